What follows belongs to an exercise in optimizing a design on an open flow for small area, a short achievable clock period and few clock cycles per item; a production flow would make more cautious choices. Where RTL was checked, it was by simulation tests only, not by an equivalence proof against the original. Runs are listed by start time; runs that overlapped did not see each other's results, and the first one shown may already differ from the original design. Not every run is shown, and edits may drop behaviour that the tests do not exercise. Only the layout flow was run in run 1; the RTL was not checked for function there.

## flow/design.v

```verilog
module r4_rnd_sat #(
    parameter W = 18,
    parameter K = 1
) (
    input  wire signed [W-1:0] v,
    output wire        [15:0]  y
);
    localparam [W:0] HALF = 1 << (K - 1);
    wire        [W:0]   vr = {v[W-1], v} + HALF;
    wire signed [W-K:0] q  = vr[W:K];
    assign y = (q > $signed(32767))  ? 16'h7fff :
               (q < $signed(-32768)) ? 16'h8000 : q[15:0];
endmodule
module r4_addsub (
    input  wire [15:0] a,
    input  wire [15:0] b,
    input  wire        sub,
    input  wire        half,
    output wire [15:0] y
);
    wire signed [16:0] ax = {a[15], a};
    wire signed [16:0] bx = {b[15], b};
    wire signed [16:0] s  = sub ? ax - bx : ax + bx;
    wire [15:0] full_y = (s[16] != s[15]) ? (s[16] ? 16'h8000 : 16'h7fff) : s[15:0];
    wire [15:0] half_y;
    r4_rnd_sat #(.W(17), .K(1)) u_half (.v(s), .y(half_y));
    assign y = half ? half_y : full_y;
endmodule
module r4_rot (
    input  wire [31:0] x,     
    input  wire [31:0] w,     
    input  wire        inv,   
    output wire [31:0] y      
);
    wire signed [15:0] u = x[15:0];
    wire signed [15:0] v = x[31:16];
    wire signed [15:0] c = w[15:0];
    wire signed [15:0] s = w[31:16];
    wire signed [31:0] uc = u * c;
    wire signed [31:0] vs = v * s;
    wire signed [31:0] vc = v * c;
    wire signed [31:0] us = u * s;
    wire signed [33:0] sum_re = inv ? ($signed({{2{uc[31]}}, uc}) - $signed({{2{vs[31]}}, vs}))
                                    : ($signed({{2{uc[31]}}, uc}) + $signed({{2{vs[31]}}, vs}));
    wire signed [33:0] sum_im = inv ? ($signed({{2{vc[31]}}, vc}) + $signed({{2{us[31]}}, us}))
                                    : ($signed({{2{vc[31]}}, vc}) - $signed({{2{us[31]}}, us}));
    wire [15:0] re, im;
    r4_rnd_sat #(.W(34), .K(16)) u_re (.v(sum_re), .y(re));
    r4_rnd_sat #(.W(34), .K(16)) u_im (.v(sum_im), .y(im));
    assign y = {im, re};
endmodule
module r4_butterfly (
    input  wire        clk,
    input  wire        rst,
    input  wire        in_valid,
    output wire        in_ready,
    input  wire [1:0]  in_kind,
    input  wire        in_dir,
    input  wire [31:0] in_a,
    input  wire [31:0] in_b,
    input  wire [31:0] in_c,
    input  wire [31:0] in_d,
    input  wire [31:0] in_w1,
    input  wire [31:0] in_w2,
    input  wire [31:0] in_w3,
    output reg         out_valid,
    output reg  [31:0] out_o0,
    output reg  [31:0] out_o1,
    output reg  [31:0] out_o2,
    output reg  [31:0] out_o3
);
    assign in_ready = 1'b1;
    reg        s0_valid;
    reg [1:0]  s0_kind;
    reg        s0_dir;
    reg [31:0] s0_a, s0_b, s0_c, s0_d;
    reg [31:0] s0_w1, s0_w2, s0_w3;
    always @(posedge clk) begin
        if (rst)
            s0_valid <= 1'b0;
        else
            s0_valid <= in_valid;
        if (in_valid) begin
            s0_kind <= in_kind;
            s0_dir  <= in_dir;
            s0_a    <= in_a;
            s0_b    <= in_b;
            s0_c    <= in_c;
            s0_d    <= in_d;
            s0_w1   <= in_w1;
            s0_w2   <= in_w2;
            s0_w3   <= in_w3;
        end
    end
    wire is_s1 = (s0_kind == 2'd0);
    wire is_s2 = (s0_kind == 2'd1);
    wire halve = !is_s1;    
    function [15:0] pre;
        input [15:0] x;
        input        en;
        pre = en ? {{2{x[15]}}, x[15:2]} : x;
    endfunction
    wire [15:0] xa = pre(s0_a[15:0],  is_s1), ya = pre(s0_a[31:16], is_s1);
    wire [15:0] xb = pre(s0_b[15:0],  is_s1), yb = pre(s0_b[31:16], is_s1);
    wire [15:0] xc = pre(s0_c[15:0],  is_s1), yc = pre(s0_c[31:16], is_s1);
    wire [15:0] xd = pre(s0_d[15:0],  is_s1), yd = pre(s0_d[31:16], is_s1);
    wire [15:0] px, py, qx, qy, rx, ry, sx, sy;
    r4_addsub u_px (.a(xa), .b(xc), .sub(1'b0), .half(1'b0), .y(px));
    r4_addsub u_py (.a(ya), .b(yc), .sub(1'b0), .half(1'b0), .y(py));
    r4_addsub u_qx (.a(xa), .b(xc), .sub(1'b1), .half(1'b0), .y(qx));
    r4_addsub u_qy (.a(ya), .b(yc), .sub(1'b1), .half(1'b0), .y(qy));
    r4_addsub u_rx (.a(xb), .b(xd), .sub(1'b0), .half(1'b0), .y(rx));
    r4_addsub u_ry (.a(yb), .b(yd), .sub(1'b0), .half(1'b0), .y(ry));
    r4_addsub u_sx (.a(xb), .b(xd), .sub(1'b1), .half(1'b0), .y(sx));
    r4_addsub u_sy (.a(yb), .b(yd), .sub(1'b1), .half(1'b0), .y(sy));
    wire [15:0] ax0, ay0, dx, dy, mnx, mny, plx, ply;
    r4_addsub u_ax  (.a(px), .b(rx), .sub(1'b0), .half(1'b1),  .y(ax0));
    r4_addsub u_ay  (.a(py), .b(ry), .sub(1'b0), .half(1'b1),  .y(ay0));
    r4_addsub u_dx  (.a(px), .b(rx), .sub(1'b1), .half(halve), .y(dx));
    r4_addsub u_dy  (.a(py), .b(ry), .sub(1'b1), .half(halve), .y(dy));
    r4_addsub u_mnx (.a(qx), .b(sy), .sub(1'b0), .half(halve), .y(mnx));    
    r4_addsub u_mny (.a(qy), .b(sx), .sub(1'b1), .half(halve), .y(mny));
    r4_addsub u_plx (.a(qx), .b(sy), .sub(1'b1), .half(halve), .y(plx));    
    r4_addsub u_ply (.a(qy), .b(sx), .sub(1'b0), .half(halve), .y(ply));
    wire [15:0] ax1, ay1;
    r4_rnd_sat #(.W(16), .K(1)) u_shx (.v(ax0), .y(ax1));
    r4_rnd_sat #(.W(16), .K(1)) u_shy (.v(ay0), .y(ay1));
    wire [31:0] a_out  = is_s2 ? {ay1, ax1} : {ay0, ax0};
    wire [31:0] d_out  = {dy, dx};
    wire [31:0] mn_out = {mny, mnx};
    wire [31:0] pl_out = {ply, plx};
    reg        s1_valid;
    reg        s1_rot;
    reg        s1_dir;
    reg [31:0] s1_a, s1_d, s1_b1, s1_b3;
    reg [31:0] s1_w1, s1_w2, s1_w3;
    always @(posedge clk) begin
        if (rst)
            s1_valid <= 1'b0;
        else
            s1_valid <= s0_valid;
        if (s0_valid) begin
            s1_rot <= !s0_kind[1];
            s1_dir <= s0_dir;
            s1_a   <= a_out;
            s1_d   <= d_out;
            s1_b1  <= s0_dir ? pl_out : mn_out;
            s1_b3  <= s0_dir ? mn_out : pl_out;
            s1_w1  <= s0_w1;
            s1_w2  <= s0_w2;
            s1_w3  <= s0_w3;
        end
    end
    wire [31:0] r1, r2, r3;
    r4_rot u_rot1 (.x(s1_d),  .w(s1_w2), .inv(s1_dir), .y(r1));
    r4_rot u_rot2 (.x(s1_b1), .w(s1_w1), .inv(s1_dir), .y(r2));
    r4_rot u_rot3 (.x(s1_b3), .w(s1_w3), .inv(s1_dir), .y(r3));
    always @(posedge clk) begin
        if (rst)
            out_valid <= 1'b0;
        else
            out_valid <= s1_valid;
        if (s1_valid) begin
            out_o0 <= s1_a;
            out_o1 <= s1_rot ? r1 : s1_d;
            out_o2 <= s1_rot ? r2 : s1_b1;
            out_o3 <= s1_rot ? r3 : s1_b3;
        end
    end
endmodule
```

## flow/run.sh

```bash
#!/bin/bash
# synth_recipe.tcl (not shown) runs the flow's synth.tcl, then flattens the netlist and writes it again
# the make line also repeats each setting of config.mk as NAME=value (left out here)
make -C /OpenROAD-flow-scripts/flow DESIGN_CONFIG=/design/flow/config.mk WORK_HOME=/design/flow/orfs CLKGATE_MAP_FILE= SYNTH_SCRIPT=/design/flow/synth_recipe.tcl finish
```

## flow/config.mk

```make
export PLATFORM = sky130hd
export DESIGN_NAME = r4_butterfly
export DESIGN_NICKNAME = r4_butterfly
export VERILOG_FILES = /design/flow/design.v
export SDC_FILE = /design/flow/constraint.sdc
export NUM_CORES = 4
export LEC_CHECK = 0
export CAP_MARGIN = 20
export CORE_MARGIN = 2
export CORE_UTILIZATION = 40
export PLACE_DENSITY = 0.6
export SLEW_MARGIN = 20
```

## flow/constraint.sdc

```tcl
create_clock -name core_clock -period 12.0 [get_ports {clk}]
set_input_delay 2.4000 -clock core_clock [delete_from_list [all_inputs] [get_ports {clk}]]
set_output_delay 2.4000 -clock core_clock [all_outputs]
set_load 0.01 [all_outputs]
```

==> impl_metrics.py, run 1 <==
metrics = {
    "logic_synthesis": {
        "synth-adder-area-share_pct": 47.7,
        "muxShareOfSynthArea_pct": 0.625,
        "synth-compound-area-share_pct": 9.62,
        "synth_top_area_share_pct": 37.0,
        "synth-simple-area-share_pct": 16.4,
        "synthesis.area_um2": 171000,
        "syn_inst": 19185,
        "synth_xor_area_share_pct": 5.20,
        "netlist_top_cells_area": "fa_1 (37%), ha_1 (11%), edfxtp_1 (10%)",
        "synth_warnings": 1,
        "synthFlopType": "edfxtp_1",
        "synth_comb_area_leader": "adder cells",
        "async_flop_share_pct": 0,
        "synth_top_cell_by_area": "fa_1",
        "ys_seq_area_share_pct": 10.2,
        "synth_common_cells": "inv_1 (3,787), fa_1 (3,160), nand2_1 (2,379), ha_1 (1,458), and2_1 (1,367)",
        "yosysMostFrequentCell": "inv_1",
        "yosys_register_bits": 584,
        "yosysUniqueCellTypes": 121,
        "synth-edff-count": 581,
        "avgSynthCellArea_um2": 8.91,
        "syn-num-nets": 24033,
    },
    "sta": {
        "worst-slew-pin-transition_ns": 1.18,
        "finalCritPeriodShare_pct": 94.6,
        "finalHoldViolations": 0,
        "clock.fmax_ghz": 0.0881,
        "finClkSkew_ns": 0.0709,
        "tns_ns": 0,
        "maxSlewHeadroom_pct": 21.1,
        "rsz0062_at_grt": "no",
        "period_minus_slack_ns": 11.35,
        "report.final.slew_viol_count": 0,
        "finalSetupViolations": 0,
    },
    "cells_and_area": {
        "nFillCells": 42003,
        "multi_input_area_um2": 136000,
        "regArea_um2": 17500,
        "area.growth.synth_to_final_pct": 7.87,
        "drive_gt1_share_pct": 3.71,
        "layout.nets": 24021,
        "post-route-cell-area_um2": 184000,
    },
    "clock_network": {
        "clk_path_buf_depth": 4,
        "path_clk_slew_ns": 0.06,
        "postCtsHoldBufs": 0,
        "cts_root_buffer": "clkbuf_16",
        "h-tree-depth": 3,
        "clkLatencyLatePin_ns": 0.88,
        "cts_tree": "built",
        "clock_sinks": 584,
        "numCtsBuffers": 90,
    },
    "global_route": {
        "grt_max_degree": 84,
        "grt_pass1_vias": 133612,
        "grt_use_total_pct": 23.9,
        "antenna_found_initial": 22,
        "grt_pass1_wl_um": 800000,
        "overflow": 0,
    },
    "route": {
        "routed_wl_um": 511000,
        "wire_per_inst_um": 20.5,
        "firstDrtPassIters": 6,
        "via_count": 130417,
        "ant_nets": 0,
        "route.detailed.drc": 0,
        "drt_iter0_drc": 9549,
        "via_per_inst": 5.23,
    },
    "critical_path": {
        "arrival_ns": 11.98,
        "endpoint_kind": "register",
        "worstPathMaxFanout": 15,
        "slowest_delay_ns": 1.02,
        "cp_top_family": "adder cells",
        "critical_path_class": "register to register",
        "required_ns": 12.63,
        "worst_setup_path_start_kind": "register",
        "critPathSlowestCell": "edfxtp_1",
        "critPathBufInv": 5,
        "crit_top_cell": "fa_1",
    },
    "place": {
        "dp_hpwl_um": 421000,
        "dpl-instance-area_um2": 181000,
        "port_buffers": 358,
        "routabilityCongestion": 0.929,
    },
    "die": {
        "dieHeight_um": 658,
        "die_w_um": 658,
        "rows": 240,
        "start_util_pct": 40.1,
        "dieArea_um2": 433000,
        "core_area_um2": 426000,
        "ioPinCount": 360,
    },
    "flow_run": {
        "max-cap-violations": 0,
    },
    "min_path": {
        "min_path_type": "register to register",
    },
    "status": {
        "status": "complete, no violations",
    },
}
==> layout by cell type (no fill, tap or decap), types with 349 or more instances in the layout <==
| master | instances |
|---|---|
| and2_1 | 1367 |
| clkdlybuf4s50_1 | 357 |
| buf_4 | 349 |
| fa_1 | 3160 |
| nand2_1 | 2379 |
| inv_1 | 3787 |
| edfxtp_1 | 581 |
| xnor2_1 | 727 |
| nor2_1 | 728 |
| a21oi_1 | 719 |
| ha_1 | 1458 |
| o21ai_0 | 422 |
==> worst reg2reg max path: cells and delay by family, from the launching register on <==
family / cells / cell delay [ns]
xor gates and xnor gates: 3 / 0.86
buffers and inverters: 5 / 0.61
AOI/OAI and AO/OA: 6 / 2.43
and+or+nand+nor: 11 / 2.54
DFF: 1 / 1.02
adders and majority gates: 8 / 3.66
==> logic make-up (layout without fill, tap and decap cells) <==
logic type | after synthesis | after routing
simple gates | 5755 | 5755
xor+xnor | 1008 | 1008
fa+ha+maj | 4632 | 4632
mux | 99 | 99
buf+inv | 4612 | 4666
flops | 584 | 584
compound gates | 2494 | 2494
other cells | 1 | 14
==> worst paths after layout <==
check	from	end	slack (ns)	cells past startpoint
hold reg to reg	s0_w1[6]$_DFFE_PP_	s1_w1[6]$_DFFE_PP_	0.42	0
setup / recovery	s1_d[18]$_DFFE_PP_	out_o1[5]$_DFFE_PP_	0.65	33
hold / removal	s0_w1[6]$_DFFE_PP_	s1_w1[6]$_DFFE_PP_	0.42	0
setup reg to reg	s1_d[18]$_DFFE_PP_	out_o1[5]$_DFFE_PP_	0.65	33
==> final cells by class <==
class | instances | share of cell area [%]
Antenna cell | 13 | 0.0176
Sequential cell | 584 | 9.50
Tap cell | 5687 | 3.86
Timing Repair Buffer | 718 | 3.47
Inverter | 3790 | 7.71
Multi-Input combinational cell | 13989 | 73.9
Clock inverter | 59 | 0.328
Clock buffer | 99 | 1.24
==> metal layers <==
layer  vias up  GRT usage, %  part of all wire, %
li1      60021             -                    -
met1     66018          33.6                   45
met5         -             0                0.015
met3       638          3.05                  6.3
met4        12          7.84                  3.8
met2      3728          38.1                   45
==> metrics by stage <==
| step | setup WS [ns] | hold WS, ns | util [%] | instances |
|---|---|---|---|---|
| final | 0.645 | 0.417 | 43.3 | 24939 |
| after global routing | 0.0206 | 0.420 | 43.3 | 24931 |
| after CTS | 0.518 | 0.411 | 43.2 | 24895 |
| after detailed placement | 0.638 | 0.405 | 42.5 | 24737 |
| after global placement | 0.730 | 0.402 | 42.5 | 24737 |
| after floorplan | 1.89 | 0.400 | - | 19185 |
==> timing repair <==
action,CTS,global route
resized for setup,0,8
setup buffers,0,31
endpoints found under the setup margin,0,79
Power of run 1 is left out: the tool's default activity adds up to more than one toggle a clock period on the data nets, which glitch-free logic cannot reach.
--- run 2: outline of the changes from run 1 ---
flow/design.v: 170 -> 1694 lines; modules unchanged: 1
  r4_addsub_sat: new, 17 lines
  r4_addsub: edited, 15 -> 14 lines
  r4_rot: edited, 23 -> 1502 lines, shown in part
  r4_booth_enc: new, 26 lines
  r4_butterfly: edited, 119 -> 122 lines
==> module r4_addsub_sat as of run 2 <==
module r4_addsub_sat #(
    parameter SUB = 0
) (
    input  wire [15:0] a,
    input  wire [15:0] c,
    input  wire        pre,
    output wire [15:0] y
);
    wire [15:0] cb = SUB ? ~c : c;
    wire [2:0]  lo = {1'b0, a[1:0]} + {1'b0, cb[1:0]} + SUB;
    wire        hi_ci = pre ? SUB[0] : lo[2];
    wire [15:0] hi2 = {a[15], a[15:2], 1'b1} + {cb[15], cb[15:2], hi_ci};
    wire [14:0] hi  = hi2[15:1];
    wire [16:0] s   = {hi, lo[1:0]};
    wire [15:0] sat_s = (s[16] != s[15]) ? (s[16] ? 16'h8000 : 16'h7fff) : s[15:0];
    assign y = pre ? {hi[14], hi} : sat_s;
endmodule
==> module r4_addsub as of run 2 <==
module r4_addsub (
    input  wire [15:0] a,
    input  wire [15:0] b,
    input  wire        sub,
    input  wire        half,
    output wire [15:0] y
);
    wire signed [16:0] ax = {a[15], a};
    wire signed [16:0] bx = {b[15], b};
    wire signed [16:0] s  = sub ? ax - bx : ax + bx;
    wire [15:0] half_y;
    r4_rnd_sat #(.W(17), .K(1)) u_half (.v(s), .y(half_y));
    assign y = half ? half_y : s[15:0];
endmodule
==> module r4_rot, changes in run 2, first 38 of 1523 lines <==
@@ -1,23 +1,1502 @@
 module r4_rot (
-    input  wire [31:0] x,     
-    input  wire [31:0] w,     
-    input  wire        inv,   
-    output wire [31:0] y      
+    input  wire        clk,
+    input  wire [31:0] x,       
+    input  wire [8:0]  c_one,   
+    input  wire [7:0]  c_two,
+    input  wire [7:0]  c_neg,
+    input  wire [7:0]  s_one,   
+    input  wire [7:0]  s_two,
+    input  wire [7:0]  s_neg,
+    output wire [31:0] y        
 );
-    wire signed [15:0] u = x[15:0];
-    wire signed [15:0] v = x[31:16];
-    wire signed [15:0] c = w[15:0];
-    wire signed [15:0] s = w[31:16];
-    wire signed [31:0] uc = u * c;
-    wire signed [31:0] vs = v * s;
-    wire signed [31:0] vc = v * c;
-    wire signed [31:0] us = u * s;
-    wire signed [33:0] sum_re = inv ? ($signed({{2{uc[31]}}, uc}) - $signed({{2{vs[31]}}, vs}))
-                                    : ($signed({{2{uc[31]}}, uc}) + $signed({{2{vs[31]}}, vs}));
-    wire signed [33:0] sum_im = inv ? ($signed({{2{vc[31]}}, vc}) + $signed({{2{us[31]}}, us}))
-                                    : ($signed({{2{vc[31]}}, vc}) - $signed({{2{us[31]}}, us}));
-    wire [15:0] re, im;
-    r4_rnd_sat #(.W(34), .K(16)) u_re (.v(sum_re), .y(re));
-    r4_rnd_sat #(.W(34), .K(16)) u_im (.v(sum_im), .y(im));
-    assign y = {im, re};
+    wire [15:0] u = x[15:0];
+    wire [15:0] v = x[31:16];
+    wire [7:0] sp_neg = s_neg, sm_neg = ~s_neg;
+    wire [7:0] sp_one = s_one, sp_two = s_two, sm_one = s_one, sm_two = s_two;
+    wire re_s1 = (((c_one[0] & u[10]) | (c_two[0] & u[9])) ^ c_neg[0]) ^ (((c_one[1] & u[8]) | (c_two[1] & u[7])) ^ c_neg[1]);
+    wire re_c2 = (((c_one[0] & u[10]) | (c_two[0] & u[9])) ^ c_neg[0]) & (((c_one[1] & u[8]) | (c_two[1] & u[7])) ^ c_neg[1]);
==> module r4_booth_enc as of run 2 <==
module r4_booth_enc (
    input  wire [31:0] w,       
    input  wire        inv,
    input  wire        pass,
    output wire [8:0]  c_one,
    output wire [7:0]  c_two,
    output wire [7:0]  c_neg,
    output wire [7:0]  s_one,
    output wire [7:0]  s_two,
    output wire [7:0]  s_neg
);
    wire [16:0] c_ext = {w[15:0], 1'b0};
    wire [16:0] s_ext = {w[31:16], 1'b0};
    genvar i;
    generate for (i = 0; i < 8; i = i + 1) begin : enc
        wire c0 = c_ext[2*i], c1 = c_ext[2*i+1], c2 = c_ext[2*i+2];
        wire s0 = s_ext[2*i], s1 = s_ext[2*i+1], s2 = s_ext[2*i+2];
        assign c_one[i] = !pass & (c1 ^ c0);
        assign c_two[i] = !pass & ((c2 & !c1 & !c0) | (!c2 & c1 & c0));
        assign c_neg[i] = !pass & c2 & !(c1 & c0);
        assign s_one[i] = !pass & (s1 ^ s0);
        assign s_two[i] = !pass & ((s2 & !s1 & !s0) | (!s2 & s1 & s0));
        assign s_neg[i] = !pass & ((s2 & !(s1 & s0)) ^ inv);
    end endgenerate
    assign c_one[8] = pass;
endmodule
==> module r4_butterfly as of run 2 <==
module r4_butterfly (
    input  wire        clk,
    input  wire        rst,
    input  wire        in_valid,
    output wire        in_ready,
    input  wire [1:0]  in_kind,
    input  wire        in_dir,
    input  wire [31:0] in_a,
    input  wire [31:0] in_b,
    input  wire [31:0] in_c,
    input  wire [31:0] in_d,
    input  wire [31:0] in_w1,
    input  wire [31:0] in_w2,
    input  wire [31:0] in_w3,
    output reg         out_valid,
    output reg  [31:0] out_o0,
    output reg  [31:0] out_o1,
    output reg  [31:0] out_o2,
    output reg  [31:0] out_o3
);
    assign in_ready = 1'b1;
    wire is_s1 = (in_kind == 2'd0);
    wire [15:0] px, py, qx, qy, rx, ry, sx, sy;
    r4_addsub_sat #(.SUB(0)) u_px (.a(in_a[15:0]),  .c(in_c[15:0]),  .pre(is_s1), .y(px));
    r4_addsub_sat #(.SUB(0)) u_py (.a(in_a[31:16]), .c(in_c[31:16]), .pre(is_s1), .y(py));
    r4_addsub_sat #(.SUB(1)) u_qx (.a(in_a[15:0]),  .c(in_c[15:0]),  .pre(is_s1), .y(qx));
    r4_addsub_sat #(.SUB(1)) u_qy (.a(in_a[31:16]), .c(in_c[31:16]), .pre(is_s1), .y(qy));
    r4_addsub_sat #(.SUB(0)) u_rx (.a(in_b[15:0]),  .c(in_d[15:0]),  .pre(is_s1), .y(rx));
    r4_addsub_sat #(.SUB(0)) u_ry (.a(in_b[31:16]), .c(in_d[31:16]), .pre(is_s1), .y(ry));
    r4_addsub_sat #(.SUB(1)) u_sx (.a(in_b[15:0]),  .c(in_d[15:0]),  .pre(is_s1), .y(sx));
    r4_addsub_sat #(.SUB(1)) u_sy (.a(in_b[31:16]), .c(in_d[31:16]), .pre(is_s1), .y(sy));
    reg        s1_valid;
    reg [1:0]  s1_kind;
    reg        s1_dir;
    reg [15:0] s1_px, s1_py, s1_qx, s1_qy, s1_rx, s1_ry, s1_sx, s1_sy;
    reg [31:0] s1_w1, s1_w2, s1_w3;
    always @(posedge clk) begin
        if (rst)
            s1_valid <= 1'b0;
        else
            s1_valid <= in_valid;
        s1_kind <= in_kind;
        s1_dir  <= in_dir;
        s1_px <= px; s1_py <= py; s1_qx <= qx; s1_qy <= qy;
        s1_rx <= rx; s1_ry <= ry; s1_sx <= sx; s1_sy <= sy;
        s1_w1 <= in_w1;
        s1_w2 <= in_w2;
        s1_w3 <= in_w3;
    end
    wire is2_s1 = (s1_kind == 2'd0);
    wire is2_s2 = (s1_kind == 2'd1);
    wire halve  = !is2_s1;    
    wire dir    = s1_dir;
    wire pass   = s1_kind[1];  
    wire [15:0] ax0, ay0, dx, dy, b1x, b1y, b3x, b3y;
    r4_addsub u_ax  (.a(s1_px), .b(s1_rx), .sub(1'b0), .half(1'b1),  .y(ax0));
    r4_addsub u_ay  (.a(s1_py), .b(s1_ry), .sub(1'b0), .half(1'b1),  .y(ay0));
    r4_addsub u_dx  (.a(s1_px), .b(s1_rx), .sub(1'b1), .half(halve), .y(dx));
    r4_addsub u_dy  (.a(s1_py), .b(s1_ry), .sub(1'b1), .half(halve), .y(dy));
    r4_addsub u_b1x (.a(s1_qx), .b(s1_sy), .sub(dir),  .half(halve), .y(b1x));
    r4_addsub u_b1y (.a(s1_qy), .b(s1_sx), .sub(!dir), .half(halve), .y(b1y));
    r4_addsub u_b3x (.a(s1_qx), .b(s1_sy), .sub(!dir), .half(halve), .y(b3x));
    r4_addsub u_b3y (.a(s1_qy), .b(s1_sx), .sub(dir),  .half(halve), .y(b3y));
    wire [15:0] ax1, ay1;
    r4_rnd_sat #(.W(16), .K(1)) u_shx (.v(ax0), .y(ax1));
    r4_rnd_sat #(.W(16), .K(1)) u_shy (.v(ay0), .y(ay1));
    wire [8:0] e1_c_one, e2_c_one, e3_c_one;
    wire [7:0] e1_c_two, e1_c_neg, e1_s_one, e1_s_two, e1_s_neg;
    wire [7:0] e2_c_two, e2_c_neg, e2_s_one, e2_s_two, e2_s_neg;
    wire [7:0] e3_c_two, e3_c_neg, e3_s_one, e3_s_two, e3_s_neg;
    r4_booth_enc u_enc1 (.w(s1_w2), .inv(dir), .pass(pass),
                         .c_one(e1_c_one), .c_two(e1_c_two), .c_neg(e1_c_neg),
                         .s_one(e1_s_one), .s_two(e1_s_two), .s_neg(e1_s_neg));
    r4_booth_enc u_enc2 (.w(s1_w1), .inv(dir), .pass(pass),
                         .c_one(e2_c_one), .c_two(e2_c_two), .c_neg(e2_c_neg),
                         .s_one(e2_s_one), .s_two(e2_s_two), .s_neg(e2_s_neg));
    r4_booth_enc u_enc3 (.w(s1_w3), .inv(dir), .pass(pass),
                         .c_one(e3_c_one), .c_two(e3_c_two), .c_neg(e3_c_neg),
                         .s_one(e3_s_one), .s_two(e3_s_two), .s_neg(e3_s_neg));
    reg        s2_valid;
    reg [31:0] s2_a, s2_d, s2_b1, s2_b3;
    reg [48:0] s2_e1, s2_e2, s2_e3;
    always @(posedge clk) begin
        if (rst)
            s2_valid <= 1'b0;
        else
            s2_valid <= s1_valid;
        s2_a  <= is2_s2 ? {ay1, ax1} : {ay0, ax0};
        s2_d  <= {dy, dx};
        s2_b1 <= {b1y, b1x};
        s2_b3 <= {b3y, b3x};
        s2_e1 <= {e1_c_one, e1_c_two, e1_c_neg, e1_s_one, e1_s_two, e1_s_neg};
        s2_e2 <= {e2_c_one, e2_c_two, e2_c_neg, e2_s_one, e2_s_two, e2_s_neg};
        s2_e3 <= {e3_c_one, e3_c_two, e3_c_neg, e3_s_one, e3_s_two, e3_s_neg};
    end
    wire [31:0] r1, r2, r3;
    r4_rot u_rot1 (.clk(clk), .x(s2_d),
                   .c_one(s2_e1[48:40]), .c_two(s2_e1[39:32]), .c_neg(s2_e1[31:24]),
                   .s_one(s2_e1[23:16]), .s_two(s2_e1[15:8]),  .s_neg(s2_e1[7:0]), .y(r1));
    r4_rot u_rot2 (.clk(clk), .x(s2_b1),
                   .c_one(s2_e2[48:40]), .c_two(s2_e2[39:32]), .c_neg(s2_e2[31:24]),
                   .s_one(s2_e2[23:16]), .s_two(s2_e2[15:8]),  .s_neg(s2_e2[7:0]), .y(r2));
    r4_rot u_rot3 (.clk(clk), .x(s2_b3),
                   .c_one(s2_e3[48:40]), .c_two(s2_e3[39:32]), .c_neg(s2_e3[31:24]),
                   .s_one(s2_e3[23:16]), .s_two(s2_e3[15:8]),  .s_neg(s2_e3[7:0]), .y(r3));
    reg        s3_valid;
    reg [31:0] s3_a;
    always @(posedge clk) begin
        if (rst) begin
            s3_valid  <= 1'b0;
            out_valid <= 1'b0;
        end else begin
            s3_valid  <= s2_valid;
            out_valid <= s3_valid;
        end
        s3_a   <= s2_a;
        out_o0 <= s3_a;
        out_o1 <= r1;
        out_o2 <= r2;
        out_o3 <= r3;
    end
endmodule
--- a/flow/config.mk
+++ b/flow/config.mk
@@ -8,5 +8,5 @@
 export CAP_MARGIN = 20
 export CORE_MARGIN = 2
-export CORE_UTILIZATION = 40
+export CORE_UTILIZATION = 50
 export PLACE_DENSITY = 0.6
 export SLEW_MARGIN = 20
==> run 2 against run 1 <==
Net effect:
- still clean
- die area fell by 45%
- final area is 30% lower
- clock skew fell by 0.026 ns
- area after synthesis down 31%
- critical path depth is 17 lower
- first-iteration DRC count is 7.3% higher
- utilization up 11 points
- worst setup slack improved by 4.6 ns
- critical path type is now primary input to register
- largest cell class unchanged
==> impl_metrics.py, run 2 <==
metrics = {
    "critical_path": {
        "worstPathMaxFanout": 63,
        "worst_setup_path_start_kind": "primary input",
        "endpoint_kind": "register",
        "required_ns": 12.76,
        "arrival_ns": 7.49,
        "critical_path_class": "primary input to register",
    },
    "die": {
        "rows": 178,
        "dieArea_um2": 240000,
        "ioPinCount": 360,
        "core_area_um2": 235000,
        "start_util_pct": 50.2,
        "dieHeight_um": 490,
        "die_w_um": 490,
    },
    "sta": {
        "report.final.slew_viol_count": 0,
        "finalSetupViolations": 0,
        "maxSlewHeadroom_pct": 17.5,
        "finalHoldViolations": 0,
        "clock.fmax_ghz": 0.149,
        "tns_ns": 0,
        "rsz0062_at_grt": "no",
        "period_minus_slack_ns": 6.73,
        "worst-slew-pin-transition_ns": 1.24,
        "finClkSkew_ns": 0.0450,
        "finalCritPeriodShare_pct": 56.1,
    },
    "route": {
        "via_per_inst": 6.08,
        "via_count": 94784,
        "routed_wl_um": 408000,
        "firstDrtPassIters": 8,
        "ant_nets": 0,
        "route.detailed.drc": 0,
        "drt_iter0_drc": 10248,
        "wire_per_inst_um": 26.2,
    },
    "clock_network": {
        "clk_path_buf_depth": 3,
        "numCtsBuffers": 146,
        "path_clk_slew_ns": 0.06,
        "clkLatencyLatePin_ns": 0.87,
        "cts_root_buffer": "clkbuf_16",
        "cts_resized": 0,
        "postCtsHoldBufs": 0,
        "clock_sinks": 1246,
        "h-tree-depth": 4,
        "cts_tree": "built",
        "cts_setup_buffers": 0,
    },
    "logic_synthesis": {
        "synth_comb_area_leader": "adder cells",
        "synthesis.area_um2": 118000,
        "synthFlopType": "dfxtp_1",
        "synth_top_area_share_pct": 24.0,
        "muxShareOfSynthArea_pct": 0.865,
        "synth_warnings": 2,
        "synth_xor_area_share_pct": 14.6,
        "netlist_top_cells_area": "fa_1 (24%), dfxtp_1 (21%), xnor2_1 (9.5%)",
        "synth_top_cell_by_area": "fa_1",
        "synth_common_cells": "inv_1 (1,519), a22oi_1 (1,487), fa_1 (1,416), xnor2_1 (1,283), dfxtp_1 (1,246)",
        "yosys_register_bits": 1246,
        "yosysMostFrequentCell": "inv_1",
        "synth-edff-count": 0,
        "async_flop_share_pct": 0,
        "synth-compound-area-share_pct": 16.8,
        "syn_inst": 12630,
        "synth-adder-area-share_pct": 31.0,
        "syn-num-nets": 14934,
        "synth-simple-area-share_pct": 7.12,
        "avgSynthCellArea_um2": 9.35,
        "ys_seq_area_share_pct": 21.1,
        "yosysUniqueCellTypes": 122,
    },
    "global_route": {
        "overflow": 0,
        "grt_pass1_vias": 99346,
        "grt.met1_usage_pct": 43.5,
        "met2_usage_pct": 52.2,
        "grt_max_degree": 91,
        "grt_use_total_pct": 33.5,
        "met3_usage_pct": 8.00,
        "grt_pass1_wl_um": 617000,
        "antenna_found_initial": 9,
        "grt_most_used_layer": "met2",
    },
    "cells_and_area": {
        "drive_gt1_share_pct": 5.99,
        "layout_commonest_cell": "inv_1",
        "largest_reg_flops": 49,
        "area.growth.synth_to_final_pct": 8.88,
        "layout_common_cells": "inv_1 (1,519), a22oi_1 (1,487), fa_1 (1,416), xnor2_1 (1,283), dfxtp_1 (1,136)",
        "regMostFlops": "s2_e1",
        "top_regs": "s2_e1 (49), s2_e2 (48), s2_e3 (48)",
        "layout.nets": 14602,
        "regArea_um2": 25100,
        "multi_input_area_um2": 83300,
        "nFillCells": 21101,
    },
    "flow_run": {
        "max-cap-violations": 0,
    },
    "status": {
        "status": "complete, no violations",
    },
    "place": {
        "routabilityCongestion": 0.916,
        "dp_hpwl_um": 263000,
        "port_buffers": 358,
    },
    "min_path": {
        "min_path_type": "register to register",
    },
}
[run 2: metal layers]
metal,share of wire [%],vias to the layer above
li1,-,40877
met2,44,5751
met5,0.011,-
met1,40,46776
met3,10,1374
met4,5.6,6
[run 2: cell type report]
class,count,area share [%]
inverter,1537,4.49
tap,3150,3.07
multi-input combinational,8774,64.8
clock buffer,202,3.28
timing repair buffer,593,4.16
antenna,14,0.0273
sequential,1246,19.5
clock inverter,62,0.662
[run 2: per-stage QoR]
stage	worst slack, ns	instance area [um^2]	std cells	util (%)	hold WS [ns]
after floorplan	6.30	118000	12630	-	0.310
after global placement	4.56	123000	15300	52.5	0.312
after detailed placement	4.44	123000	15300	52.5	0.312
after CTS	5.32	128000	15564	54.7	0.324
after global routing	4.86	129000	15572	54.7	0.331
final	5.27	129000	15578	54.7	0.324
[run 2: cell families after synthesis]
group                      Yosys count
DFF                               1246
muxes                               97
adders and majority gates         2081
other                                1
and+or+nand+nor                   1767
buffers and inverters             2610
xor gates and xnor gates          1971
AOI/OAI and AO/OA                 2857
[run 2: path summary, 6_finish.rpt]
kind / startpoint / end / slack, ns / depth (start not counted)
worst max register to register: u_rot1.re_q9_2$_DFF_P_ / out_o1[11]$_SDFF_PN1_ / 6.74 / 12
worst min-delay path: s3_a[13]$_DFF_P_ / out_o0[13]$_DFF_P_ / 0.32 / 0
worst min register to register: s3_a[13]$_DFF_P_ / out_o0[13]$_DFF_P_ / 0.32 / 0
worst max-delay path: in_kind[0] / s1_rx[10]$_DFF_P_ / 5.27 / 16
[run 2: worst max-delay path, cell delays in order]
cell and delay (ns):
clkdlybuf4s50_1 0.74, or2_2 0.53, buf_4 0.62, nand2b_1 0.19
fa_1 0.44, o21bai_1 0.15, a21oi_1 0.14, o221a_2 0.30
o311ai_0 0.33, a31oi_1 0.19, nor2_1 0.13, o21ba_2 0.17
nor2_1 0.11, a221oi_2 0.62, inv_1 0.16, o221ai_1 0.22
Testbench counts for the RTL of run 2, summed over its fixed seeds: cycles 4,128, items 4,096.
Power of run 2 is not shown: the default activity estimate is doubtful for this run.
==> run 3, diff against run 2 <==
==> flow/flow/run.sh (new file) <==
#!/bin/bash
# The standard layout (standard.sh: the standard flow's synthesis and ORFS flow), with timing
# repair aiming for more setup slack than the default, and without gate cloning.
set -euo pipefail
bash standard.sh SETUP_SLACK_MARGIN=7.3 SKIP_GATE_CLONING=1 finish > orfs_flow.log 2>&1
==> flow/standard.sh (new file) <==
#!/bin/bash
# synth_recipe.tcl (not shown) runs the flow's synth.tcl, then flattens the netlist and writes it again
# the make line also repeats each setting of config.mk as NAME=value (left out here)
make -C /OpenROAD-flow-scripts/flow DESIGN_CONFIG=/design/flow/config.mk WORK_HOME=/design/flow/orfs CLKGATE_MAP_FILE= SYNTH_SCRIPT=/design/flow/synth_recipe.tcl "${@:-finish}"
removed: flow/run.sh
==> run 3 against run 2 <==
Net effect:
- die area unchanged
- register-to-register slack improved by 0.64 ns
- largest cell class unchanged
- critical path depth increased by 2
- highest routed layer unchanged
==> impl_metrics.py, run 3 <==
metrics = {
    "cells_and_area": {
        "layout.nets": 14745,
        "regMostFlops": "s2_e1",
        "largest_reg_flops": 49,
        "final_util_pct": 56.2,
        "top_regs": "s2_e1 (49), s2_e2 (48), s2_e3 (48)",
        "layout_commonest_cell": "inv_1",
        "area.growth.synth_to_final_pct": 11.8,
        "drive_gt1_share_pct": 9.52,
        "layout_common_cells": "inv_1 (1,494), a22oi_1 (1,476), fa_1 (1,400), xnor2_1 (1,270), dfxtp_1 (1,138)",
        "multi_input_area_um2": 85200,
        "nFillCells": 20633,
        "regArea_um2": 25100,
    },
    "clock_network": {
        "clock_sinks": 1246,
        "clk_path_buf_depth": 3,
        "numCtsBuffers": 147,
        "path_clk_slew_ns": 0.06,
        "h-tree-depth": 4,
        "clkLatencyLatePin_ns": 0.87,
        "cts_tree": "built",
        "cts_root_buffer": "clkbuf_16",
    },
    "route": {
        "drt_iter0_drc": 10984,
        "ant_nets": 0,
        "firstDrtPassIters": 9,
        "via_per_inst": 6.13,
        "via_count": 96390,
        "wire_per_inst_um": 26.5,
        "routed_wl_um": 416000,
        "route.detailed.drc": 0,
    },
    "logic_synthesis": {
        "synthFlopType": "dfxtp_1",
        "yosysUniqueCellTypes": 122,
        "avgSynthCellArea_um2": 9.35,
        "synth_top_cell_by_area": "fa_1",
        "syn-num-nets": 14934,
        "async_flop_share_pct": 0,
        "yosysMostFrequentCell": "inv_1",
        "ys_seq_area_share_pct": 21.1,
        "synth_top_area_share_pct": 24.0,
        "synthesis.area_um2": 118000,
        "synth-edff-count": 0,
        "syn_inst": 12630,
        "synth_warnings": 2,
        "netlist_top_cells_area": "fa_1 (24%), dfxtp_1 (21%), xnor2_1 (9.5%)",
        "yosys_register_bits": 1246,
        "synth_common_cells": "inv_1 (1,519), a22oi_1 (1,487), fa_1 (1,416), xnor2_1 (1,283), dfxtp_1 (1,246)",
    },
    "die": {
        "dieArea_um2": 240000,
        "die_w_um": 490,
        "rows": 178,
        "core_area_um2": 235000,
        "start_util_pct": 50.2,
        "dieHeight_um": 490,
        "ioPinCount": 360,
    },
    "sta": {
        "clock.fmax_ghz": 0.207,
        "finClkSkew_ns": 0.0487,
        "finalCritPeriodShare_pct": 40.2,
        "rsz0062_at_grt": "yes",
        "maxSlewHeadroom_pct": 16.1,
        "report.final.slew_viol_count": 0,
        "finalHoldViolations": 0,
        "tns_ns": 0,
        "finalSetupViolations": 0,
        "period_minus_slack_ns": 4.82,
        "worst-slew-pin-transition_ns": 1.26,
    },
    "critical_path": {
        "arrival_ns": 5.63,
        "required_ns": 12.81,
        "critical_path_class": "primary input to register",
        "worst_setup_path_start_kind": "primary input",
        "worstPathMaxFanout": 7,
        "endpoint_kind": "register",
    },
    "global_route": {
        "grt_max_degree": 85,
        "overflow": 0,
        "antenna_found_initial": 8,
        "grt_pass1_wl_um": 627000,
        "grt_use_total_pct": 34.0,
        "grt_pass1_vias": 100811,
    },
    "min_path": {
        "min_path_type": "register to register",
    },
    "flow_run": {
        "max-cap-violations": 0,
    },
    "place": {
        "dp_hpwl_um": 263000,
        "port_buffers": 358,
        "routabilityCongestion": 0.912,
    },
    "status": {
        "status": "complete, no violations",
    },
}
## run 3: changes by cell type in the layout (fill, tap and decap cells not counted), moves of 17 or more
cell,before,now
buf_4,235,323
buf_6,0,42
o21ai_0,340,298
a21oi_1,424,386
a21oi_2,1,35
ha_1,658,625
clkdlybuf4s50_1,358,331
inv_1,1519,1494
ha_4,0,21
o21ai_2,0,21
inv_2,17,37
nor2_1,522,502
o21ai_1,16,34
nand2_1,550,533
## run 3: kinds of logic (layout without fill, tap and decap cells)
group	after synthesis	after routing	synth area share [%]
xor+xnor	1971	1971	14.6
fa+ha+maj	2081	2081	31.0
mux	97	97	0.865
other cells	1	5	0.00318
flops	1246	1246	21.1
simple gates	1767	1767	7.12
buf+inv	2610	2538	8.36
compound gates	2857	2857	16.8
## run 3: routing by layer
metal | up-vias | track usage (%) | routed length, um | share of wire [%]
met5 | - | 0 | 27 | 0.0065
met4 | 4 | 16.7 | 23900 | 5.7
met3 | 1518 | 7.73 | 44800 | 11
met2 | 6022 | 53.2 | 185000 | 44
met1 | 47689 | 44.3 | 163000 | 39
li1 | 41157 | - | - | -
## run 3: final cells by class
type / count / area share [%]
multi-input cells: 8774 / 64.5
flip-flops and latches: 1246 / 19.0
repair buffers: 735 / 5.09
inverters: 1537 / 4.41
clock buffers: 207 / 3.23
well taps: 3150 / 2.99
clock inverters: 59 / 0.718
diodes: 4 / 0.00759
## run 3: repair_timing
action | 4_1_cts | 5_1_grt
pin swaps | 81 | 102
setup buffers | 91 | 47
hold endpoints to repair | 0 | 0
resized for setup | 230 | 225
hold buffers | 0 | 0
setup endpoints to repair | 179 | 208
## run 3: path summary, 6_finish.rpt
kind / from / to / slack, ns / depth (start not counted)
worst max-delay path: in_b[0] / s1_rx[4]$_DFF_P_ / 7.18 / 18
worst min-delay path: s2_a[24]$_DFF_P_ / s3_a[24]$_DFF_P_ / 0.32 / 0
worst max register to register: s1_rx[4]$_DFF_P_ / s2_d[12]$_DFF_P_ / 7.38 / 13
worst min register to register: s2_a[24]$_DFF_P_ / s3_a[24]$_DFF_P_ / 0.32 / 0
## run 3: worst max-delay path: stages
cell	delay, ns
buf_12	0.08
ha_4	0.12
inv_2	0.03
fa_2	0.34
nand2b_4	0.16
fa_2	0.35
o21bai_1	0.20
a21oi_2	0.10
o221a_2	0.29
o311ai_2	0.24
a31oi_1	0.15
nor2_1	0.15
o21ba_4	0.18
nor2_4	0.06
xnor2_2	0.16
or3_4	0.41
buf_6	0.16
nand2_2	0.05
## run 3: through the flow
| step | cells | hold slack, ns | instance area, um^2 | worst slack [ns] |
|---|---|---|---|---|
| 6_report | 15712 | 0.323 | 132000 | 7.18 |
| 3_5_place_dp | 15303 | 0.312 | 124000 | 5.15 |
| 4_1_cts | 15660 | 0.323 | 131000 | 7.15 |
| 2_1_floorplan | 12630 | 0.310 | 119000 | 6.66 |
| 5_1_grt | 15709 | 0.330 | 132000 | 7.11 |
| 3_3_place_gp | 15303 | 0.314 | 124000 | 5.20 |
Power of run 3 is not shown: the default activity estimate is doubtful for this run.
--- run 4: outline of the changes from run 3 ---
flow/design.v: 1694 -> 1583 lines; modules unchanged: 3
  r4_addsub_sat: edited, 17 -> 15 lines
  r4_sat: new, 6 lines
  r4_rot: edited, 1502 -> 1378 lines, shown in part
  r4_butterfly: edited, 122 -> 131 lines
==> module r4_addsub_sat as of run 4 <==
module r4_addsub_sat #(
    parameter SUB = 0
) (
    input  wire [15:0] a,
    input  wire [15:0] c,
    input  wire        pre,
    output wire [16:0] t
);
    wire [15:0] cb = SUB ? ~c : c;
    wire [2:0]  lo = {1'b0, a[1:0]} + {1'b0, cb[1:0]} + SUB;
    wire        hi_ci = pre ? SUB[0] : lo[2];
    wire [15:0] hi2 = {a[15], a[15:2], 1'b1} + {cb[15], cb[15:2], hi_ci};
    wire [14:0] hi  = hi2[15:1];
    assign t = pre ? {{2{hi[14]}}, hi} : {hi, lo[1:0]};
endmodule
==> module r4_sat as of run 4 <==
module r4_sat (
    input  wire [16:0] t,
    output wire [15:0] y
);
    assign y = (t[16] != t[15]) ? (t[16] ? 16'h8000 : 16'h7fff) : t[15:0];
endmodule
==> module r4_rot as of run 4, first 22 of 1378 lines <==
module r4_rot (
    input  wire        clk,
    input  wire [31:0] x,       
    input  wire [8:0]  c_one,   
    input  wire [7:0]  c_two,
    input  wire [7:0]  c_neg,
    input  wire [7:0]  s_one,   
    input  wire [7:0]  s_two,
    input  wire [7:0]  s_neg,
    output wire [31:0] y        
);
    wire [15:0] u = x[15:0];
    wire [15:0] v = x[31:16];
    wire [7:0] sp_neg = s_neg, sm_neg = ~s_neg;
    wire [7:0] sp_one = s_one, sp_two = s_two, sm_one = s_one, sm_two = s_two;
    wire re_s1 = (((c_one[0] & u[10]) | (c_two[0] & u[9])) ^ c_neg[0]) ^ (((c_one[1] & u[8]) | (c_two[1] & u[7])) ^ c_neg[1]);
    wire re_c2 = (((c_one[0] & u[10]) | (c_two[0] & u[9])) ^ c_neg[0]) & (((c_one[1] & u[8]) | (c_two[1] & u[7])) ^ c_neg[1]);
    wire re_s3 = (((c_one[0] & u[12]) | (c_two[0] & u[11])) ^ c_neg[0]) ^ (((c_one[1] & u[10]) | (c_two[1] & u[9])) ^ c_neg[1]) ^ (((c_one[2] & u[8]) | (c_two[2] & u[7])) ^ c_neg[2]);
    wire re_c4 = ((((c_one[0] & u[12]) | (c_two[0] & u[11])) ^ c_neg[0]) & (((c_one[1] & u[10]) | (c_two[1] & u[9])) ^ c_neg[1])) | ((((c_one[0] & u[12]) | (c_two[0] & u[11])) ^ c_neg[0]) & (((c_one[2] & u[8]) | (c_two[2] & u[7])) ^ c_neg[2])) | ((((c_one[1] & u[10]) | (c_two[1] & u[9])) ^ c_neg[1]) & (((c_one[2] & u[8]) | (c_two[2] & u[7])) ^ c_neg[2]));
    wire re_s5 = (((c_one[3] & u[6]) | (c_two[3] & u[5])) ^ c_neg[3]) ^ (((c_one[4] & u[4]) | (c_two[4] & u[3])) ^ c_neg[4]);
    wire re_c6 = (((c_one[3] & u[6]) | (c_two[3] & u[5])) ^ c_neg[3]) & (((c_one[4] & u[4]) | (c_two[4] & u[3])) ^ c_neg[4]);
    wire re_s7 = (((c_one[0] & u[13]) | (c_two[0] & u[12])) ^ c_neg[0]) ^ (((c_one[1] & u[11]) | (c_two[1] & u[10])) ^ c_neg[1]) ^ (((c_one[2] & u[9]) | (c_two[2] & u[8])) ^ c_neg[2]);
==> module r4_butterfly, changes in run 4 <==
@@ -21,17 +21,17 @@
     assign in_ready = 1'b1;
     wire is_s1 = (in_kind == 2'd0);
-    wire [15:0] px, py, qx, qy, rx, ry, sx, sy;
-    r4_addsub_sat #(.SUB(0)) u_px (.a(in_a[15:0]),  .c(in_c[15:0]),  .pre(is_s1), .y(px));
-    r4_addsub_sat #(.SUB(0)) u_py (.a(in_a[31:16]), .c(in_c[31:16]), .pre(is_s1), .y(py));
-    r4_addsub_sat #(.SUB(1)) u_qx (.a(in_a[15:0]),  .c(in_c[15:0]),  .pre(is_s1), .y(qx));
-    r4_addsub_sat #(.SUB(1)) u_qy (.a(in_a[31:16]), .c(in_c[31:16]), .pre(is_s1), .y(qy));
-    r4_addsub_sat #(.SUB(0)) u_rx (.a(in_b[15:0]),  .c(in_d[15:0]),  .pre(is_s1), .y(rx));
-    r4_addsub_sat #(.SUB(0)) u_ry (.a(in_b[31:16]), .c(in_d[31:16]), .pre(is_s1), .y(ry));
-    r4_addsub_sat #(.SUB(1)) u_sx (.a(in_b[15:0]),  .c(in_d[15:0]),  .pre(is_s1), .y(sx));
-    r4_addsub_sat #(.SUB(1)) u_sy (.a(in_b[31:16]), .c(in_d[31:16]), .pre(is_s1), .y(sy));
+    wire [16:0] tpx, tpy, tqx, tqy, trx, try_, tsx, tsy;
+    r4_addsub_sat #(.SUB(0)) u_px (.a(in_a[15:0]),  .c(in_c[15:0]),  .pre(is_s1), .t(tpx));
+    r4_addsub_sat #(.SUB(0)) u_py (.a(in_a[31:16]), .c(in_c[31:16]), .pre(is_s1), .t(tpy));
+    r4_addsub_sat #(.SUB(1)) u_qx (.a(in_a[15:0]),  .c(in_c[15:0]),  .pre(is_s1), .t(tqx));
+    r4_addsub_sat #(.SUB(1)) u_qy (.a(in_a[31:16]), .c(in_c[31:16]), .pre(is_s1), .t(tqy));
+    r4_addsub_sat #(.SUB(0)) u_rx (.a(in_b[15:0]),  .c(in_d[15:0]),  .pre(is_s1), .t(trx));
+    r4_addsub_sat #(.SUB(0)) u_ry (.a(in_b[31:16]), .c(in_d[31:16]), .pre(is_s1), .t(try_));
+    r4_addsub_sat #(.SUB(1)) u_sx (.a(in_b[15:0]),  .c(in_d[15:0]),  .pre(is_s1), .t(tsx));
+    r4_addsub_sat #(.SUB(1)) u_sy (.a(in_b[31:16]), .c(in_d[31:16]), .pre(is_s1), .t(tsy));
     reg        s1_valid;
     reg [1:0]  s1_kind;
     reg        s1_dir;
-    reg [15:0] s1_px, s1_py, s1_qx, s1_qy, s1_rx, s1_ry, s1_sx, s1_sy;
+    reg [16:0] s1_tpx, s1_tpy, s1_tqx, s1_tqy, s1_trx, s1_try, s1_tsx, s1_tsy;
     reg [31:0] s1_w1, s1_w2, s1_w3;
     always @(posedge clk) begin
@@ -42,6 +42,6 @@
         s1_kind <= in_kind;
         s1_dir  <= in_dir;
-        s1_px <= px; s1_py <= py; s1_qx <= qx; s1_qy <= qy;
-        s1_rx <= rx; s1_ry <= ry; s1_sx <= sx; s1_sy <= sy;
+        s1_tpx <= tpx; s1_tpy <= tpy; s1_tqx <= tqx; s1_tqy <= tqy;
+        s1_trx <= trx; s1_try <= try_; s1_tsx <= tsx; s1_tsy <= tsy;
         s1_w1 <= in_w1;
         s1_w2 <= in_w2;
@@ -53,4 +53,13 @@
     wire dir    = s1_dir;
     wire pass   = s1_kind[1];  
+    wire [15:0] s1_px, s1_py, s1_qx, s1_qy, s1_rx, s1_ry, s1_sx, s1_sy;
+    r4_sat     u_spx (.t(s1_tpx), .y(s1_px));
+    r4_sat     u_spy (.t(s1_tpy), .y(s1_py));
+    r4_sat     u_sqx (.t(s1_tqx), .y(s1_qx));
+    r4_sat     u_sqy (.t(s1_tqy), .y(s1_qy));
+    r4_sat     u_srx (.t(s1_trx), .y(s1_rx));
+    r4_sat     u_sry (.t(s1_try), .y(s1_ry));
+    r4_sat     u_ssx (.t(s1_tsx), .y(s1_sx));
+    r4_sat     u_ssy (.t(s1_tsy), .y(s1_sy));
     wire [15:0] ax0, ay0, dx, dy, b1x, b1y, b3x, b3y;
     r4_addsub u_ax  (.a(s1_px), .b(s1_rx), .sub(1'b0), .half(1'b1),  .y(ax0));
==> flow/flow/run.sh (replaced) <==
#!/bin/bash
# The standard layout (standard.sh: the standard flow's synthesis and ORFS flow), with timing
# repair aiming for more setup slack than the default, and without gate cloning.
set -euo pipefail
bash standard.sh SETUP_SLACK_MARGIN=7.5 SKIP_GATE_CLONING=1 finish > orfs_flow.log 2>&1
--- a/flow/config.mk
+++ b/flow/config.mk
@@ -8,5 +8,5 @@
 export CAP_MARGIN = 20
 export CORE_MARGIN = 2
-export CORE_UTILIZATION = 50
-export PLACE_DENSITY = 0.6
+export CORE_UTILIZATION = 55
+export PLACE_DENSITY = 0.62
 export SLEW_MARGIN = 20
==> run 4 against run 3 <==
Net effect:
- register-to-register slack improved by 0.15 ns
- count of clock-buffer cells in the layout decreased by 50
- worst setup slack improved by 0.31 ns
- clock skew increased by 0.020 ns
- die area decreased by 10%
- sequential cell count decreased by 178
- final area decreased by 0.41%
- area after synthesis decreased by 1.1%
- cell count decreased by 1.5%
- largest cell class unchanged
- sequential share of layout area decreased by 2.6 points
- synthesized cell count increased by 1.3%
==> impl_metrics.py, run 4 <==
metrics = {
    "cells_and_area": {
        "nFillCells": 17956,
        "layout.nets": 14846,
        "final_util_pct": 62.1,
        "area.growth.synth_to_final_pct": 12.6,
        "layout_common_cells": "a22oi_1 (1,461), fa_1 (1,395), inv_1 (1,359), xnor2_1 (1,105), dfxtp_1 (980)",
        "largest_reg_flops": 49,
        "regMostFlops": "s2_e1",
        "drive_gt1_share_pct": 9.20,
        "top_regs": "s2_e1 (49), s2_e2 (48), s2_e3 (48)",
        "instances_no_fill": 15479,
        "layout_commonest_cell": "a22oi_1",
    },
    "sta": {
        "worst-slew-pin-transition_ns": 1.16,
        "finalHoldViolations": 0,
        "tns_ns": 0,
        "finalSetupViolations": 0,
        "maxSlewHeadroom_pct": 22.3,
        "rsz0062_at_grt": "yes",
        "report.final.slew_viol_count": 0,
        "clock.fmax_ghz": 0.222,
        "period_minus_slack_ns": 4.51,
        "finClkSkew_ns": 0.0685,
        "worst_slack_ns": 7.49,
        "finalCritPeriodShare_pct": 37.6,
    },
    "place": {
        "routabilityCongestion": 0.944,
        "dp_cells": 15084,
        "dp_hpwl_um": 257000,
        "pre_cts_slack_ns": 5.18,
        "port_buffers": 358,
    },
    "logic_synthesis": {
        "synth_warnings": 2,
        "syn-num-nets": 15097,
        "synth-edff-count": 0,
        "synth_top_cell_by_area": "fa_1",
        "yosysMostFrequentCell": "a22oi_1",
        "ys_seq_area_share_pct": 18.3,
        "yosysUniqueCellTypes": 110,
        "synthFlopType": "dfxtp_1",
        "async_flop_share_pct": 0,
        "synth_common_cells": "a22oi_1 (1,472), fa_1 (1,412), inv_1 (1,377), xnor2_1 (1,130), dfxtp_1 (1,068)",
        "yosys_register_bits": 1068,
        "avgSynthCellArea_um2": 9.13,
        "synthesis.area_um2": 117000,
        "synth_top_area_share_pct": 24.2,
        "netlist_top_cells_area": "fa_1 (24%), dfxtp_1 (18%), a22oi_1 (9.5%)",
        "syn_inst": 12794,
    },
    "critical_path": {
        "arrival_ns": 5.23,
        "worst_setup_path_start_kind": "primary input",
        "required_ns": 12.72,
        "critical_path_class": "primary input to register",
        "endpoint_kind": "register",
        "worstPathMaxFanout": 3,
    },
    "global_route": {
        "grt_use_total_pct": 35.7,
        "antenna_found_initial": 14,
        "grt_pass1_wl_um": 601000,
        "overflow": 0,
        "grt_pass1_vias": 100483,
        "grt_max_degree": 77,
    },
    "route": {
        "route.detailed.drc": 0,
        "firstDrtPassIters": 7,
        "drt_iter0_drc": 10330,
        "via_count": 96777,
        "ant_nets": 0,
        "via_per_inst": 6.25,
        "wire_per_inst_um": 25.7,
        "routed_wl_um": 398000,
    },
    "clock_network": {
        "numCtsBuffers": 120,
        "cts_root_buffer": "clkbuf_16",
        "cts_tree": "built",
        "clock_sinks": 1068,
        "postCtsHoldBufs": 0,
        "path_clk_slew_ns": 0.06,
        "h-tree-depth": 3,
        "clkLatencyLatePin_ns": 0.84,
        "clk_path_buf_depth": 3,
    },
    "die": {
        "die_w_um": 465,
        "start_util_pct": 55.2,
        "dieArea_um2": 216000,
        "core_area_um2": 211000,
        "dieHeight_um": 465,
        "ioPinCount": 360,
        "rows": 169,
    },
    "status": {
        "status": "complete, no violations",
    },
    "min_path": {
        "min_path_type": "register to register",
    },
    "flow_run": {
        "max-cap-violations": 0,
    },
}
## run 4: cell types whose count changed in the layout (fill, tap and decap cells not counted), moves of 135 or more
| cell | delta |
|---|---|
| nand2_1 | +182 |
| xnor2_1 | -165 |
| buf_4 | -164 |
| xor2_1 | +137 |
| dfxtp_1 | -158 |
| inv_1 | -135 |
## run 4: worst paths after layout
check | cells past startpoint | slack [ns] | endpoint | from
worst min-delay path | 0 | 0.32 | out_o0[8]$_DFF_P_ | s3_a[8]$_DFF_P_
worst max-delay path | 18 | 7.49 | s1_tqy[13]$_DFF_P_ | in_a[16]
worst min register to register | 0 | 0.32 | out_o0[8]$_DFF_P_ | s3_a[8]$_DFF_P_
worst max register to register | 13 | 7.53 | u_rot2.re_q21_1$_DFF_P_ | s2_b1[15]$_DFF_P_
## run 4: through the flow
stage	area [um^2]	hold WS [ns]
3_5_place_dp	122000	0.312
6_report	131000	0.324
3_3_place_gp	122000	0.312
5_1_grt	131000	0.326
2_1_floorplan	117000	0.310
4_1_cts	128000	0.323
## run 4: routing by layer
| metal | track usage (%) | vias up | wire length, um | share of wire [%] |
|---|---|---|---|---|
| li1 | - | 42072 | - | - |
| met1 | 46.8 | 47728 | 157000 | 39 |
| met2 | 56.7 | 5616 | 179000 | 45 |
| met3 | 7.40 | 1353 | 40700 | 10 |
| met4 | 16.0 | 8 | 21400 | 5.4 |
| met5 | 0 | - | 76 | 0.019 |
## run 4: logic make-up after synthesis
kind of cell             count (synthesis)  synth area share [%]
other                                    1               0.00321
buffers and inverters                 2516                  8.12
XOR/XNOR                              1961                  14.7
AND/OR/NAND/NOR                       2039                  8.30
adder cells (fa/ha/maj)               2081                  31.4
AO/OA/AOI/OAI                         2993                  18.0
flip-flops                            1068                  18.3
multiplexers                           135                  1.20
## run 4: final cells by class
cell class                      count  area, um^2  share of cell area [%]
Multi-Input combinational cell   9210       87800                    66.8
Sequential cell                  1068       21600                    16.4
Timing Repair Buffer              754        8870                    6.75
Inverter                         1389        5300                    4.03
Tap cell                         2821        3530                    2.69
Clock buffer                      157        3380                    2.58
Clock inverter                     70         922                   0.702
Antenna cell                       10        25.0                  0.0190
## run 4: what timing repair did
action	CTS	global route
endpoints found under the setup margin	308	254
setup buffers	57	101
pin swaps	63	103
gates resized for setup	359	634
## run 4: worst max-delay path, cell delays in order
cell and delay (ns):
buf_12 0.11, inv_12 0.04, ha_4 0.11, inv_2 0.03, fa_2 0.43, nor2_4 0.11, fa_2 0.24, nor2b_2 0.05
o21ai_2 0.15, a21oi_2 0.08, o21ai_1 0.13, nand2b_1 0.12, a311oi_2 0.36, o21ai_2 0.14, o41ai_2 0.22, buf_4 0.19
xnor2_2 0.06, mux2_4 0.26
Testbench counts for the RTL of run 4, summed over its fixed seeds: cycles 4,128, items 4,096.
Power of run 4 is left out: the tool's default activity adds up to more than one toggle a clock period on the data nets, which glitch-free logic cannot reach.
==> run 5, diff against run 4 <==
--- a/flow/design.v
+++ b/flow/design.v
@@ -20,10 +20,32 @@
     output wire [16:0] t
 );
-    wire [15:0] cb = SUB ? ~c : c;
-    wire [2:0]  lo = {1'b0, a[1:0]} + {1'b0, cb[1:0]} + SUB;
-    wire        hi_ci = pre ? SUB[0] : lo[2];
-    wire [15:0] hi2 = {a[15], a[15:2], 1'b1} + {cb[15], cb[15:2], hi_ci};
-    wire [14:0] hi  = hi2[15:1];
-    assign t = pre ? {{2{hi[14]}}, hi} : {hi, lo[1:0]};
+    localparam W = 17;
+    localparam L = 5;
+    wire [W-1:0] x  = {a[15], a};
+    wire [W-1:0] z  = SUB ? ~{c[15], c} : {c[15], c};
+    wire [W-1:0] p0 = x ^ z;
+    wire [W-1:0] g0 = x & z;
+    wire [W-1:0] gm = {g0[W-1:2], pre ? SUB[0] : g0[1], g0[0]};
+    wire [W-1:0] pm = {p0[W-1:2], pre ? 1'b0   : p0[1], p0[0]};
+    wire [W-1:0] gg [0:L];
+    wire [W-1:0] pp [0:L];
+    assign gg[0] = gm;
+    assign pp[0] = pm;
+    genvar l, i;
+    generate for (l = 0; l < L; l = l + 1) begin : lvl
+        for (i = 0; i < W; i = i + 1) begin : bit_
+            if (((i >> l) & 1) == 1) begin : comb
+                localparam integer J = ((i >> l) << l) - 1;
+                assign gg[l+1][i] = gg[l][i] | (pp[l][i] & gg[l][J]);
+                assign pp[l+1][i] = pp[l][i] & pp[l][J];
+            end else begin : keep
+                assign gg[l+1][i] = gg[l][i];
+                assign pp[l+1][i] = pp[l][i];
+            end
+        end
+    end endgenerate
+    wire [W:0] cy = {gg[L] | (pp[L] & {W{SUB[0]}}), SUB[0]};
+    wire [16:0] s = p0 ^ cy[W-1:0];
+    assign t = pre ? {{2{s[16]}}, s[16:2]} : s;
 endmodule
 module r4_sat (
==> flow/flow/run.sh (replaced) <==
#!/bin/bash
# The standard layout (standard.sh: the standard flow's synthesis and ORFS flow), with
#  - timing repair aiming for more setup slack than the default,
#  - no gate cloning,
#  - port buffers of type buf_2 (resized later by repair like any other cell).
set -euo pipefail
bash standard.sh SETUP_SLACK_MARGIN=7.6 SKIP_GATE_CLONING=1 \
  "BUFFER_PORTS_ARGS=-buffer_cell sky130_fd_sc_hd__buf_2" finish > orfs_flow.log 2>&1
==> run 5 against run 4 <==
Net effect:
- critical path depth shrank 4
- register-to-register slack gained 0.05 ns
- first-iteration DRC count grew 16%
- cell count is essentially flat
- synthesized cell count shrank 2.0%
- worst hold slack lost 0.0093 ns
- final area grew 0.80%
- count of clock-buffer cells in the layout shrank 7
- die area shrank 1.4%
- non-clock buffer count grew 266
==> impl_metrics.py, run 5 <==
metrics = {
    "status": {
        "status": "complete, no violations",
    },
    "cells_and_area": {
        "layout.nets": 14879,
        "area.growth.synth_to_final_pct": 15.1,
        "regMostFlops": "s2_e1",
        "top_regs": "s2_e1 (49), s2_e2 (48), s2_e3 (48)",
        "layout_commonest_cell": "a22oi_1",
        "drive_gt1_share_pct": 14.3,
        "layout_common_cells": "a22oi_1 (1,439), fa_1 (1,401), inv_1 (1,349), xnor2_1 (1,095), dfxtp_1 (933)",
        "largest_reg_flops": 49,
    },
    "logic_synthesis": {
        "yosys_register_bits": 1068,
        "synth_top_cell_by_area": "fa_1",
        "synth-edff-count": 0,
        "synth_common_cells": "a22oi_1 (1,484), fa_1 (1,408), inv_1 (1,359), xnor2_1 (1,136), dfxtp_1 (1,068)",
        "netlist_top_cells_area": "fa_1 (24%), dfxtp_1 (19%), a22oi_1 (9.7%)",
        "synth_top_area_share_pct": 24.5,
        "avgSynthCellArea_um2": 9.18,
        "syn-num-nets": 14840,
        "synth_warnings": 4,
        "synthesis.area_um2": 115000,
        "syn_inst": 12532,
        "ys_seq_area_share_pct": 18.6,
        "yosysUniqueCellTypes": 108,
        "async_flop_share_pct": 0,
        "synthFlopType": "dfxtp_1",
        "yosysMostFrequentCell": "a22oi_1",
    },
    "min_path": {
        "min_path_type": "register to register",
        "hold_path.startpoint": "s3_a[23]$_DFF_P_",
        "whs_endpoint": "out_o0[23]$_DFF_P_",
        "min_path_cells": 0,
    },
    "clock_network": {
        "numCtsBuffers": 119,
        "postCtsHoldBufs": 0,
        "clk_path_buf_depth": 3,
        "cts_root_buffer": "clkbuf_16",
        "clock_sinks": 1068,
        "clkLatencyLatePin_ns": 0.85,
        "h-tree-depth": 3,
        "path_clk_slew_ns": 0.06,
        "cts_tree": "built",
    },
    "route": {
        "drt_iter0_drc": 11951,
        "via_per_inst": 6.33,
        "wire_per_inst_um": 27.1,
        "route.detailed.drc": 0,
        "firstDrtPassIters": 8,
        "ant_nets": 0,
        "routed_wl_um": 419000,
        "via_count": 97967,
    },
    "critical_path": {
        "r2r_slack_ns": 7.58,
        "r2r_end": "u_rot3.re_q16_0$_DFF_P_",
        "worstPathMaxFanout": 4,
        "cp_cell_sequence": "buf_12, inv_12, ha_4, o21a_1, o31a_1, o21ai_2, a221oi_2, a31o_2, o41a_1, a211oi_2, buf_4, a21oi_2, or3_1, o221ai_2",
        "arrival_ns": 5.20,
        "critical_path_class": "primary input to register",
        "endpoint_kind": "register",
        "reg2reg_from": "s2_e1[48]$_DFF_P_",
        "rr_worst_depth": 9,
        "slowest_delay_ns": 0.44,
        "worst_setup_path_start_kind": "primary input",
        "critPathSlowestCell": "o41a_1",
        "required_ns": 12.70,
    },
    "global_route": {
        "grt_use_total_pct": 36.3,
        "grt_pass1_vias": 98646,
        "grt_pass1_wl_um": 595000,
        "antenna_found_initial": 12,
        "grt_max_degree": 92,
        "overflow": 0,
    },
    "sta": {
        "period_minus_slack_ns": 4.49,
        "rsz0062_at_grt": "yes",
        "clock.fmax_ghz": 0.223,
        "finalHoldViolations": 0,
        "report.final.slew_viol_count": 0,
        "tns_ns": 0,
        "finalCritPeriodShare_pct": 37.5,
        "finalSetupViolations": 0,
        "finClkSkew_ns": 0.0760,
        "worst-slew-pin-transition_ns": 1.25,
        "maxSlewHeadroom_pct": 16.4,
    },
    "place": {
        "port_buffers": 358,
        "dp_hpwl_um": 249000,
        "routabilityCongestion": 0.938,
    },
    "die": {
        "start_util_pct": 55.5,
        "dieArea_um2": 213000,
        "die_w_um": 461,
        "core_area_um2": 207000,
        "rows": 167,
        "ioPinCount": 360,
        "dieHeight_um": 461,
    },
    "flow_run": {
        "max-cap-violations": 0,
    },
}
run 5: final cells by class:
cell class / count / area [um^2]
antenna: 6 / 15.0
clock buffer: 150 / 3290
clock inverter: 75 / 1040
fill: 16959 / 75000
inverter: 1368 / 5240
multi-input combinational: 8994 / 86500
sequential: 1068 / 21700
tap: 2788 / 3490
timing repair buffer: 1020 / 11200
run 5: how the worst max path moves through the flow:
stage,start,endpoint,slack (ns),depth (start not counted)
floorplan,in_a[0],s1_tqx[13]$_DFF_P_,7.10,12
global placement,in_kind[1],s1_tpy[7]$_DFF_P_,6.50,14
detailed placement,s1_tpy[15]$_DFF_P_,s2_a[29]$_DFF_P_,6.40,18
CTS,s1_tpy[15]$_DFF_P_,s2_a[29]$_DFF_P_,7.54,18
global route,in_a[0],s1_tqx[14]$_DFF_P_,7.40,14
finish,in_a[0],s1_tqx[14]$_DFF_P_,7.51,14
run 5: layer usage:
layer | global-route usage [%] | part of all wire, % | vias to the layer above
li1 | - | - | 41625
met1 | 47.5 | 38 | 48042
met2 | 57.3 | 43 | 6636
met3 | 7.97 | 13 | 1656
met4 | 16.6 | 6.4 | 8
met5 | 0.276 | 0.035 | -
run 5: repair_timing:
action	4_1_cts	5_1_grt
pin swaps	28	123
gates cloned	0	0
setup buffers	77	376
setup endpoints to repair	315	289
resized for setup	474	597
run 5: logic make-up (layout without fill, tap and decap cells):
logic type                 Yosys count  count (layout)  synth area share [%]
other                                1               7               0.00326
muxes                              106             106                 0.954
xor gates and xnor gates          1949            1949                  14.8
AOI/OAI and AO/OA                 2884            2884                  17.5
and+or+nand+nor                   1947            1947                  8.01
buffers and inverters             2470            2613                  8.11
adders and majority gates         2107            2107                  32.0
DFF                               1068            1068                  18.6
run 5: through the flow:
step	hold slack, ns	setup slack (ns)	instances	util [%]	cell area (um^2)
detailed placement	0.312	6.40	14785	57.0	118000
finish	0.314	7.51	15469	63.8	132000
global route	0.317	7.40	15465	63.8	132000
floorplan	0.310	7.10	12532	-	115000
CTS	0.310	7.54	15087	60.5	126000
global placement	0.312	6.50	14785	57.0	118000
run 5: critical path, delay by kind of cell:
family | cells | cell delay (ns)
AO/OA/AOI/OAI | 9 | 1.93
AND/OR/NAND/NOR | 1 | 0.36
buffers and inverters | 3 | 0.32
adder cells (fa/ha/maj) | 1 | 0.18
Testbench counts for the RTL of run 5, summed over its fixed seeds: cycles 4,128, items 4,096.
Power of run 5 is left out for the same reason.
==> run 6, diff against run 5 <==
--- a/flow/design.v
+++ b/flow/design.v
@@ -20,32 +20,10 @@
     output wire [16:0] t
 );
-    localparam W = 17;
-    localparam L = 5;
-    wire [W-1:0] x  = {a[15], a};
-    wire [W-1:0] z  = SUB ? ~{c[15], c} : {c[15], c};
-    wire [W-1:0] p0 = x ^ z;
-    wire [W-1:0] g0 = x & z;
-    wire [W-1:0] gm = {g0[W-1:2], pre ? SUB[0] : g0[1], g0[0]};
-    wire [W-1:0] pm = {p0[W-1:2], pre ? 1'b0   : p0[1], p0[0]};
-    wire [W-1:0] gg [0:L];
-    wire [W-1:0] pp [0:L];
-    assign gg[0] = gm;
-    assign pp[0] = pm;
-    genvar l, i;
-    generate for (l = 0; l < L; l = l + 1) begin : lvl
-        for (i = 0; i < W; i = i + 1) begin : bit_
-            if (((i >> l) & 1) == 1) begin : comb
-                localparam integer J = ((i >> l) << l) - 1;
-                assign gg[l+1][i] = gg[l][i] | (pp[l][i] & gg[l][J]);
-                assign pp[l+1][i] = pp[l][i] & pp[l][J];
-            end else begin : keep
-                assign gg[l+1][i] = gg[l][i];
-                assign pp[l+1][i] = pp[l][i];
-            end
-        end
-    end endgenerate
-    wire [W:0] cy = {gg[L] | (pp[L] & {W{SUB[0]}}), SUB[0]};
-    wire [16:0] s = p0 ^ cy[W-1:0];
-    assign t = pre ? {{2{s[16]}}, s[16:2]} : s;
+    wire [15:0] cb = SUB ? ~c : c;
+    wire [2:0]  lo = {1'b0, a[1:0]} + {1'b0, cb[1:0]} + SUB;
+    wire        hi_ci = pre ? SUB[0] : lo[2];
+    wire [15:0] hi2 = {a[15], a[15:2], 1'b1} + {cb[15], cb[15:2], hi_ci};
+    wire [14:0] hi  = hi2[15:1];
+    assign t = pre ? {{2{hi[14]}}, hi} : {hi, lo[1:0]};
 endmodule
 module r4_sat (
--- a/flow/flow/run.sh
+++ b/flow/flow/run.sh
@@ -5,4 +5,4 @@
 #  - port buffers of type buf_2 (resized later by repair like any other cell).
 set -euo pipefail
-bash standard.sh SETUP_SLACK_MARGIN=7.6 SKIP_GATE_CLONING=1 \
+bash standard.sh SETUP_SLACK_MARGIN=7.5 SKIP_GATE_CLONING=1 \
   "BUFFER_PORTS_ARGS=-buffer_cell sky130_fd_sc_hd__buf_2" finish > orfs_flow.log 2>&1
--- a/flow/config.mk
+++ b/flow/config.mk
@@ -8,5 +8,5 @@
 export CAP_MARGIN = 20
 export CORE_MARGIN = 2
-export CORE_UTILIZATION = 55
-export PLACE_DENSITY = 0.62
+export CORE_UTILIZATION = 62
+export PLACE_DENSITY = 0.68
 export SLEW_MARGIN = 20
==> run 6 against run 5 <==
Net effect:
- global-route usage is 3.9 points higher
- routed wire length is 4.3% lower
- first-iteration DRC count is 2.3% lower
- final area is 2.4% lower
- die area is 9.9% lower
- synthesized cell count is 2.1% higher
- via count is 1.0% higher
- sequential cell count stayed put
- worst setup slack worse by 0.066 ns
- worst hold slack worse by 0.0034 ns
- register-to-register slack worse by 0.14 ns
- highest routed layer unchanged
==> impl_metrics.py, run 6 <==
metrics = {
    "cells_and_area": {
        "layout_common_cells": "a22oi_1 (1,456), fa_1 (1,393), inv_1 (1,363), xnor2_1 (1,102), dfxtp_1 (965)",
        "top_regs": "s2_e1 (49), s2_e2 (48), s2_e3 (48)",
        "regMostFlops": "s2_e1",
        "layout_commonest_cell": "a22oi_1",
        "largest_reg_flops": 49,
        "layout.nets": 14851,
        "drive_gt1_share_pct": 11.7,
        "area.growth.synth_to_final_pct": 10.7,
    },
    "clock_network": {
        "clock_sinks": 1068,
        "clk_path_buf_depth": 3,
        "h-tree-depth": 3,
        "path_clk_slew_ns": 0.07,
        "numCtsBuffers": 115,
        "cts_root_buffer": "clkbuf_16",
        "cts_tree": "built",
        "clkLatencyLatePin_ns": 0.82,
    },
    "critical_path": {
        "critPathBufInv": 1,
        "critical_path_class": "register to register",
        "endpoint_kind": "register",
        "critPathSlowestCell": "a2111oi_1",
        "worst_setup_path_start_kind": "register",
        "cp_top_family": "compound AO/OA/AOI/OAI gates",
        "worstPathMaxFanout": 16,
        "arrival_ns": 5.17,
        "slowest_delay_ns": 0.61,
        "required_ns": 12.61,
        "cp_cell_sequence": "inv_1, maj3_1, ha_1, fa_1, nand2b_1, a2111oi_1, a2111oi_2, a31oi_2, a211o_1, and4bb_2, and3_1, o211ai_4, nand2b_2, o221ai_1",
    },
    "sta": {
        "finalHoldViolations": 0,
        "tns_ns": 0,
        "worst_slack_ns": 7.44,
        "worst-slew-pin-transition_ns": 1.27,
        "rsz0062_at_grt": "yes",
        "period_minus_slack_ns": 4.56,
        "finClkSkew_ns": 0.0791,
        "finalCritPeriodShare_pct": 38.0,
        "report.final.slew_viol_count": 0,
        "finalSetupViolations": 0,
        "clock.fmax_ghz": 0.219,
        "maxSlewHeadroom_pct": 15.3,
    },
    "global_route": {
        "grt_max_degree": 81,
        "overflow": 0,
        "antenna_found_initial": 18,
        "grt_pass1_vias": 101170,
        "grt_pass1_wl_um": 597000,
        "grt_use_total_pct": 40.2,
    },
    "flow_run": {
        "max-cap-violations": 0,
    },
    "logic_synthesis": {
        "async_flop_share_pct": 0,
        "yosysUniqueCellTypes": 110,
        "yosys_register_bits": 1068,
        "avgSynthCellArea_um2": 9.13,
        "synthesis.area_um2": 117000,
        "synth_common_cells": "a22oi_1 (1,472), fa_1 (1,412), inv_1 (1,377), xnor2_1 (1,130), dfxtp_1 (1,068)",
        "synthFlopType": "dfxtp_1",
        "syn_inst": 12794,
        "synth_top_cell_by_area": "fa_1",
        "synth-edff-count": 0,
        "yosysMostFrequentCell": "a22oi_1",
        "syn-num-nets": 15097,
        "synth_warnings": 2,
        "ys_seq_area_share_pct": 18.3,
        "synth_top_area_share_pct": 24.2,
        "netlist_top_cells_area": "fa_1 (24%), dfxtp_1 (18%), a22oi_1 (9.5%)",
    },
    "place": {
        "port_buffers": 358,
        "dp_hpwl_um": 252000,
        "routabilityCongestion": 0.937,
        "pre_cts_slack_ns": 5.72,
    },
    "route": {
        "via_per_inst": 6.53,
        "firstDrtPassIters": 9,
        "drt_iter0_drc": 11681,
        "route.detailed.drc": 0,
        "routed_wl_um": 401000,
        "ant_nets": 0,
        "via_count": 98960,
        "wire_per_inst_um": 26.5,
    },
    "min_path": {
        "min_path_type": "register to register",
    },
    "die": {
        "die_w_um": 438,
        "ioPinCount": 360,
        "dieArea_um2": 192000,
        "dieHeight_um": 438,
        "core_area_um2": 187000,
        "start_util_pct": 62.3,
        "rows": 159,
    },
    "status": {
        "status": "complete, no violations",
    },
}
[run 6: cell count changes in the layout (fill, tap and decap cells not counted), moves of 23 or more]
cell     before  now
o21ai_0     367  331
dfxtp_1     933  965
nor2_1      469  507
buf_4       318  143
a22oi_2      45   16
buf_16       63   27
mux2i_1      71   97
xor2_1      799  823
buf_12      208  115
buf_6        26   67
dfxtp_4      65   42
a21oi_1     323  381
[run 6: final timing paths]
kind | startpoint | to | slack [ns] | cells after the start
setup / recovery | s1_tsx[16]$_DFF_P_ | s2_b1[26]$_DFF_P_ | 7.44 | 14
hold / removal | s2_a[24]$_DFF_P_ | s3_a[24]$_DFF_P_ | 0.31 | 0
setup reg to reg | s1_tsx[16]$_DFF_P_ | s2_b1[26]$_DFF_P_ | 7.44 | 14
hold reg to reg | s2_a[24]$_DFF_P_ | s3_a[24]$_DFF_P_ | 0.31 | 0
[run 6: kinds of logic (layout without fill, tap and decap cells)]
group | count (synthesis) | in the layout | share of synthesized area (%)
flops | 1068 | 1068 | 18.3
xor+xnor | 1961 | 1961 | 14.7
compound gates | 2993 | 2993 | 18.0
mux | 135 | 135 | 1.20
buf+inv | 2516 | 2365 | 8.12
other cells | 1 | 13 | 0.00321
fa+ha+maj | 2081 | 2081 | 31.4
simple gates | 2039 | 2039 | 8.30
[run 6: worst reg2reg max path: stages, from the launching register on]
cell	delay, ns
dfxtp_4	0.44
inv_1	0.10
maj3_1	0.41
ha_1	0.25
fa_1	0.42
nand2b_1	0.22
a2111oi_1	0.61
a2111oi_2	0.13
a31oi_2	0.34
a211o_1	0.21
and4bb_2	0.28
and3_1	0.19
o211ai_4	0.33
nand2b_2	0.27
o221ai_1	0.18
[run 6: metal layers]
metal  wire length [um]  part of all wire (%)  vias up  track usage [%]
met2             180000                    45     6803             64.3
li1                   -                     -    42076                -
met4              28600                   7.1       18             22.9
met1             145000                    36    48094             49.5
met5                232                 0.058        -           0.0496
met3              47800                    12     1969             9.83
[run 6: repair_timing]
item                                    4_1_cts  5_1_grt
hold buffers                                  0        0
pin swaps                                    21       66
endpoints found under the setup margin      251      248
gates resized for setup                     283      530
setup buffers                                25      150
[run 6: final cells by class]
type / count / area [um^2]
Inverter: 1389 / 5310
Clock buffer: 143 / 3130
Timing Repair Buffer: 764 / 7560
Tap cell: 2495 / 3120
Fill cell: 14753 / 58200
Antenna cell: 12 / 30.0
Multi-Input combinational cell: 9210 / 87400
Sequential cell: 1068 / 21600
Clock inverter: 69 / 1010
[run 6: through the flow]
stage / instances / hold WS, ns / instance area, um^2 / util (%)
after floorplan: 12794 / 0.310 / 117000 / -
after global placement: 14751 / 0.311 / 120000 / 63.9
after detailed placement: 14751 / 0.312 / 120000 / 63.9
after CTS: 14988 / 0.304 / 125000 / 66.9
after global routing: 15145 / 0.330 / 129000 / 68.9
final: 15150 / 0.311 / 129000 / 69.0
Testbench counts for the RTL of run 6, summed over its fixed seeds: cycles 4,128, items 4,096.
Power of run 6 is left out for the same reason.
==> run 7, diff against run 6 <==
--- a/flow/design.v
+++ b/flow/design.v
@@ -20,10 +20,32 @@
     output wire [16:0] t
 );
-    wire [15:0] cb = SUB ? ~c : c;
-    wire [2:0]  lo = {1'b0, a[1:0]} + {1'b0, cb[1:0]} + SUB;
-    wire        hi_ci = pre ? SUB[0] : lo[2];
-    wire [15:0] hi2 = {a[15], a[15:2], 1'b1} + {cb[15], cb[15:2], hi_ci};
-    wire [14:0] hi  = hi2[15:1];
-    assign t = pre ? {{2{hi[14]}}, hi} : {hi, lo[1:0]};
+    localparam W = 17;
+    localparam L = 5;
+    wire [W-1:0] x  = {a[15], a};
+    wire [W-1:0] z  = SUB ? ~{c[15], c} : {c[15], c};
+    wire [W-1:0] p0 = x ^ z;
+    wire [W-1:0] g0 = x & z;
+    wire [W-1:0] gm = {g0[W-1:2], pre ? SUB[0] : g0[1], g0[0]};
+    wire [W-1:0] pm = {p0[W-1:2], pre ? 1'b0   : p0[1], p0[0]};
+    wire [W-1:0] gg [0:L];
+    wire [W-1:0] pp [0:L];
+    assign gg[0] = gm;
+    assign pp[0] = pm;
+    genvar l, i;
+    generate for (l = 0; l < L; l = l + 1) begin : lvl
+        for (i = 0; i < W; i = i + 1) begin : bit_
+            if (((i >> l) & 1) == 1) begin : comb
+                localparam integer J = ((i >> l) << l) - 1;
+                assign gg[l+1][i] = gg[l][i] | (pp[l][i] & gg[l][J]);
+                assign pp[l+1][i] = pp[l][i] & pp[l][J];
+            end else begin : keep
+                assign gg[l+1][i] = gg[l][i];
+                assign pp[l+1][i] = pp[l][i];
+            end
+        end
+    end endgenerate
+    wire [W:0] cy = {gg[L] | (pp[L] & {W{SUB[0]}}), SUB[0]};
+    wire [16:0] s = p0 ^ cy[W-1:0];
+    assign t = pre ? {{2{s[16]}}, s[16:2]} : s;
 endmodule
 module r4_sat (
==> run 7 against run 6 <==
Net effect:
- non-clock buffer count down 21
- via count shrank 2.5%
- worst setup slack gained 0.047 ns
- clock skew shrank 0.038 ns
- count of clock-buffer cells in the layout fell by 2
- synthesized cell count decreased by 2.0%
- routed wire length down 2.4%
- worst hold slack about the same
- largest cell class unchanged
==> impl_metrics.py, run 7 <==
metrics = {
    "status": {
        "status": "complete, no violations",
    },
    "critical_path": {
        "r2r_slack_ns": 7.57,
        "critical_path_class": "primary input to register",
        "arrival_ns": 5.20,
        "critPathSlowestCell": "o41a_1",
        "required_ns": 12.69,
        "endpoint_kind": "register",
        "slowest_delay_ns": 0.46,
        "worstPathMaxFanout": 4,
        "cp_cell_sequence": "buf_12, inv_12, ha_4, o21a_1, o31a_1, o21ai_2, a221oi_4, a31o_4, o41a_1, a211oi_4, o21bai_4, xor2_1, mux2_4",
        "worst_setup_path_start_kind": "primary input",
        "rr_worst_depth": 10,
        "critPathBufInv": 2,
        "reg2reg_from": "s2_e1[46]$_DFF_P_",
        "cp_top_family": "compound AO/OA/AOI/OAI gates",
        "r2r_end": "u_rot1.re_q16_0$_DFF_P_",
    },
    "die": {
        "rows": 158,
        "die_w_um": 435,
        "ioPinCount": 360,
        "start_util_pct": 62.3,
        "dieHeight_um": 435,
        "dieArea_um2": 189000,
        "core_area_um2": 185000,
    },
    "route": {
        "ant_nets": 0,
        "via_per_inst": 6.48,
        "route.detailed.drc": 0,
        "wire_per_inst_um": 26.3,
        "firstDrtPassIters": 10,
        "drt_iter0_drc": 12082,
        "via_count": 96462,
        "routed_wl_um": 391000,
    },
    "clock_network": {
        "numCtsBuffers": 116,
        "postCtsHoldBufs": 0,
        "h-tree-depth": 3,
        "clk_path_buf_depth": 3,
        "path_clk_slew_ns": 0.07,
        "cts_tree": "built",
        "cts_root_buffer": "clkbuf_16",
        "clock_sinks": 1068,
        "clkLatencyLatePin_ns": 0.82,
    },
    "min_path": {
        "min_path_type": "register to register",
        "min_path_cells": 0,
        "hold_path.startpoint": "s2_a[24]$_DFF_P_",
        "whs_endpoint": "s3_a[24]$_DFF_P_",
    },
    "logic_synthesis": {
        "avgSynthCellArea_um2": 9.18,
        "synth_common_cells": "a22oi_1 (1,484), fa_1 (1,408), inv_1 (1,359), xnor2_1 (1,136), dfxtp_1 (1,068)",
        "syn_inst": 12532,
        "synth_warnings": 4,
        "synth-edff-count": 0,
        "synth_top_cell_by_area": "fa_1",
        "synthFlopType": "dfxtp_1",
        "yosysMostFrequentCell": "a22oi_1",
        "netlist_top_cells_area": "fa_1 (24%), dfxtp_1 (19%), a22oi_1 (9.7%)",
        "yosys_register_bits": 1068,
        "syn-num-nets": 14840,
        "async_flop_share_pct": 0,
        "ys_seq_area_share_pct": 18.6,
        "synthesis.area_um2": 115000,
        "synth_top_area_share_pct": 24.5,
        "yosysUniqueCellTypes": 108,
    },
    "cells_and_area": {
        "top_regs": "s2_e1 (49), s2_e2 (48), s2_e3 (48)",
        "largest_reg_flops": 49,
        "layout.nets": 14599,
        "regMostFlops": "s2_e1",
        "layout_common_cells": "a22oi_1 (1,467), fa_1 (1,404), inv_1 (1,354), xnor2_1 (1,108), dfxtp_1 (935)",
        "layout_commonest_cell": "a22oi_1",
        "area.growth.synth_to_final_pct": 10.7,
        "drive_gt1_share_pct": 11.4,
        "nFillCells": 14423,
    },
    "sta": {
        "finalHoldViolations": 0,
        "rsz0062_at_grt": "yes",
        "finalCritPeriodShare_pct": 37.6,
        "tns_ns": 0,
        "finalSetupViolations": 0,
        "report.final.slew_viol_count": 0,
        "maxSlewHeadroom_pct": 18.8,
        "finClkSkew_ns": 0.0407,
        "worst-slew-pin-transition_ns": 1.21,
        "period_minus_slack_ns": 4.51,
        "clock.fmax_ghz": 0.222,
    },
    "flow_run": {
        "max-cap-violations": 0,
    },
    "global_route": {
        "grt_use_total_pct": 39.3,
        "antenna_found_initial": 7,
        "overflow": 0,
        "grt_max_degree": 91,
        "grt_pass1_vias": 99104,
        "grt_pass1_wl_um": 581000,
    },
    "place": {
        "port_buffers": 358,
        "routabilityCongestion": 0.958,
        "dp_hpwl_um": 245000,
    },
}
-- run 7: final cells by class --
class / instances / area [um^2] / share of cell area [%]
Multi-Input combinational cell: 8994 / 85800 / 67.3
Sequential cell: 1068 / 21700 / 17.0
Timing Repair Buffer: 743 / 7430 / 5.83
Inverter: 1368 / 5210 / 4.09
Clock buffer: 141 / 3130 / 2.45
Tap cell: 2480 / 3100 / 2.44
Clock inverter: 78 / 1060 / 0.834
Antenna cell: 4 / 10.0 / 0.00786
-- run 7: worst max-delay path by stage --
stage / startpoint / endpoint / slack (ns) / depth (start not counted)
floorplan: in_a[0] / s1_tqx[13]$_DFF_P_ / 7.10 / 12
global placement: in_kind[1] / s1_tqx[15]$_DFF_P_ / 6.37 / 12
detailed placement: in_kind[1] / s1_tqx[15]$_DFF_P_ / 6.33 / 12
CTS: s1_tpy[15]$_DFF_P_ / s2_a[29]$_DFF_P_ / 7.44 / 18
global route: s1_tpy[15]$_DFF_P_ / s2_a[29]$_DFF_P_ / 7.42 / 18
finish: in_a[0] / s1_tqx[13]$_DFF_P_ / 7.49 / 13
-- run 7: stage by stage --
stage / cell area, um^2 / hold slack (ns) / cells / setup WS, ns / utilization (%)
final: 127000 / 0.311 / 14876 / 7.49 / 68.9
after global routing: 127000 / 0.318 / 14875 / 7.42 / 68.9
after CTS: 123000 / 0.310 / 14720 / 7.44 / 66.6
after detailed placement: 118000 / 0.312 / 14480 / 6.33 / 63.7
after global placement: 118000 / 0.310 / 14480 / 6.37 / 63.7
after floorplan: 115000 / 0.310 / 12532 / 7.10 / -
-- run 7: what timing repair did --
action | CTS | global route
setup buffers | 21 | 152
endpoints found under the setup margin | 259 | 244
resized for setup | 252 | 565
pin swaps | 15 | 58
-- run 7: per-layer routing --
| metal | wire length (um) | share of wire (%) | up-vias | track usage (%) |
|---|---|---|---|---|
| li1 | - | - | 41054 | - |
| met2 | 171000 | 44 | 6520 | 61.5 |
| met1 | 146000 | 37 | 47158 | 50.3 |
| met4 | 25200 | 6.4 | 2 | 19.8 |
| met5 | 43 | 0.011 | - | 0 |
| met3 | 49100 | 13 | 1728 | 10.2 |
-- run 7: logic make-up after synthesis --
kind of cell    count (synthesis)  synth area share [%]
compound gates               2884                  17.5
buf+inv                      2470                  8.11
fa+ha+maj                    2107                  32.0
xor+xnor                     1949                  14.8
simple gates                 1947                  8.01
flops                        1068                  18.6
mux                           106                 0.954
other cells                     1               0.00326
Testbench counts for the RTL of run 7, summed over its fixed seeds: cycles 4,128, items 4,096.
Power of run 7 is left out for the same reason.

==> static timing again, ports no longer ideal <==
Ports are ideal in the flow. The routed layouts listed here were re-timed in OpenROAD. Step 1 sets driving cells, clkbuf_16 on the clock port and buf_2 on the other inputs (assumed; they add their load-dependent delay and slew). Step 2 moves the port delays by t, midway between the first and last clock arrival at a register: inputs arrive t later, outputs are due t later. That takes back most of the time a late clock gives input paths. Slacks: no drivers / after step 1 / after step 2; pairs: no drivers / after step 1.
run	shift t [ns]	setup slack, ns	latest minus earliest clock arrival (ns)
run 1	0.957	0.645 / 0.645 / 0.645	0.083 / 0.083
run 2	0.939	5.272 / 5.343 / 4.404	0.048 / 0.048
run 3	0.923	7.179 / 7.195 / 6.272	0.051 / 0.051
run 4	0.902	7.490 / 7.532 / 6.639	0.074 / 0.073
run 5	0.899	7.506 / 7.541 / 6.642	0.078 / 0.078
run 6	0.873	7.439 / 7.439 / 6.664	0.082 / 0.083
run 7	0.883	7.486 / 7.482 / 6.599	0.041 / 0.041
After both steps setup and hold are still met in every run listed. For run 3, which loses most, drivers alone change the setup slack by +0.016 ns; drivers and shift together by -0.907 ns.
